Context: an optimization exercise on an open-source flow, tuned for small area. The choices shown serve that exercise and are no tape-out recipe.
Only simulation tests tie the RTL to the original design; equivalence was not proved.
The runs stand in the order in which they began. Some may have run side by side, so a run need not build on the results above it, and the first need not be the original design.
The series may have gaps, and a smaller design here may also do less where the tests do not look.
Power and IR drop assume default switching activity.

==> design.v <==
module kram_core (
    input  wire        clk,
    input  wire        rst,
    input  wire        cmd_valid,
    input  wire [7:0]  cmd_op,
    input  wire [15:0] cmd_a,
    input  wire [15:0] cmd_b,
    output wire        busy,
    output wire [1:0]  result,
    output wire [7:0]  status,
    input  wire [3:0]  csr_addr,
    output reg  [31:0] csr_rdata,
    output reg         bmp_req,
    output wire [15:0] bmp_row,
    output wire [12:0] bmp_col,
    input  wire        bmp_ack,
    input  wire [7:0]  bmp_data,
    input  wire        bus_open_ok,
    output reg         breq,
    input  wire        bgnt,
    input  wire        berr,
    output reg         cs,
    output wire        sclk,
    output wire        sdo
);
    localparam [7:0] OP_INIT     = 8'h01;
    localparam [7:0] OP_ENCODE   = 8'h02;
    localparam [7:0] OP_TRANSMIT = 8'h04;
    localparam [7:0] OP_SHUTDOWN = 8'h05;
    localparam [1:0] R_OK   = 2'd0;
    localparam [1:0] R_GEOM = 2'd1;
    localparam [1:0] R_BUSU = 2'd2;
    localparam [1:0] R_TXF  = 2'd3;
    localparam [1:0] L_UNINIT = 2'd0;
    localparam [1:0] L_READY  = 2'd1;
    localparam [1:0] L_CLOSED = 2'd2;
    localparam [3:0]  BUSCFG   = 4'b1000;       
    localparam [31:0] SCLKHZ   = 32'd2000000;
    localparam [7:0]  BUS_WAIT = 8'd255;        
    localparam [3:0] S_IDLE  = 4'd0;
    localparam [3:0] S_CHECK = 4'd1;
    localparam [3:0] S_OPEN  = 4'd2;
    localparam [3:0] S_SETUP = 4'd3;
    localparam [3:0] S_CMDB  = 4'd4;
    localparam [3:0] S_FLIP  = 4'd5;
    localparam [3:0] S_ACQ   = 4'd6;
    localparam [3:0] S_CFG   = 4'd7;
    localparam [3:0] S_CSA   = 4'd8;
    localparam [3:0] S_LOAD  = 4'd9;
    localparam [3:0] S_FETCH = 4'd10;
    localparam [3:0] S_SHIFT = 4'd11;
    localparam [3:0] S_CSD   = 4'd12;
    localparam [3:0] S_REL   = 4'd13;
    localparam [3:0] S_CLOSE = 4'd14;
    localparam [3:0] S_DONE  = 4'd15;
    reg [3:0]  state;
    reg [1:0]  life;
    reg        pol;
    reg [1:0]  res;
    reg [1:0]  pres;         
    reg        own;
    reg [7:0]  op;
    reg [15:0] opa;
    reg [15:0] opb;
    reg [15:0] w;
    reg [15:0] h;
    reg [13:0] lb;
    reg [31:0] flen;
    reg [7:0]  cmd;
    reg [31:0] fo;           
    reg [15:0] row;          
    reg [13:0] rpos;         
    reg [7:0]  sr;           
    reg [2:0]  bitn;         
    reg [1:0]  ph;           
    reg [7:0]  wcnt;         
    assign busy    = (state != S_IDLE);
    assign result  = res;
    assign status  = {2'b00, own, cs, busy, pol, life};
    assign sclk    = (state == S_SHIFT) & ph[1];
    assign sdo     = (state == S_SHIFT) & sr[7];
    assign bmp_row = row;
    assign bmp_col = rpos[12:0] - 13'd2;
    wire        geom_ok  = (opa != 16'd0) && (opb != 16'd0) && (opa[2:0] == 3'd0);
    wire [13:0] lb_new   = opa[15:3] + {13'd0, |opa[2:0]};
    wire [31:0] flen_new = opb * ({2'b00, lb_new} + 16'd2) + 32'd3;
    wire [7:0] pix_byte = {bmp_data[0], bmp_data[1], bmp_data[2], bmp_data[3],
                         bmp_data[4], bmp_data[5], bmp_data[6], bmp_data[7]};
    wire last_bit  = (ph == 2'd3) && (bitn == 3'd7);
    wire in_record = (fo != 32'd0) && (fo < flen - 32'd2);
    always @(*) begin
        case (csr_addr)
            4'd0:    csr_rdata = {30'd0, life};
            4'd1:    csr_rdata = {24'd0, status};
            4'd2:    csr_rdata = {30'd0, res};
            4'd3:    csr_rdata = {16'd0, w};
            4'd4:    csr_rdata = {16'd0, h};
            4'd5:    csr_rdata = {18'd0, lb};
            4'd6:    csr_rdata = flen;
            4'd7:    csr_rdata = {28'd0, BUSCFG};
            4'd8:    csr_rdata = SCLKHZ;
            4'd9:    csr_rdata = {24'd0, BUS_WAIT};
            default: csr_rdata = 32'd0;
        endcase
    end
    always @(posedge clk) begin
        if (rst) begin
            state   <= S_IDLE;
            life    <= L_UNINIT;
            pol     <= 1'b0;
            res     <= R_OK;
            pres    <= R_OK;
            own     <= 1'b0;
            op      <= 8'd0;
            opa     <= 16'd0;
            opb     <= 16'd0;
            w       <= 16'd0;
            h       <= 16'd0;
            lb      <= 14'd0;
            flen    <= 32'd0;
            cmd     <= 8'd0;
            fo      <= 32'd0;
            row     <= 16'd0;
            rpos    <= 14'd0;
            sr      <= 8'd0;
            bitn    <= 3'd0;
            ph      <= 2'd0;
            wcnt    <= 8'd0;
            breq    <= 1'b0;
            cs      <= 1'b0;
            bmp_req <= 1'b0;
        end else begin
            case (state)
                S_IDLE: begin
                    if (cmd_valid) begin
                        op    <= cmd_op;
                        opa   <= cmd_a;
                        opb   <= cmd_b;
                        state <= S_CHECK;
                    end
                end
                S_CHECK: begin
                    case (op)
                        OP_INIT: begin
                            if (life == L_READY)
                                state <= S_IDLE;             
                            else if (!geom_ok) begin
                                pres  <= R_GEOM;
                                state <= S_DONE;
                            end else
                                state <= S_OPEN;
                        end
                        OP_ENCODE, OP_TRANSMIT: begin
                            if (life != L_READY)
                                state <= S_IDLE;             
                            else if (opa != w || opb != h) begin
                                pres  <= R_GEOM;
                                state <= S_DONE;
                            end else if (op == OP_ENCODE) begin
                                pres  <= R_OK;
                                state <= S_DONE;
                            end else
                                state <= S_CMDB;
                        end
                        OP_SHUTDOWN: begin
                            if (life != L_READY)
                                state <= S_IDLE;             
                            else
                                state <= S_CLOSE;
                        end
                        default: state <= S_IDLE;            
                    endcase
                end
                S_OPEN: begin
                    if (bus_open_ok)
                        state <= S_SETUP;
                    else begin
                        pres  <= R_BUSU;
                        state <= S_DONE;
                    end
                end
                S_SETUP: begin
                    w     <= opa;
                    h     <= opb;
                    lb    <= lb_new;
                    flen  <= flen_new;
                    pol   <= 1'b1;
                    life  <= L_READY;
                    pres  <= R_OK;
                    state <= S_DONE;
                end
                S_CMDB: begin
                    cmd   <= {6'd0, pol, 1'b1};
                    state <= S_FLIP;
                end
                S_FLIP: begin
                    pol   <= ~pol;
                    breq  <= 1'b1;
                    wcnt  <= 8'd0;
                    state <= S_ACQ;
                end
                S_ACQ: begin
                    if (bgnt) begin
                        own   <= 1'b1;
                        state <= S_CFG;
                    end else if (wcnt == BUS_WAIT) begin
                        breq  <= 1'b0;
                        pres  <= R_TXF;
                        state <= S_DONE;
                    end else
                        wcnt <= wcnt + 8'd1;
                end
                S_CFG: begin
                    state <= S_CSA;
                end
                S_CSA: begin
                    cs    <= 1'b1;
                    fo    <= 32'd0;
                    row   <= 16'd0;
                    rpos  <= 14'd0;
                    pres  <= R_OK;
                    state <= S_LOAD;
                end
                S_LOAD: begin
                    bitn <= 3'd0;
                    ph   <= 2'd0;
                    if (berr) begin
                        pres  <= R_TXF;
                        state <= S_CSD;
                    end else if (fo == 32'd0) begin
                        sr    <= cmd;
                        state <= S_SHIFT;
                    end else if (!in_record) begin
                        sr    <= 8'h00;                      
                        state <= S_SHIFT;
                    end else if (rpos == 14'd0) begin
                        sr    <= 8'h00;                      
                        state <= S_SHIFT;
                    end else if (rpos == 14'd1) begin
                        sr    <= row[7:0] + 8'd1;            
                        state <= S_SHIFT;
                    end else begin
                        bmp_req <= 1'b1;
                        state   <= S_FETCH;
                    end
                end
                S_FETCH: begin
                    if (berr) begin
                        bmp_req <= 1'b0;
                        pres    <= R_TXF;
                        state   <= S_CSD;
                    end else if (bmp_ack) begin
                        bmp_req <= 1'b0;
                        sr      <= pix_byte;
                        state   <= S_SHIFT;
                    end
                end
                S_SHIFT: begin
                    if (berr) begin
                        pres  <= R_TXF;
                        state <= S_CSD;
                    end else begin
                        ph <= ph + 2'd1;
                        if (ph == 2'd3) begin
                            sr   <= {sr[6:0], 1'b0};
                            bitn <= bitn + 3'd1;
                        end
                        if (last_bit) begin
                            fo <= fo + 32'd1;
                            if (in_record) begin
                                if (rpos == lb + 14'd1) begin
                                    rpos <= 14'd0;
                                    row  <= row + 16'd1;
                                end else
                                    rpos <= rpos + 14'd1;
                            end
                            if (fo == flen - 32'd1)
                                state <= S_CSD;
                            else
                                state <= S_LOAD;
                        end
                    end
                end
                S_CSD: begin
                    cs    <= 1'b0;
                    state <= S_REL;
                end
                S_REL: begin
                    own   <= 1'b0;
                    breq  <= 1'b0;
                    state <= S_DONE;
                end
                S_CLOSE: begin
                    cs    <= 1'b0;
                    own   <= 1'b0;
                    breq  <= 1'b0;
                    life  <= L_CLOSED;
                    pres  <= R_OK;
                    state <= S_DONE;
                end
                S_DONE: begin
                    res   <= pres;
                    state <= S_IDLE;
                end
                default: state <= S_IDLE;
            endcase
        end
    end
endmodule
==> run.sh <==
#!/bin/bash
# synth_recipe.tcl (not shown) runs the flow's synth.tcl, then flattens the netlist and writes it again
# the make line also repeats each setting of config.mk as NAME=value (left out here)
make -C /OpenROAD-flow-scripts/flow DESIGN_CONFIG=/design/flow/config.mk WORK_HOME=/design/flow/orfs CLKGATE_MAP_FILE= SYNTH_SCRIPT=/design/flow/synth_recipe.tcl finish
==> config.mk <==
export PLATFORM = sky130hd
export DESIGN_NAME = kram_core
export DESIGN_NICKNAME = kram_core
export VERILOG_FILES = /design/flow/design.v
export SDC_FILE = /design/flow/constraint.sdc
export NUM_CORES = 4
export LEC_CHECK = 0
export CAP_MARGIN = 20
export CORE_MARGIN = 2
export CORE_UTILIZATION = 40
export PLACE_DENSITY = 0.6
export SLEW_MARGIN = 20
==> constraint.sdc <==
create_clock -name core_clock -period 10.0 [get_ports {clk}]
set_input_delay 2.0000 -clock core_clock [delete_from_list [all_inputs] [get_ports {clk}]]
set_output_delay 2.0000 -clock core_clock [all_outputs]
set_load 0.01 [all_outputs]
==> results of run 1 <==
registers in the layout, indices dropped and copies added (netlist names), 2 cells and up:
name and count:
cmd 2, state 4, rpos 14, res 2, life 2, ph 2
sr 8, wcnt 8, opb 16, lb 14, flen 32, w 16
row 16, opa 16, h 16, op 8, fo 32, bitn 3
pres 2
cell usage in the layout, fill, tap and decap left out, drive strengths merged, types with 20 or more instances in the layout:
| master | netlist | final |
|---|---|---|
| clkdlybuf4s50 | 0 | 132 |
| inv | 237 | 240 |
| a211oi | 27 | 27 |
| and3 | 37 | 37 |
| clkbuf | 170 | 31 |
| fa | 183 | 183 |
| dfxtp | 218 | 218 |
| nor2b | 36 | 36 |
| nand4 | 55 | 55 |
| or3 | 20 | 20 |
| buf | 24 | 24 |
| nand3 | 51 | 51 |
| xor2 | 87 | 87 |
| ha | 151 | 151 |
| and2 | 90 | 90 |
| nand2b | 26 | 26 |
| xnor2 | 135 | 135 |
| o21ai | 82 | 82 |
| nor3 | 57 | 57 |
| a21oi | 205 | 205 |
| a21o | 21 | 21 |
| nor4 | 44 | 44 |
| mux2i | 22 | 22 |
| nor2 | 189 | 189 |
| nand2 | 431 | 431 |
layout make-up:
class	count	area share
diodes	1	0.000102
clock buffers	31	0.0285
clock inverters	14	0.00941
inverters	237	0.0364
multi-input cells	2145	0.650
flip-flops and latches	218	0.178
well taps	696	0.0356
repair buffers	156	0.0614
how the worst max path moves through the flow:
stage	to	cells past startpoint	start	slack, ns
finish	flen[31]$_SDFFE_PP0P_	32	opa[0]$_SDFFE_PP0P_	1.10
CTS	flen[31]$_SDFFE_PP0P_	32	opa[0]$_SDFFE_PP0P_	1.09
global placement	flen[31]$_SDFFE_PP0P_	32	opa[0]$_SDFFE_PP0P_	1.26
global route	flen[31]$_SDFFE_PP0P_	32	opa[0]$_SDFFE_PP0P_	0.47
detailed placement	flen[31]$_SDFFE_PP0P_	32	opa[0]$_SDFFE_PP0P_	1.09
floorplan	flen[31]$_SDFFE_PP0P_	31	opa[0]$_SDFFE_PP0P_	1.67
worst max-delay path, delay by kind of cell, from the launching register on:
| family | cells | cell delay (ns) |
|---|---|---|
| adders and majority gates | 9 | 4.02 |
| AOI/OAI and AO/OA | 10 | 2.17 |
| and+or+nand+nor | 6 | 1.49 |
| buffers and inverters | 5 | 0.40 |
| DFF | 1 | 0.34 |
| xor gates and xnor gates | 2 | 0.30 |
cells by family (layout without fill, tap and decap cells):
| logic type | count (synthesis) | count (layout) |
|---|---|---|
| compound gates | 448 | 448 |
| xor+xnor | 222 | 222 |
| fa+ha+maj | 334 | 334 |
| buf+inv | 431 | 438 |
| flops | 218 | 218 |
| mux | 27 | 27 |
| other cells | 2 | 20 |
| simple gates | 1095 | 1095 |
per-layer routing:
metal | up-vias | global-route usage | part of all wire
met5 | - | 0 | 0.00040
met4 | 4 | 0.0549 | 0.023
met3 | 92 | 0.0323 | 0.060
met2 | 614 | 0.364 | 0.45
met1 | 9461 | 0.328 | 0.47
li1 | 9220 | - | -
power by group through the flow:
| stage | clock network, mW | registers [mW] | logic, mW |
|---|---|---|---|
| after global placement | 0 | 1.22 | 2.37 |
| after global routing | 1.09 | 1.23 | 2.72 |
| after detailed placement | 0 | 1.22 | 2.40 |
| after floorplan | 0 | 1.02 | 1.93 |
| after CTS | 1.05 | 1.20 | 2.42 |
| final | 1.03 | 1.21 | 2.43 |
per-stage QoR:
step / power, mW / worst slack (ns)
after CTS: 4.68 / 1.09
after floorplan: 2.94 / 1.67
after global placement: 3.59 / 1.26
after global routing: 5.03 / 0.470
after detailed placement: 3.63 / 1.09
final: 4.68 / 1.10
==> summary.txt, run 1 <==
Remaining Overflow, GRT: 0
largest net degree at the start of global routing: 97
drt drc: 0
Hold Path Sink: op[6]$_SDFFE_PP0P_
Int Pwr: 2.57 mW
Fin. Hold Viols: 0
CTS buffer count: 25
Sw Ratio: 0.451
Starting Density: 0.405
DP Area: 0.0235 mm^2
Layout Utilization: 0.454
GRT Util Overall: 0.229
flops & latches, synth: 218
maximum VDD drop: 0.200 mV
synth unique cells: 79
gpl congestion: 0.932
Post-synth EDFFs: 0
share of the synthesized area in the top cell type: 0.200
Cell Area, Synth: 0.0218 mm^2
Clk network pwr share: 0.221
FF/Latch Area: 0.00436 mm^2
first-pass GRT wire length: 104000 um
routed len/inst: 18.7 um
CP most frequent cell: fa_1
Synth area leader: dfxtp_1
Simple-Gate Fraction of Synth Area: 0.243
TritonRoute pass-1 iters: 5
Port Buffer Count: 133
clock skew: 0.0224 ns
post_cts resized: 0
final std cell area, no fill: 0.0245 mm^2
CP endpoint kind: register
r2r worst-path depth: 32
H-tree depth: 1
Slowest cell on crit path: fa_1
Reg clk slew, reported paths: 0.06 ns
Sequential Power Share: 0.259
Nets: 3176
Post-CTS Hold Buffers: 0
Logic pwr share: 0.520
DRT antenna net count: 0
worst rel slew slack: 0.297
slowest stage delay, CP: 0.54 ns
post-route minimum period: 8.90 ns
worst path arrival time: 9.29 ns
RSZ-0062 raised after global routing: no
period utilization: 0.890
Compound-Gate Fraction of Synth Area: 0.126
Iter 0 DRT Violations: 1342
post-synthesis mux area share: 0.0127
DP Wirelength: 50400 um
initial antenna violation count: 2
CP Class: reg -> reg
vias: 19400
fin cells: 3498
final slew viol count: 0
Max-Cap Viols: 0
Final setup viols: 0
Cells after Synth: 2777
R2R Setup Slk: 1.10 ns
num rows: 85
setup TNS: 0 ns
IO Pins: 136
status: finished clean
vias in the first global route: 18800
DIE AREA: 0.0565 mm^2
XOR/XNOR share of the synthesized area: 0.0890
die height: 238 um
Synth Flop Type: dfxtp_1
synth cell count leaders: nand2_1 (430), inv_1 (237), dfxtp_1 (218), a21oi_1 (204), nor2_1 (189)
largest family of logic cells by synthesized area: adder cells
Multi-input gate area: 0.0159 mm^2
P&R area growth vs syn: 12.0%
clk buf depth: 3
sequential fraction of the synthesis area: 0.200
Setup Buffers After CTS: 0
Die Wd: 238 um
Post-synth ARST share: 0
worst min path class: reg -> reg
sw power: 2.11 mW
CTS root buffer: clkbuf_16
Placeable Area: 0.0539 mm^2
synth warn: 1
share of cells above drive strength 1: 0.0357
leak pwr: 10.3 nW
Req. time, crit path: 10.40 ns
Reg-to-Reg Start: opa[0]$_SDFFE_PP0P_
post-synthesis adder-cell area fraction: 0.254
Hold Startpoint: op[6]$_SDFFE_PP0P_
Slew @ Worst Pin: 1.05 ns
Max Freq: 112 MHz
Startpoint Class: register
count leader, synth: nand2_1
Avg Cell Area, Syn: 7.87 um^2
clock insertion delay at the later pin of the skew report: 0.56 ns
TritonCTS clock tree: done
CP max FO: 16
clock sink total: 218
top post-synthesis cells by area: dfxtp_1 (20%), fa_1 (17%), ha_1 (8.6%), nand2_1 (7.4%), xnor2_1 (5.4%)
Avg Vias per Cell: 5.54
reg2reg end: flen[31]$_SDFFE_PP0P_
# placed instances: 3452
final wirelength: 65500 um
Fin Hold WS: 0.454 ns
PD cells: 191 mW/mm^2
filler cell count: 5353
Hold Path Depth: 2
==> run 2: changes to the inputs <==
==> design.v (replaced) <==
module kram_core (
    input  wire        clk,
    input  wire        rst,
    input  wire        cmd_valid,
    input  wire [7:0]  cmd_op,
    input  wire [15:0] cmd_a,
    input  wire [15:0] cmd_b,
    output wire        busy,
    output wire [1:0]  result,
    output wire [7:0]  status,
    input  wire [3:0]  csr_addr,
    output reg  [31:0] csr_rdata,
    output reg         bmp_req,
    output wire [15:0] bmp_row,
    output wire [12:0] bmp_col,
    input  wire        bmp_ack,
    input  wire [7:0]  bmp_data,
    input  wire        bus_open_ok,
    output reg         breq,
    input  wire        bgnt,
    input  wire        berr,
    output reg         cs,
    output wire        sclk,
    output wire        sdo
);
    localparam [7:0] OP_INIT     = 8'h01;
    localparam [7:0] OP_ENCODE   = 8'h02;
    localparam [7:0] OP_TRANSMIT = 8'h04;
    localparam [7:0] OP_SHUTDOWN = 8'h05;
    localparam [1:0] R_OK   = 2'd0;
    localparam [1:0] R_GEOM = 2'd1;
    localparam [1:0] R_BUSU = 2'd2;
    localparam [1:0] R_TXF  = 2'd3;
    localparam [1:0] L_UNINIT = 2'd0;
    localparam [1:0] L_READY  = 2'd1;
    localparam [1:0] L_CLOSED = 2'd2;
    localparam [4:0] S_IDLE     = 5'd0;
    localparam [4:0] S_CHK_REF  = 5'd1;    
    localparam [4:0] S_CHK_DONE = 5'd2;    
    localparam [4:0] S_CHK_OPEN = 5'd3;    
    localparam [4:0] S_CHK_TX   = 5'd4;    
    localparam [4:0] S_CHK_SHUT = 5'd5;    
    localparam [4:0] S_OPEN     = 5'd6;
    localparam [4:0] S_SETUP    = 5'd7;
    localparam [4:0] S_CMDB     = 5'd8;
    localparam [4:0] S_FLIP     = 5'd9;
    localparam [4:0] S_ACQ      = 5'd10;
    localparam [4:0] S_CFG      = 5'd11;
    localparam [4:0] S_CSA      = 5'd12;
    localparam [4:0] S_LOAD     = 5'd13;
    localparam [4:0] S_FETCH    = 5'd14;
    localparam [4:0] S_SHIFT    = 5'd15;
    localparam [4:0] S_CSD      = 5'd16;
    localparam [4:0] S_REL      = 5'd17;
    localparam [4:0] S_CLOSE    = 5'd18;
    localparam [4:0] S_DONE     = 5'd19;
    localparam [2:0] K_CMD  = 3'd0;
    localparam [2:0] K_HDR0 = 3'd1;
    localparam [2:0] K_HDR1 = 3'd2;
    localparam [2:0] K_PIX  = 3'd3;
    localparam [2:0] K_TRL0 = 3'd4;
    localparam [2:0] K_TRL1 = 3'd5;
    reg [4:0]  state;
    reg [1:0]  life;
    reg        pol;
    reg [1:0]  res;
    reg [1:0]  pres;         
    reg        own;
    reg [12:0] w;            
    reg [15:0] h;
    reg [29:0] flen;
    reg [15:0] row;
    reg [12:0] col;
    reg [2:0]  kind;
    reg [8:0]  sr;           
    reg [1:0]  ph;           
    reg [24:0] acc;          
    assign busy    = (state != S_IDLE);
    assign result  = res;
    assign status  = {2'b00, own, cs, busy, pol, life};
    assign sclk    = (state == S_SHIFT) & ph[1];
    assign sdo     = (state == S_SHIFT) & sr[8];
    assign bmp_row = row;
    assign bmp_col = col;
    wire cfg = (life != L_UNINIT);
    always @(*) begin
        case (csr_addr)
            4'd0:    csr_rdata = {30'd0, life};
            4'd1:    csr_rdata = {24'd0, status};
            4'd2:    csr_rdata = {30'd0, res};
            4'd3:    csr_rdata = cfg ? {16'd0, w, 3'd0} : 32'd0;
            4'd4:    csr_rdata = cfg ? {16'd0, h} : 32'd0;
            4'd5:    csr_rdata = cfg ? {19'd0, w} : 32'd0;
            4'd6:    csr_rdata = cfg ? {2'd0, flen} : 32'd0;
            4'd7:    csr_rdata = 32'd8;
            4'd8:    csr_rdata = 32'd2000000;
            4'd9:    csr_rdata = 32'd255;
            default: csr_rdata = 32'd0;
        endcase
    end
    wire geom_ok  = (cmd_a[15:3] != 13'd0) && (cmd_a[2:0] == 3'd0) && (cmd_b != 16'd0);
    wire geom_eq  = (cmd_a == {w, 3'd0}) && (cmd_b == h);
    wire ready    = (life == L_READY);
    reg [4:0] chk_state;
    reg [1:0] chk_res;
    always @(*) begin
        chk_state = S_CHK_REF;
        chk_res   = R_OK;
        case (cmd_op)
            OP_INIT: begin
                if (ready)             chk_state = S_CHK_REF;
                else if (!geom_ok)     begin chk_state = S_CHK_DONE; chk_res = R_GEOM; end
                else                   chk_state = S_CHK_OPEN;
            end
            OP_ENCODE: begin
                if (!ready)            chk_state = S_CHK_REF;
                else if (!geom_eq)     begin chk_state = S_CHK_DONE; chk_res = R_GEOM; end
                else                   chk_state = S_CHK_DONE;
            end
            OP_TRANSMIT: begin
                if (!ready)            chk_state = S_CHK_REF;
                else if (!geom_eq)     begin chk_state = S_CHK_DONE; chk_res = R_GEOM; end
                else                   chk_state = S_CHK_TX;
            end
            OP_SHUTDOWN: begin
                if (!ready)            chk_state = S_CHK_REF;
                else                   chk_state = S_CHK_SHUT;
            end
            default: chk_state = S_CHK_REF;
        endcase
    end
    wire [13:0] m     = {1'b0, col} + 14'd2;
    reg  [4:0]  digit;
    always @(*) begin
        case (state)
            S_CHK_OPEN: digit = {1'b0, m[13:10]};
            S_OPEN:     digit = m[9:5];
            default:    digit = m[4:0];
        endcase
    end
    wire        last_step = (state == S_SETUP);
    wire [29:0] mac = {acc, 3'd0, last_step, last_step} + row * digit;
    wire [15:0] row_inc  = row + 16'd1;
    wire [12:0] col_inc  = col + 13'd1;
    wire        row_last = (row_inc == h);
    wire        col_last = (col_inc == w);
    wire        last_bit = (ph == 2'd3) && (sr[7:0] == 8'h80);
    wire [7:0]  pix_byte = {bmp_data[0], bmp_data[1], bmp_data[2], bmp_data[3],
                            bmp_data[4], bmp_data[5], bmp_data[6], bmp_data[7]};
    always @(posedge clk) begin
        if (rst) begin
            state   <= S_IDLE;
            life    <= L_UNINIT;
            pol     <= 1'b0;
            res     <= R_OK;
            own     <= 1'b0;
            breq    <= 1'b0;
            cs      <= 1'b0;
            bmp_req <= 1'b0;
        end else begin
            case (state)
                S_IDLE:     if (cmd_valid) state <= chk_state;
                S_CHK_REF:  state <= S_IDLE;
                S_CHK_DONE: state <= S_DONE;
                S_CHK_OPEN: state <= S_OPEN;
                S_CHK_TX:   state <= S_CMDB;
                S_CHK_SHUT: state <= S_CLOSE;
                S_OPEN:     state <= bus_open_ok ? S_SETUP : S_DONE;
                S_SETUP: begin
                    pol   <= 1'b1;
                    life  <= L_READY;
                    state <= S_DONE;
                end
                S_CMDB:     state <= S_FLIP;
                S_FLIP: begin
                    pol   <= ~pol;
                    breq  <= 1'b1;
                    state <= S_ACQ;
                end
                S_ACQ: begin
                    if (bgnt) begin
                        own   <= 1'b1;
                        state <= S_CFG;
                    end else if (col[7:0] == 8'd255) begin
                        breq  <= 1'b0;
                        state <= S_DONE;
                    end
                end
                S_CFG:      state <= S_CSA;
                S_CSA: begin
                    cs    <= 1'b1;
                    state <= S_LOAD;
                end
                S_LOAD: begin
                    if (berr)
                        state <= S_CSD;
                    else if (kind == K_PIX) begin
                        bmp_req <= 1'b1;
                        state   <= S_FETCH;
                    end else
                        state <= S_SHIFT;
                end
                S_FETCH: begin
                    if (berr) begin
                        bmp_req <= 1'b0;
                        state   <= S_CSD;
                    end else if (bmp_ack) begin
                        bmp_req <= 1'b0;
                        state   <= S_SHIFT;
                    end
                end
                S_SHIFT: begin
                    if (berr)
                        state <= S_CSD;
                    else if (last_bit)
                        state <= (kind == K_TRL1) ? S_CSD : S_LOAD;
                end
                S_CSD: begin
                    cs    <= 1'b0;
                    state <= S_REL;
                end
                S_REL: begin
                    own   <= 1'b0;
                    breq  <= 1'b0;
                    state <= S_DONE;
                end
                S_CLOSE: begin
                    cs    <= 1'b0;
                    own   <= 1'b0;
                    breq  <= 1'b0;
                    life  <= L_CLOSED;
                    state <= S_DONE;
                end
                S_DONE: begin
                    res   <= pres;
                    state <= S_IDLE;
                end
                default: state <= S_IDLE;
            endcase
        end
    end
    always @(posedge clk) begin
        acc <= (state == S_IDLE) ? 25'd0 : mac[24:0];
        case (state)
            S_IDLE: begin
                row  <= cmd_b;
                col  <= cmd_a[15:3];
                if (cmd_valid) pres <= chk_res;
            end
            S_OPEN:  if (!bus_open_ok) pres <= R_BUSU;
            S_SETUP: begin
                w    <= col;
                h    <= row;
                flen <= mac;
                pres <= R_OK;
            end
            S_FLIP:  col <= 13'd0;
            S_ACQ:   begin
                col <= col_inc;
                if (!bgnt) pres <= R_TXF;
            end
            S_CSA: begin
                pres <= R_OK;
                kind <= K_CMD;
                row  <= 16'd0;
            end
            S_LOAD: begin
                ph <= 2'd0;
                if (berr) pres <= R_TXF;
                case (kind)
                    K_CMD:   sr <= {6'd0, ~pol, 1'b1, 1'b1};
                    K_HDR1:  sr <= {row_inc[7:0], 1'b1};
                    default: sr <= {8'd0, 1'b1};
                endcase
            end
            S_FETCH: begin
                if (berr) pres <= R_TXF;
                else if (bmp_ack) sr <= {pix_byte, 1'b1};
            end
            S_SHIFT: begin
                if (berr) pres <= R_TXF;
                else begin
                    ph <= ph + 2'd1;
                    if (ph == 2'd3) sr <= {sr[7:0], 1'b0};
                    if (last_bit) begin
                        case (kind)
                            K_CMD:  kind <= K_HDR0;
                            K_HDR0: kind <= K_HDR1;
                            K_HDR1: begin kind <= K_PIX; col <= 13'd0; end
                            K_PIX: begin
                                if (col_last) begin
                                    kind <= row_last ? K_TRL0 : K_HDR0;
                                    row  <= row_inc;
                                end else
                                    col <= col_inc;
                            end
                            K_TRL0: kind <= K_TRL1;
                            default: ;
                        endcase
                    end
                end
            end
            S_CLOSE: pres <= R_OK;
            default: ;
        endcase
    end
endmodule
==> summary.txt, run 2 <==
worst rel slew slack: 0.309
Layout Utilization: 0.480
Startpoint Class: input port
Reg clk slew, reported paths: 0.07 ns
vias: 9904
Compound-Gate Fraction of Synth Area: 0.145
RSZ-0062 raised after global routing: no
post-route minimum period: 6.95 ns
final slew viol count: 0
leak pwr: 5.35 nW
Max-Cap Viols: 0
Post-CTS Hold Buffers: 0
Cells after Synth: 1261
DP Wirelength: 27300 um
initial antenna violation count: 0
vias in the first global route: 9504
Die Wd: 174 um
Placeable Area: 0.0285 mm^2
Post-synth EDFFs: 104
setup TNS: 0 ns
GRT Util Overall: 0.239
status: finished clean
Nets: 1516
post-synthesis adder-cell area fraction: 0.142
CP max FO: 15
synth warn: 1
Avg Vias per Cell: 5.63
TritonRoute pass-1 iters: 8
Req. time, crit path: 8.00 ns
Iter 0 DRT Violations: 1046
Most flops, register: flen
Remaining Overflow, GRT: 0
XOR/XNOR share of the synthesized area: 0.0961
synth cell count leaders: inv_1 (132), nand2_1 (108), edfxtp_1 (104), and2_1 (73), nor2_1 (73)
H-tree depth: 4
CP Class: in -> out
post_cts resized: 0
num rows: 62
synth unique cells: 81
Cell Area, Synth: 0.0115 mm^2
routed len/inst: 20.4 um
number of flip-flops in the largest register: 30
worst min path class: reg -> reg
die height: 174 um
CP endpoint kind: output port
Slew @ Worst Pin: 1.03 ns
Starting Density: 0.404
TritonCTS clock tree: done
DIE AREA: 0.0302 mm^2
Synth area leader: edfxtp_1
DP Area: 0.0131 mm^2
sequential fraction of the synthesis area: 0.338
Max Freq: 144 MHz
period utilization: 0.695
PD cells: 213 mW/mm^2
flops & latches, synth: 143
top post-synthesis cells by area: edfxtp_1 (27%), fa_1 (10%), dfxtp_1 (6.8%), inv_1 (4.3%), xor2_1 (4.2%)
clock sink total: 143
first-pass GRT wire length: 56000 um
final std cell area, no fill: 0.0137 mm^2
CTS buffer count: 17
Synth Flop Type: edfxtp_1
IO Pins: 136
share of the synthesized area in the top cell type: 0.270
drt drc: 0
most frequent cells in the layout: inv_1 (131), clkdlybuf4s50_1 (131), nand2_1 (108)
DRT antenna net count: 0
Post-synth ARST share: 0
share of cells above drive strength 1: 0.0495
Final setup viols: 0
filler cell count: 2729
Simple-Gate Fraction of Synth Area: 0.195
Fin. Hold Viols: 0
clock skew: 0.0147 ns
clk buf depth: 2
gpl congestion: 0.907
maximum VDD drop: 0.174 mV
Port Buffer Count: 131
Setup Buffers After CTS: 0
largest family of logic cells by synthesized area: simple AND/OR/NAND/NOR gates
count leader, synth: inv_1
clock insertion delay at the later pin of the skew report: 0.43 ns
P&R area growth vs syn: 18.7%
CTS root buffer: clkbuf_16
post-synthesis mux area share: 0.0113
largest net degree at the start of global routing: 62
antenna cell count: 0
Avg Cell Area, Syn: 9.16 um^2
final wirelength: 35900 um
top flop regs: flen: 30 flops, acc: 25 flops
worst path arrival time: 4.95 ns
run 2: path summary, 6_finish.rpt:
path / startpoint / end / slack, ns / depth (start not counted)
max: csr_addr[3] / csr_rdata[21] / 3.05 / 9
min: acc[19]$_SDFF_PP0_ / acc[24]$_SDFF_PP0_ / 0.50 / 2
min reg2reg: acc[19]$_SDFF_PP0_ / acc[24]$_SDFF_PP0_ / 0.50 / 2
max reg2reg: state[0]$_SDFFE_PP0P_ / flen[27]$_DFFE_PP_ / 3.07 / 20
run 2: metrics by stage:
step / worst slack, ns / power, mW / hold WS, ns / std cells
3_3_place_gp: 3.07 / 2.28 / 0.484 / 1725
2_1_floorplan: 4.49 / 1.87 / 0.463 / 1264
4_1_cts: 3.01 / 2.94 / 0.499 / 1757
5_1_grt: 2.56 / 3.15 / 0.538 / 1758
3_5_place_dp: 3.02 / 2.28 / 0.482 / 1725
6_report: 3.05 / 2.92 / 0.496 / 1758
run 2: logic make-up (layout without fill, tap and decap cells):
| group | count (synthesis) | in the layout |
|---|---|---|
| flops | 143 | 143 |
| xor+xnor | 114 | 114 |
| buf+inv | 202 | 312 |
| compound gates | 259 | 259 |
| fa+ha+maj | 96 | 96 |
| simple gates | 433 | 433 |
| other cells | 1 | 4 |
| mux | 13 | 13 |
run 2: layout make-up:
cell class / instances / area (um^2) / area share
Timing Repair Buffer: 147 / 1430 / 0.104
Multi-Input combinational cell: 919 / 6830 / 0.498
Inverter: 133 / 499 / 0.0364
Sequential cell: 143 / 3900 / 0.285
Tap cell: 384 / 480 / 0.0350
Clock inverter: 13 / 114 / 0.00831
Clock buffer: 19 / 454 / 0.0331
run 2: power breakdown:
part,total (mW),internal [mW],switching (mW)
Combinational,1.49,0.597,0.890
Sequential,0.792,0.738,0.0530
Clock,0.642,0.343,0.299
Total,2.92,1.68,1.24
run 2: worst max-delay path, cell delays in order:
cell             delay, ns
clkdlybuf4s50_1       0.60
inv_1                 0.19
nand2_1               0.12
nor3b_2               0.22
buf_4                 0.25
inv_1                 0.06
nor2_1                0.72
and2_1                0.24
clkdlybuf4s50_1       0.54
run 2: layer usage:
layer  share of wire  track usage  vias up  wire [um]
met4           0.038       0.0928        0       1370
met3           0.064       0.0354       77       2290
met5               0            0        -          0
met2            0.47        0.389      441      17000
li1                -            -     4555          -
met1            0.43        0.323     4831      15300
==> run 3: changes to the inputs <==
--- a/design.v
+++ b/design.v
@@ -39,27 +39,26 @@
     localparam [4:0] S_CHK_DONE = 5'd2;    
     localparam [4:0] S_CHK_OPEN = 5'd3;    
     localparam [4:0] S_CHK_TX   = 5'd4;    
-    localparam [4:0] S_CHK_SHUT = 5'd5;    
-    localparam [4:0] S_OPEN     = 5'd6;
-    localparam [4:0] S_SETUP    = 5'd7;
-    localparam [4:0] S_CMDB     = 5'd8;
-    localparam [4:0] S_FLIP     = 5'd9;
-    localparam [4:0] S_ACQ      = 5'd10;
-    localparam [4:0] S_CFG      = 5'd11;
-    localparam [4:0] S_CSA      = 5'd12;
-    localparam [4:0] S_LOAD     = 5'd13;
-    localparam [4:0] S_FETCH    = 5'd14;
-    localparam [4:0] S_SHIFT    = 5'd15;
-    localparam [4:0] S_CSD      = 5'd16;
-    localparam [4:0] S_REL      = 5'd17;
-    localparam [4:0] S_CLOSE    = 5'd18;
-    localparam [4:0] S_DONE     = 5'd19;
-    localparam [2:0] K_CMD  = 3'd0;
-    localparam [2:0] K_HDR0 = 3'd1;
-    localparam [2:0] K_HDR1 = 3'd2;
-    localparam [2:0] K_PIX  = 3'd3;
-    localparam [2:0] K_TRL0 = 3'd4;
-    localparam [2:0] K_TRL1 = 3'd5;
+    localparam [4:0] S_CHK_ENC  = 5'd5;    
+    localparam [4:0] S_CHK_SHUT = 5'd6;    
+    localparam [4:0] S_OPEN     = 5'd7;
+    localparam [4:0] S_SETUP    = 5'd8;
+    localparam [4:0] S_CMDB     = 5'd9;
+    localparam [4:0] S_FLIP     = 5'd10;
+    localparam [4:0] S_ACQ      = 5'd11;
+    localparam [4:0] S_CFG      = 5'd12;
+    localparam [4:0] S_CSA      = 5'd13;
+    localparam [4:0] S_LOAD     = 5'd14;
+    localparam [4:0] S_FETCH    = 5'd15;
+    localparam [4:0] S_SHIFT    = 5'd16;
+    localparam [4:0] S_CSD      = 5'd17;
+    localparam [4:0] S_REL      = 5'd18;
+    localparam [4:0] S_CLOSE    = 5'd19;
+    localparam [4:0] S_DONE     = 5'd20;
+    localparam [1:0] K_CMD  = 2'd0;
+    localparam [1:0] K_HDR0 = 2'd1;    
+    localparam [1:0] K_HDR1 = 2'd2;    
+    localparam [1:0] K_PIX  = 2'd3;
     reg [4:0]  state;
     reg [1:0]  life;
     reg        pol;
@@ -68,10 +67,11 @@
     reg        own;
     reg [12:0] w;            
     reg [15:0] h;
-    reg [29:0] flen;
+    reg [29:1] flen;         
     reg [15:0] row;
     reg [12:0] col;
-    reg [2:0]  kind;
+    reg [1:0]  kind;
+    reg        trl;          
     reg [8:0]  sr;           
     reg [1:0]  ph;           
     reg [24:0] acc;          
@@ -83,6 +83,7 @@
     assign bmp_row = row;
     assign bmp_col = col;
     wire cfg = (life != L_UNINIT);
+    wire [29:0] flen_v = {flen, ~(w[0] & h[0])};
     always @(*) begin
         case (csr_addr)
             4'd0:    csr_rdata = {30'd0, life};
@@ -91,7 +92,7 @@
             4'd3:    csr_rdata = cfg ? {16'd0, w, 3'd0} : 32'd0;
             4'd4:    csr_rdata = cfg ? {16'd0, h} : 32'd0;
             4'd5:    csr_rdata = cfg ? {19'd0, w} : 32'd0;
-            4'd6:    csr_rdata = cfg ? {2'd0, flen} : 32'd0;
+            4'd6:    csr_rdata = cfg ? {2'd0, flen_v} : 32'd0;
             4'd7:    csr_rdata = 32'd8;
             4'd8:    csr_rdata = 32'd2000000;
             4'd9:    csr_rdata = 32'd255;
@@ -99,27 +100,27 @@
         endcase
     end
     wire geom_ok  = (cmd_a[15:3] != 13'd0) && (cmd_a[2:0] == 3'd0) && (cmd_b != 16'd0);
-    wire geom_eq  = (cmd_a == {w, 3'd0}) && (cmd_b == h);
+    wire low_ok   = (cmd_a[2:0] == 3'd0);
     wire ready    = (life == L_READY);
     reg [4:0] chk_state;
     reg [1:0] chk_res;
     always @(*) begin
         chk_state = S_CHK_REF;
-        chk_res   = R_OK;
+        chk_res   = R_GEOM;
         case (cmd_op)
             OP_INIT: begin
                 if (ready)             chk_state = S_CHK_REF;
-                else if (!geom_ok)     begin chk_state = S_CHK_DONE; chk_res = R_GEOM; end
+                else if (!geom_ok)     chk_state = S_CHK_DONE;
                 else                   chk_state = S_CHK_OPEN;
             end
             OP_ENCODE: begin
                 if (!ready)            chk_state = S_CHK_REF;
-                else if (!geom_eq)     begin chk_state = S_CHK_DONE; chk_res = R_GEOM; end
-                else                   chk_state = S_CHK_DONE;
+                else if (!low_ok)      chk_state = S_CHK_DONE;
+                else                   chk_state = S_CHK_ENC;
             end
             OP_TRANSMIT: begin
                 if (!ready)            chk_state = S_CHK_REF;
-                else if (!geom_eq)     begin chk_state = S_CHK_DONE; chk_res = R_GEOM; end
+                else if (!low_ok)      chk_state = S_CHK_DONE;
                 else                   chk_state = S_CHK_TX;
             end
             OP_SHUTDOWN: begin
@@ -129,6 +130,9 @@
             default: chk_state = S_CHK_REF;
         endcase
     end
+    wire row_eq = (row == h);
+    wire col_eq = (col == w);
+    wire geom_eq = row_eq & col_eq;
     wire [13:0] m     = {1'b0, col} + 14'd2;
     reg  [4:0]  digit;
     always @(*) begin
@@ -142,9 +146,8 @@
     wire [29:0] mac = {acc, 3'd0, last_step, last_step} + row * digit;
     wire [15:0] row_inc  = row + 16'd1;
     wire [12:0] col_inc  = col + 13'd1;
-    wire        row_last = (row_inc == h);
-    wire        col_last = (col_inc == w);
     wire        last_bit = (ph == 2'd3) && (sr[7:0] == 8'h80);
+    wire        row_done = (kind == K_PIX) && col_eq;
     wire [7:0]  pix_byte = {bmp_data[0], bmp_data[1], bmp_data[2], bmp_data[3],
                             bmp_data[4], bmp_data[5], bmp_data[6], bmp_data[7]};
     always @(posedge clk) begin
@@ -162,8 +165,9 @@
                 S_IDLE:     if (cmd_valid) state <= chk_state;
                 S_CHK_REF:  state <= S_IDLE;
                 S_CHK_DONE: state <= S_DONE;
+                S_CHK_ENC:  state <= S_DONE;
                 S_CHK_OPEN: state <= S_OPEN;
-                S_CHK_TX:   state <= S_CMDB;
+                S_CHK_TX:   state <= geom_eq ? S_CMDB : S_DONE;
                 S_CHK_SHUT: state <= S_CLOSE;
                 S_OPEN:     state <= bus_open_ok ? S_SETUP : S_DONE;
                 S_SETUP: begin
@@ -194,7 +198,7 @@
                 S_LOAD: begin
                     if (berr)
                         state <= S_CSD;
-                    else if (kind == K_PIX) begin
+                    else if (kind == K_PIX && !col_eq) begin
                         bmp_req <= 1'b1;
                         state   <= S_FETCH;
                     end else
@@ -213,7 +217,7 @@
                     if (berr)
                         state <= S_CSD;
                     else if (last_bit)
-                        state <= (kind == K_TRL1) ? S_CSD : S_LOAD;
+                        state <= (trl && kind == K_HDR1) ? S_CSD : S_LOAD;
                 end
                 S_CSD: begin
                     cs    <= 1'b0;
@@ -247,11 +251,13 @@
                 col  <= cmd_a[15:3];
                 if (cmd_valid) pres <= chk_res;
             end
+            S_CHK_ENC: pres <= geom_eq ? R_OK : R_GEOM;
+            S_CHK_TX:  pres <= R_GEOM;
             S_OPEN:  if (!bus_open_ok) pres <= R_BUSU;
             S_SETUP: begin
                 w    <= col;
                 h    <= row;
-                flen <= mac;
+                flen <= mac[29:1];
                 pres <= R_OK;
             end
             S_FLIP:  col <= 13'd0;
@@ -262,14 +268,19 @@
             S_CSA: begin
                 pres <= R_OK;
                 kind <= K_CMD;
+                trl  <= 1'b0;
                 row  <= 16'd0;
             end
             S_LOAD: begin
                 ph <= 2'd0;
                 if (berr) pres <= R_TXF;
+                if (row_done) begin
+                    kind <= K_HDR0;
+                    row  <= row_inc;
+                end
                 case (kind)
                     K_CMD:   sr <= {6'd0, ~pol, 1'b1, 1'b1};
-                    K_HDR1:  sr <= {row_inc[7:0], 1'b1};
+                    K_HDR1:  sr <= {trl ? 8'd0 : row_inc[7:0], 1'b1};
                     default: sr <= {8'd0, 1'b1};
                 endcase
             end
@@ -285,17 +296,9 @@
                     if (last_bit) begin
                         case (kind)
                             K_CMD:  kind <= K_HDR0;
-                            K_HDR0: kind <= K_HDR1;
+                            K_HDR0: begin kind <= K_HDR1; trl <= row_eq; end
                             K_HDR1: begin kind <= K_PIX; col <= 13'd0; end
-                            K_PIX: begin
-                                if (col_last) begin
-                                    kind <= row_last ? K_TRL0 : K_HDR0;
-                                    row  <= row_inc;
-                                end else
-                                    col <= col_inc;
-                            end
-                            K_TRL0: kind <= K_TRL1;
-                            default: ;
+                            default: col <= col_inc;
                         endcase
                     end
                 end
==> summary.txt, run 3 <==
Fin Hold WS: 0.490 ns
Nets: 1425
Cells after Synth: 1163
Post-CTS Hold Buffers: 0
largest net degree at the start of global routing: 60
H-tree depth: 4
largest family of logic cells by synthesized area: simple AND/OR/NAND/NOR gates
drt drc: 0
top post-synthesis cells by area: edfxtp_1 (28%), fa_1 (11%), dfxtp_1 (7.2%), ha_1 (5.0%), xnor2_1 (4.6%)
GRT Util Overall: 0.215
Avg Vias per Cell: 5.40
Setup Buffers After CTS: 0
synth warn: 1
Synth area leader: edfxtp_1
Startpoint Class: input port
DP Wirelength: 22500 um
IO Pins: 136
Hold Path Depth: 2
Die Wd: 169 um
final wirelength: 30000 um
worst min path class: reg -> reg
Starting Density: 0.405
first-pass GRT wire length: 48000 um
clock skew: 0.0131 ns
CTS buffer count: 17
clock insertion delay at the later pin of the skew report: 0.42 ns
worst path arrival time: 5.14 ns
post-placement setup slack: 2.96 ns
flops & latches, synth: 142
num rows: 60
Remaining Overflow, GRT: 0
Placeable Area: 0.0268 mm^2
RSZ-0062 raised after global routing: no
vias in the first global route: 8519
XOR/XNOR share of the synthesized area: 0.0745
post-route minimum period: 7.14 ns
period utilization: 0.714
commonest non-fill, non-tap cell in the layout: clkdlybuf4s50_1
Post-synth EDFFs: 103
number of flip-flops in the largest register: 29
Final WS setup: 2.86 ns
setup TNS: 0 ns
Post-synth ARST share: 0
post-synthesis adder-cell area fraction: 0.157
Most flops, register: flen
worst rel slew slack: 0.284
synth unique cells: 75
Slew @ Worst Pin: 1.07 ns
Req. time, crit path: 8.00 ns
Cell Area, Synth: 0.0109 mm^2
share of cells above drive strength 1: 0.0571
Port Buffer Count: 131
die height: 169 um
Simple-Gate Fraction of Synth Area: 0.199
Compound-Gate Fraction of Synth Area: 0.134
P&R area growth vs syn: 19.9%
Fin. Hold Viols: 0
TritonRoute pass-1 iters: 7
clock sink total: 142
top flop regs: flen: 29 flops, acc: 25 flops
Max-Cap Viols: 0
CP Class: in -> out
count leader, synth: nand2_1
CP max FO: 16
vias: 8751
synth cell count leaders: nand2_1 (116), inv_1 (110), edfxtp_1 (103), and2_1 (77), nor2_1 (68)
final slew viol count: 0
r2r worst-path depth: 21
TritonCTS clock tree: done
Final setup viols: 0
CTS root buffer: clkbuf_16
DRT antenna net count: 0
initial antenna violation count: 1
routed len/inst: 18.5 um
Reg clk slew, reported paths: 0.06 ns
CP endpoint kind: output port
most frequent cells in the layout: clkdlybuf4s50_1 (131), nand2_1 (116), inv_1 (109)
clk buf depth: 2
Max Freq: 140 MHz
DIE AREA: 0.0285 mm^2
Synth Flop Type: edfxtp_1
post_cts resized: 0
Iter 0 DRT Violations: 666
post-synthesis mux area share: 0.00921
gpl congestion: 0.898
status: finished clean
Avg Cell Area, Syn: 9.34 um^2
share of the synthesized area in the top cell type: 0.285
sequential fraction of the synthesis area: 0.357
run 3: logic make-up (layout without fill, tap and decap cells):
logic type	Yosys count	count (layout)
other	1	5
AO/OA/AOI/OAI	228	228
XOR/XNOR	89	89
multiplexers	10	10
flip-flops	142	142
AND/OR/NAND/NOR	415	415
adder cells (fa/ha/maj)	102	102
buffers and inverters	176	288
run 3: critical path, cell delays in order:
cell and delay, ns:
clkdlybuf4s50_1 0.90, nand2b_1 0.19, nor2_1 0.69, a221oi_1 0.16, o21ai_0 0.53, clkdlybuf4s50_1 0.66
run 3: area by class of cell:
class                      instances  area (um^2)
clock buffer                      21          492
fill                            2502        13800
inverter                         111          417
tap                              341          427
antenna                            1         2.50
clock inverter                    11          128
timing repair buffer             145         1420
multi-input combinational        848         6270
sequential                       142         3870
run 3: metal layers:
metal,up-vias,wire (um),global-route usage
li1,4190,-,-
met1,4230,14700,0.321
met2,301,13200,0.328
met3,30,1550,0.0297
met4,0,532,0.0585
met5,-,0,0
run 3: through the flow:
stage,utilization,area [um^2],std cells
2_1_floorplan,-,10900,1166
3_3_place_gp,0.462,12400,1587
3_5_place_dp,0.462,12400,1587
4_1_cts,0.485,13000,1619
5_1_grt,0.486,13000,1619
6_report,0.486,13000,1620
run 3: final timing paths:
| path | from | end | slack, ns |
|---|---|---|---|
| worst min-delay path | pres[0]$_DFFE_PP_ | res[0]$_SDFFE_PP0N_ | 0.49 |
| worst max register to register | col[2]$_DFFE_PP_ | flen[29]$_DFFE_PP_ | 3.40 |
| worst min register to register | pres[0]$_DFFE_PP_ | res[0]$_SDFFE_PP0N_ | 0.49 |
| worst max-delay path | csr_addr[1] | csr_rdata[4] | 2.86 |
Power of run 3 is not shown: default switching activity piles up to over one toggle a cycle in this logic, so the estimate is an artifact.
==> run 4: changes to the inputs <==
--- a/design.v
+++ b/design.v
@@ -10,16 +10,16 @@
     output wire [7:0]  status,
     input  wire [3:0]  csr_addr,
     output reg  [31:0] csr_rdata,
-    output reg         bmp_req,
+    output wire        bmp_req,
     output wire [15:0] bmp_row,
     output wire [12:0] bmp_col,
     input  wire        bmp_ack,
     input  wire [7:0]  bmp_data,
     input  wire        bus_open_ok,
-    output reg         breq,
+    output wire        breq,
     input  wire        bgnt,
     input  wire        berr,
-    output reg         cs,
+    output wire        cs,
     output wire        sclk,
     output wire        sdo
 );
@@ -34,27 +34,27 @@
     localparam [1:0] L_UNINIT = 2'd0;
     localparam [1:0] L_READY  = 2'd1;
     localparam [1:0] L_CLOSED = 2'd2;
-    localparam [4:0] S_IDLE     = 5'd0;
-    localparam [4:0] S_CHK_REF  = 5'd1;    
-    localparam [4:0] S_CHK_DONE = 5'd2;    
-    localparam [4:0] S_CHK_OPEN = 5'd3;    
-    localparam [4:0] S_CHK_TX   = 5'd4;    
-    localparam [4:0] S_CHK_ENC  = 5'd5;    
-    localparam [4:0] S_CHK_SHUT = 5'd6;    
-    localparam [4:0] S_OPEN     = 5'd7;
-    localparam [4:0] S_SETUP    = 5'd8;
-    localparam [4:0] S_CMDB     = 5'd9;
-    localparam [4:0] S_FLIP     = 5'd10;
-    localparam [4:0] S_ACQ      = 5'd11;
-    localparam [4:0] S_CFG      = 5'd12;
-    localparam [4:0] S_CSA      = 5'd13;
-    localparam [4:0] S_LOAD     = 5'd14;
-    localparam [4:0] S_FETCH    = 5'd15;
-    localparam [4:0] S_SHIFT    = 5'd16;
-    localparam [4:0] S_CSD      = 5'd17;
-    localparam [4:0] S_REL      = 5'd18;
-    localparam [4:0] S_CLOSE    = 5'd19;
-    localparam [4:0] S_DONE     = 5'd20;
+    localparam [4:0] S_IDLE     = 5'b00000;
+    localparam [4:0] S_CHK_REF  = 5'b00001;    
+    localparam [4:0] S_CHK_DONE = 5'b00010;    
+    localparam [4:0] S_CHK_OPEN = 5'b00011;    
+    localparam [4:0] S_CHK_TX   = 5'b00100;    
+    localparam [4:0] S_CHK_ENC  = 5'b00101;    
+    localparam [4:0] S_CHK_SHUT = 5'b00110;    
+    localparam [4:0] S_OPEN     = 5'b00111;
+    localparam [4:0] S_SETUP    = 5'b01000;
+    localparam [4:0] S_CMDB     = 5'b01001;
+    localparam [4:0] S_FLIP     = 5'b01010;
+    localparam [4:0] S_CLOSE    = 5'b01011;
+    localparam [4:0] S_DONE     = 5'b01100;
+    localparam [4:0] S_ACQ      = 5'b11000;
+    localparam [4:0] S_CFG      = 5'b11001;
+    localparam [4:0] S_CSA      = 5'b11010;
+    localparam [4:0] S_REL      = 5'b11011;
+    localparam [4:0] S_LOAD     = 5'b11100;
+    localparam [4:0] S_FETCH    = 5'b11101;
+    localparam [4:0] S_SHIFT    = 5'b11110;
+    localparam [4:0] S_CSD      = 5'b11111;
     localparam [1:0] K_CMD  = 2'd0;
     localparam [1:0] K_HDR0 = 2'd1;    
     localparam [1:0] K_HDR1 = 2'd2;    
@@ -64,7 +64,6 @@
     reg        pol;
     reg [1:0]  res;
     reg [1:0]  pres;         
-    reg        own;
     reg [12:0] w;            
     reg [15:0] h;
     reg [29:1] flen;         
@@ -74,7 +73,12 @@
     reg        trl;          
     reg [8:0]  sr;           
     reg [1:0]  ph;           
-    reg [24:0] acc;          
+    reg [12:0] acc_hi;       
+    reg [11:0] acc_lo;       
+    assign breq    = (state[4:3] == 2'b11);
+    wire   own     = breq & (state[2:0] != 3'b000);
+    assign cs      = (state[4:2] == 3'b111);
+    assign bmp_req = (state == S_FETCH);
     assign busy    = (state != S_IDLE);
     assign result  = res;
     assign status  = {2'b00, own, cs, busy, pol, life};
@@ -83,6 +87,28 @@
     assign bmp_row = row;
     assign bmp_col = col;
     wire cfg = (life != L_UNINIT);
+    function [29:0] add30(input [29:0] a, input [29:0] b, input ci);
+        integer i;
+        reg c;
+        begin
+            c = ci;
+            for (i = 0; i < 30; i = i + 1) begin
+                add30[i] = a[i] ^ b[i] ^ c;
+                c = (a[i] & b[i]) | (a[i] & c) | (b[i] & c);
+            end
+        end
+    endfunction
+    function [15:0] inc16(input [15:0] a);
+        integer i;
+        reg c;
+        begin
+            c = 1'b1;
+            for (i = 0; i < 16; i = i + 1) begin
+                inc16[i] = a[i] ^ c;
+                c = a[i] & c;
+            end
+        end
+    endfunction
     wire [29:0] flen_v = {flen, ~(w[0] & h[0])};
     always @(*) begin
         case (csr_addr)
@@ -133,19 +159,38 @@
     wire row_eq = (row == h);
     wire col_eq = (col == w);
     wire geom_eq = row_eq & col_eq;
-    wire [13:0] m     = {1'b0, col} + 14'd2;
-    reg  [4:0]  digit;
+    wire        idle = (state == S_IDLE);
+    wire [12:0] mlb  = idle ? cmd_a[15:3] : col;
+    reg  [3:0]  digit;
     always @(*) begin
         case (state)
-            S_CHK_OPEN: digit = {1'b0, m[13:10]};
-            S_OPEN:     digit = m[9:5];
-            default:    digit = m[4:0];
+            S_IDLE:     digit = cmd_b[3:0];
+            S_CHK_OPEN: digit = row[7:4];
+            S_OPEN:     digit = row[11:8];
+            default:    digit = row[15:12];
         endcase
     end
-    wire        last_step = (state == S_SETUP);
-    wire [29:0] mac = {acc, 3'd0, last_step, last_step} + row * digit;
-    wire [15:0] row_inc  = row + 16'd1;
-    wire [12:0] col_inc  = col + 13'd1;
+    wire [17:0] a0 = {5'd0, idle ? 13'd3 : acc_hi};
+    wire [17:0] p0 = {5'd0, mlb & {13{digit[0]}}};
+    wire [17:0] p1 = {4'd0, mlb & {13{digit[1]}}, 1'b0};
+    wire [17:0] p2 = {3'd0, mlb & {13{digit[2]}}, 2'b0};
+    wire [17:0] p3 = {2'd0, mlb & {13{digit[3]}}, 3'b0};
+    wire [17:0] q  = {13'd0, digit, 1'b0};
+    wire [17:0] s1 = p0 ^ p1 ^ p2;
+    wire [17:0] c1 = ((p0 & p1) | (p0 & p2) | (p1 & p2)) << 1;
+    wire [17:0] s2 = p3 ^ q ^ a0;
+    wire [17:0] c2 = ((p3 & q) | (p3 & a0) | (q & a0)) << 1;
+    wire [17:0] s3 = s1 ^ c1 ^ s2;
+    wire [17:0] c3 = ((s1 & c1) | (s1 & s2) | (c1 & s2)) << 1;
+    wire [17:0] s4 = s3 ^ c3 ^ c2;
+    wire [17:0] c4 = ((s3 & c3) | (s3 & c2) | (c3 & c2)) << 1;
+    wire [29:0] tl  = add30({19'd0, s4[10:0]}, {19'd0, c4[10:0]}, 1'b0);
+    wire [29:0] th0 = add30({23'd0, s4[17:11]}, {23'd0, c4[17:11]}, 1'b0);
+    wire [29:0] th1 = add30({23'd0, s4[17:11]}, {23'd0, c4[17:11]}, 1'b1);
+    wire [17:0] t   = {tl[11] ? th1[6:0] : th0[6:0], tl[10:0]};
+    wire [15:0] row_inc  = inc16(row);
+    wire [15:0] col_inc16 = inc16({3'd0, col});
+    wire [12:0] col_inc  = col_inc16[12:0];
     wire        last_bit = (ph == 2'd3) && (sr[7:0] == 8'h80);
     wire        row_done = (kind == K_PIX) && col_eq;
     wire [7:0]  pix_byte = {bmp_data[0], bmp_data[1], bmp_data[2], bmp_data[3],
@@ -156,10 +201,6 @@
             life    <= L_UNINIT;
             pol     <= 1'b0;
             res     <= R_OK;
-            own     <= 1'b0;
-            breq    <= 1'b0;
-            cs      <= 1'b0;
-            bmp_req <= 1'b0;
         end else begin
             case (state)
                 S_IDLE:     if (cmd_valid) state <= chk_state;
@@ -178,38 +219,31 @@
                 S_CMDB:     state <= S_FLIP;
                 S_FLIP: begin
                     pol   <= ~pol;
-                    breq  <= 1'b1;
                     state <= S_ACQ;
                 end
                 S_ACQ: begin
                     if (bgnt) begin
-                        own   <= 1'b1;
                         state <= S_CFG;
                     end else if (col[7:0] == 8'd255) begin
-                        breq  <= 1'b0;
                         state <= S_DONE;
                     end
                 end
                 S_CFG:      state <= S_CSA;
                 S_CSA: begin
-                    cs    <= 1'b1;
                     state <= S_LOAD;
                 end
                 S_LOAD: begin
                     if (berr)
                         state <= S_CSD;
                     else if (kind == K_PIX && !col_eq) begin
-                        bmp_req <= 1'b1;
                         state   <= S_FETCH;
                     end else
                         state <= S_SHIFT;
                 end
                 S_FETCH: begin
                     if (berr) begin
-                        bmp_req <= 1'b0;
                         state   <= S_CSD;
                     end else if (bmp_ack) begin
-                        bmp_req <= 1'b0;
                         state   <= S_SHIFT;
                     end
                 end
@@ -220,18 +254,12 @@
                         state <= (trl && kind == K_HDR1) ? S_CSD : S_LOAD;
                 end
                 S_CSD: begin
-                    cs    <= 1'b0;
                     state <= S_REL;
                 end
                 S_REL: begin
-                    own   <= 1'b0;
-                    breq  <= 1'b0;
                     state <= S_DONE;
                 end
                 S_CLOSE: begin
-                    cs    <= 1'b0;
-                    own   <= 1'b0;
-                    breq  <= 1'b0;
                     life  <= L_CLOSED;
                     state <= S_DONE;
                 end
@@ -244,7 +272,8 @@
         end
     end
     always @(posedge clk) begin
-        acc <= (state == S_IDLE) ? 25'd0 : mac[24:0];
+        acc_hi <= t[16:4];
+        acc_lo <= {t[3:0], acc_lo[11:4]};
         case (state)
             S_IDLE: begin
                 row  <= cmd_b;
@@ -257,7 +286,7 @@
             S_SETUP: begin
                 w    <= col;
                 h    <= row;
-                flen <= mac[29:1];
+                flen <= {t, acc_lo[11:1]};
                 pres <= R_OK;
             end
             S_FLIP:  col <= 13'd0;
==> flow/run.sh (new file) <==
#!/bin/bash
set -euo pipefail
export BUFFER_PORTS_ARGS="-buffer_cell sky130_fd_sc_hd__buf_1"
bash standard.sh > standard_flow.log 2>&1
==> standard.sh (new file) <==
#!/bin/bash
# synth_recipe.tcl (not shown) runs the flow's synth.tcl, then flattens the netlist and writes it again
# the make line also repeats each setting of config.mk as NAME=value (left out here)
make -C /OpenROAD-flow-scripts/flow DESIGN_CONFIG=/design/flow/config.mk WORK_HOME=/design/flow/orfs CLKGATE_MAP_FILE= SYNTH_SCRIPT=/design/flow/synth_recipe.tcl "${@:-finish}"
--- a/config.mk
+++ b/config.mk
@@ -8,5 +8,6 @@
 export CAP_MARGIN = 20
 export CORE_MARGIN = 2
 export CORE_UTILIZATION = 40
+export CTS_BUF_LIST = sky130_fd_sc_hd__clkbuf_8
 export PLACE_DENSITY = 0.6
 export SLEW_MARGIN = 20
removed: run.sh
==> summary.txt, run 4 <==
Slew @ Worst Pin: 1.03 ns
Final setup viols: 0
sequential fraction of the synthesis area: 0.423
CP max FO: 14
DIE AREA: 0.0235 mm^2
count leader, synth: edfxtp_1
post_cts resized: 0
RSZ-0062 raised after global routing: no
initial antenna violation count: 1
Max Freq: 109 MHz
clock insertion delay at the later pin of the skew report: 0.45 ns
Avg Vias per Cell: 5.53
DP Wirelength: 19000 um
worst rel slew slack: 0.310
CP most frequent cell: fa_1
filler cell count: 2081
clock sink total: 137
Die Wd: 153 um
status: finished clean
synth unique cells: 61
Setup Buffers After CTS: 0
Cells after Synth: 839
num rows: 54
share of cells above drive strength 1: 0.0757
Post-synth EDFFs: 103
antenna cell count: 0
commonest non-fill, non-tap cell in the layout: buf_1
TritonCTS clock tree: done
top flop regs: flen: 29 flops, h: 16 flops, row: 16 flops
Cell Area, Synth: 0.00892 mm^2
vias in the first global route: 6811
most frequent cells in the layout: buf_1 (131), edfxtp_1 (103), nor2_1 (90)
die height: 153 um
P&R area growth vs syn: 13.9%
clk buf depth: 2
worst path arrival time: 9.35 ns
metal2 WL: 11100 um
period utilization: 0.916
CP Buf/Inv Count: 4
Slowest cell on crit path: fa_1
drt drc: 0
synth warn: 1
Avg Cell Area, Syn: 10.6 um^2
Fin Hold WS: 0.347 ns
largest net degree at the start of global routing: 59
FF/Latch Area: 0.00377 mm^2
gpl congestion: 0.872
Post-synth ARST share: 0
top layer in use: met5
Max-Cap Viols: 0
vias: 6957
clock skew: 0.0119 ns
DRT antenna net count: 0
Reg clk slew, reported paths: 0.09 ns
slowest stage delay, CP: 0.54 ns
DR WL met3: 1670 um
Synth area leader: edfxtp_1
flops & latches, synth: 137
setup TNS: 0 ns
final wirelength: 24300 um
Met1 Wirelength: 10900 um
top post-synthesis cells by area: edfxtp_1 (35%), fa_1 (10%), ha_1 (7.7%), dfxtp_1 (7.6%), nor2_1 (3.8%)
final slew viol count: 0
routed len/inst: 19.3 um
H-tree depth: 4
Placeable Area: 0.0218 mm^2
share of the synthesized area in the top cell type: 0.347
Starting Density: 0.409
Worst path top cell family by delay: adder cells
first-pass GRT wire length: 38500 um
CTS root buffer: clkbuf_8
Multi-input gate area: 0.00467 mm^2
CP endpoint kind: register
CP cell instances: buf_1 > a222oi_1 > buf_4 > nor2_1 > fa_1 > fa_1 > inv_1 > fa_1 > inv_1 > ha_1 > fa_1 > fa_1 > fa_1 > fa_1 > fa_1 > fa_1 > fa_1 > fa_1 > mux2i_1 > a21oi_1 > o21bai_1 > a21oi_1 > o21bai_1 > ha_1
Fin. Hold Viols: 0
worst min path class: reg -> reg
IO Pins: 136
Startpoint Class: input port
GRT Util Overall: 0.211
CP Class: in -> reg
Iter 0 DRT Violations: 589
Nets: 1124
synth cell count leaders: edfxtp_1 (103), nor2_1 (90), inv_1 (74), ha_1 (55), fa_1 (45)
Req. time, crit path: 10.19 ns
Post-CTS Hold Buffers: 0
TritonRoute pass-1 iters: 5
Synth Flop Type: edfxtp_1
number of flip-flops in the largest register: 29
Port Buffer Count: 131
Remaining Overflow, GRT: 0
post-route minimum period: 9.16 ns
CTS buffer count: 17
Most flops, register: flen
[run 4: changes by cell type in the layout (fill, tap and decap cells not counted), sizes merged, moves of 20 or more]
cell,delta
a21oi,-22
a22o,+25
nor2,+22
nand3,-20
buf,+137
xnor2,-57
clkdlybuf4s50,-131
inv,-38
nand2,-78
and2,-51
o21ai,-42
[run 4: path summary, 6_finish.rpt]
| path | start | cells past startpoint | end | slack, ns |
|---|---|---|---|---|
| worst max register to register | state[0]$_SDFFE_PP0P_ | 25 | flen[28]$_DFFE_PP_ | 1.02 |
| worst max-delay path | cmd_b[0] | 24 | flen[28]$_DFFE_PP_ | 0.84 |
| worst min register to register | acc_lo[7]$_DFF_P_ | 0 | acc_lo[3]$_DFF_P_ | 0.35 |
| worst min-delay path | acc_lo[7]$_DFF_P_ | 0 | acc_lo[3]$_DFF_P_ | 0.35 |
[run 4: layout make-up]
class                           instances  share of cell area
Inverter                               75              0.0277
Sequential cell                       137               0.371
Timing Repair Buffer                  151              0.0644
Clock buffer                           17              0.0230
Tap cell                              280              0.0345
Multi-Input combinational cell        583               0.459
Clock inverter                         15              0.0198
[run 4: logic make-up (layout without fill, tap and decap cells)]
family | count (synthesis) | count (layout) | synth area share
muxes | 26 | 26 | 0.0297
AOI/OAI and AO/OA | 172 | 172 | 0.138
adders and majority gates | 100 | 100 | 0.178
other | 1 | 4 | 0.000420
buffers and inverters | 122 | 258 | 0.0578
xor gates and xnor gates | 38 | 38 | 0.0373
DFF | 137 | 137 | 0.423
and+or+nand+nor | 243 | 243 | 0.135
[run 4: through the flow]
| step | setup WS [ns] | instance area [um^2] | util | std cells |
|---|---|---|---|---|
| after floorplan | 0.757 | 8930 | - | 842 |
| after global placement | 0.370 | 9700 | 0.445 | 1224 |
| after detailed placement | 0.352 | 9720 | 0.445 | 1225 |
| after CTS | 0.845 | 10200 | 0.465 | 1257 |
| after global routing | 0.411 | 10200 | 0.466 | 1258 |
| final | 0.845 | 10200 | 0.466 | 1258 |
[run 4: layer usage]
metal	vias up	GRT usage
met5	-	0
met4	2	0.0719
li1	3249	-
met1	3401	0.298
met2	262	0.332
met3	43	0.0340
Power of run 4 is left out for the same reason.
==> run 5: changes to the inputs <==
==> flow/run.sh (replaced) <==
#!/bin/bash
set -euo pipefail
export BUFFER_PORTS_ARGS="-buffer_cell sky130_fd_sc_hd__buf_1"
export CTS_ARGS="-sink_clustering_enable -repair_clock_nets -dont_use_dummy_load -buf_list sky130_fd_sc_hd__clkbuf_8"
bash standard.sh > standard_flow.log 2>&1
==> config.mk (replaced) <==
export PLATFORM = sky130hd
export DESIGN_NAME = kram_core
export DESIGN_NICKNAME = kram_core
export VERILOG_FILES = /design/flow/design.v
export SDC_FILE = /design/flow/constraint.sdc
export NUM_CORES = 4
export LEC_CHECK = 0
export CAP_MARGIN = 0
export CORE_MARGIN = 2
export CORE_UTILIZATION = 65
export CTS_BUF_LIST = sky130_fd_sc_hd__clkbuf_8
export PLACE_DENSITY = 0.75
export SLEW_MARGIN = 0
==> summary.txt, run 5 <==
Fin. Hold Viols: 0
clock insertion delay at the later pin of the skew report: 0.46 ns
drt drc: 0
die height: 121 um
synth cell count leaders: edfxtp_1 (103), nor2_1 (90), inv_1 (74), ha_1 (55), fa_1 (45)
Worst path top cell family by delay: adder cells
top post-synthesis cells by area: edfxtp_1 (35%), fa_1 (10%), ha_1 (7.7%), dfxtp_1 (7.6%), nor2_1 (3.8%)
post-route minimum period: 9.28 ns
Port Buffer Count: 131
R2R Setup Slk: 1.08 ns
Placeable Area: 0.0133 mm^2
Synth Flop Type: edfxtp_1
synth warn: 1
period utilization: 0.928
Post-CTS Hold Buffers: 0
Avg Cell Area, Syn: 10.6 um^2
r2r worst-path depth: 23
Avg Vias per Cell: 6.42
clk buf depth: 2
CP Class: in -> reg
Iter 0 DRT Violations: 968
number of flip-flops in the largest register: 29
DRT antenna net count: 0
Cell Area, Synth: 0.00892 mm^2
Slew @ Worst Pin: 1.28 ns
CP endpoint kind: register
Hold Startpoint: acc_lo[10]$_DFF_P_
clock sink total: 137
Post-synth ARST share: 0
synth unique cells: 61
initial antenna violation count: 2
vias in the first global route: 6996
count leader, synth: edfxtp_1
CP max FO: 13
slowest stage delay, CP: 0.62 ns
TritonCTS clock tree: done
largest net degree at the start of global routing: 59
Slowest cell on crit path: a222oi_1
CP most frequent cell: fa_1
Hold Path Sink: acc_lo[6]$_DFF_P_
Cells after Synth: 839
Most flops, register: flen
vias: 7269
IO Pins: 136
share of cells above drive strength 1: 0.0503
clock skew: 0.0267 ns
status: finished clean
most frequent cells in the layout: buf_1 (131), edfxtp_1 (103), nor2_1 (90)
reg2reg end: flen[28]$_DFFE_PP_
TritonRoute pass-1 iters: 8
share of the synthesized area in the top cell type: 0.347
GRT Util Overall: 0.344
RSZ-0062 raised after global routing: no
Reg-to-Reg Start: state[1]$_SDFFE_PP0P_
Final setup viols: 0
Remaining Overflow, GRT: 0
Nets: 1116
Max-Cap Viols: 0
post_cts resized: 0
worst min path class: reg -> reg
gpl congestion: 0.975
CP Buf/Inv Count: 3
setup TNS: 0 ns
routed len/inst: 21.4 um
sequential fraction of the synthesis area: 0.423
DP Wirelength: 18400 um
num rows: 42
Startpoint Class: input port
Post-synth EDFFs: 103
Starting Density: 0.671
commonest non-fill, non-tap cell in the layout: buf_1
worst path arrival time: 9.47 ns
top flop regs: flen: 29 flops, h: 16 flops, row: 16 flops
P&R area growth vs syn: 9.27%
Setup Buffers After CTS: 0
first-pass GRT wire length: 37800 um
final slew viol count: 0
CP cell instances: buf_1 > a222oi_1 > buf_4 > or2_2 > fa_1 > fa_1 > inv_1 > fa_1 > fa_1 > fa_1 > fa_1 > fa_1 > fa_1 > fa_1 > fa_1 > fa_1 > mux2i_1 > a21oi_1 > o21bai_1 > a21oi_1 > o21bai_1 > ha_1
Synth area leader: edfxtp_1
Reg clk slew, reported paths: 0.07 ns
CTS root buffer: clkbuf_8
flops & latches, synth: 137
Max Freq: 108 MHz
worst rel slew slack: 0.138
Req. time, crit path: 10.19 ns
Die Wd: 121 um
Hold Path Depth: 0
CTS buffer count: 17
H-tree depth: 4
DIE AREA: 0.0147 mm^2
final wirelength: 24200 um
[run 5: cell counts after synthesis]
Identical to the previous run, type by type.
[run 5: logic make-up (layout without fill, tap and decap cells)]
kind of cell / count (synthesis) / count (layout) / synth area share
xor+xnor: 38 / 38 / 0.0373
fa+ha+maj: 100 / 100 / 0.178
other cells: 1 / 5 / 0.000420
flops: 137 / 137 / 0.423
compound gates: 172 / 172 / 0.138
buf+inv: 122 / 235 / 0.0578
mux: 26 / 26 / 0.0297
simple gates: 243 / 243 / 0.135
[run 5: routing by layer]
layer | GRT usage | vias to the layer above | share of wire | wire, um
met5 | 0 | - | 0.00054 | 13
met4 | 0.117 | 2 | 0.032 | 773
met3 | 0.0785 | 73 | 0.10 | 2440
met2 | 0.550 | 463 | 0.47 | 11400
met1 | 0.467 | 3513 | 0.39 | 9540
li1 | - | 3218 | - | -
[run 5: how the worst max path moves through the flow]
stage	slack [ns]	startpoint	endpoint	cells after the start
after floorplan	0.76	cmd_b[1]	flen[28]$_DFFE_PP_	23
after global placement	0.46	cmd_b[0]	flen[28]$_DFFE_PP_	23
after detailed placement	0.31	cmd_b[1]	flen[28]$_DFFE_PP_	22
after CTS	0.77	cmd_b[1]	flen[28]$_DFFE_PP_	22
after global routing	0.45	cmd_b[1]	flen[28]$_DFFE_PP_	22
final	0.72	cmd_b[1]	flen[28]$_DFFE_PP_	22
[run 5: cell type report]
cell class	instances	area, um^2
Timing Repair Buffer	143	582
Fill cell	965	3550
Inverter	75	282
Antenna cell	1	2.50
Clock buffer	17	234
Sequential cell	137	3770
Multi-Input combinational cell	583	4650
Tap cell	176	220
[run 5: through the flow]
stage / std cells / utilization / area, um^2 / hold WS (ns) / setup slack (ns)
6_report: 1132 / 0.733 / 9750 / 0.349 / 0.717
5_1_grt: 1131 / 0.733 / 9740 / 0.363 / 0.446
4_1_cts: 1131 / 0.733 / 9740 / 0.351 / 0.773
3_5_place_dp: 1114 / 0.715 / 9510 / 0.334 / 0.310
3_3_place_gp: 1114 / 0.715 / 9510 / 0.329 / 0.458
2_1_floorplan: 842 / - / 8930 / 0.327 / 0.757
[run 5: worst reg2reg max path, stage by stage (launching register included)]
cell      delay, ns
dfxtp_1        0.84
nor3_2         0.19
and2_1         0.26
a222oi_1       0.64
buf_4          0.31
or2_2          0.15
fa_1           0.45
fa_1           0.56
inv_1          0.06
fa_1           0.51
fa_1           0.45
fa_1           0.38
fa_1           0.39
fa_1           0.40
fa_1           0.43
fa_1           0.46
fa_1           0.46
fa_1           0.50
mux2i_1        0.18
a21oi_1        0.23
o21bai_1       0.15
a21oi_1        0.25
o21bai_1       0.12
ha_1           0.30
Power of run 5 is left out for the same reason.

-- static timing again, ports no longer ideal --
The results above use ideal ports. As a check the final layouts listed here were re-extracted and re-timed, cells and wires unchanged. Step 1 assumes that a clkbuf_16 drives the clock port and a buf_2 every other input. Step 2 moves the port delays by t, midway between the first and last clock arrival at a register: inputs arrive t later, outputs are due t later. That takes back most of the time a late clock gives input paths. Three values: ideal ports, drivers, drivers and shift; two values: the first two.
| run | t (ns) | setup slack, ns | hold WS [ns] |
|---|---|---|---|
| run 1 | 0.609 | 1.103 / 1.103 / 1.103 | 0.454 / 0.454 / 0.454 |
| run 2 | 0.478 | 3.051 / 3.026 / 3.026 | 0.496 / 0.496 / 0.496 |
| run 3 | 0.464 | 2.861 / 2.839 / 2.839 | 0.490 / 0.490 / 0.490 |
| run 4 | 0.479 | 0.845 / 0.861 / 0.382 | 0.347 / 0.347 / 0.347 |
| run 5 | 0.481 | 0.717 / 0.734 / 0.254 | 0.349 / 0.349 / 0.349 |
After both steps every run listed still meets setup and hold.
